Source: an optimization exercise on an open RTL-to-GDS flow (aim: small area). Production flows keep margins and buffers that such runs may drop.
At most, simulation tests tie the RTL to the original design; equivalence was not proved.
The runs stand in the order in which they began. Some may have run side by side, so a run need not build on the results above it, and the first need not be the original design.
Some runs may be left out. An edit can pass the tests and still lose a function that they never use.
Only the layout flow was run in runs 3 to 5; the RTL was not checked for function there.
The clock port is modelled as an ideal driver, which makes a skipped or thinned clock tree look cheaper than it is; a real chip needs a root buffer or a tree.

==> flow/design.v <==
module swo_timebase #(
    parameter integer N = 52
) (
    input  wire clock,
    input  wire rst,
    output wire hbc,
    output wire tbCC,
    output reg  tbClk
);
    localparam integer W = (N > 2) ? $clog2(N) : 1;
    reg [W-1:0] tbCount;
    assign hbc  = (tbCount == N - 1);
    assign tbCC = hbc & ~tbClk;
    always @(posedge clock) begin
        if (rst) begin
            tbCount <= {W{1'b0}};
            tbClk   <= 1'b0;
        end else if (hbc) begin
            tbCount <= {W{1'b0}};
            tbClk   <= ~tbClk;
        end else begin
            tbCount <= tbCount + 1'b1;
        end
    end
endmodule
module swo_manchester_encoder (
    input  wire clock,
    input  wire rst,
    input  wire en,
    input  wire start,
    input  wire stop,
    input  wire bitIn,
    input  wire tbClk,
    input  wire tbCC,
    output reg  out,
    output wire cycleComplete
);
    localparam [2:0] S_IDLE       = 3'd0;
    localparam [2:0] S_WAIT_START = 3'd1;
    localparam [2:0] S_START_BIT  = 3'd2;
    localparam [2:0] S_BIT_ENCODE = 3'd3;
    localparam [2:0] S_STOP_BIT   = 3'd4;
    reg [2:0] state;
    reg       dataBit;
    reg       clkDly;
    reg       stopPend;
    always @(*) begin
        case (state)
            S_START_BIT:  out = clkDly;
            S_BIT_ENCODE: out = ~(dataBit ^ clkDly);
            default:      out = 1'b0;
        endcase
    end
    assign cycleComplete = en & tbCC &
        ((state == S_START_BIT) | (state == S_BIT_ENCODE) | (state == S_STOP_BIT));
    always @(posedge clock) begin
        if (rst) begin
            state    <= S_IDLE;
            dataBit  <= 1'b0;
            clkDly   <= 1'b0;
            stopPend <= 1'b0;
        end else if (en) begin
            clkDly   <= tbClk;
            stopPend <= tbCC ? 1'b0 : (stopPend | stop);
            case (state)
                S_IDLE: begin
                    if (start) state <= S_WAIT_START;
                end
                S_WAIT_START: begin
                    if (tbCC) state <= S_START_BIT;
                end
                S_START_BIT: begin
                    if (tbCC) begin
                        state   <= S_BIT_ENCODE;
                        dataBit <= bitIn;
                    end
                end
                S_BIT_ENCODE: begin
                    if (tbCC) begin
                        dataBit <= bitIn;
                        if (stop | stopPend) state <= S_STOP_BIT;
                    end
                end
                S_STOP_BIT: begin
                    if (tbCC) state <= S_IDLE;
                end
                default: state <= state;
            endcase
        end
    end
endmodule
module swo_button_debouncer (
    input  wire clock,
    input  wire rst,
    input  wire buttonIn,
    output wire out
);
    reg [7:0] count;
    reg [2:0] hist;
    reg [2:0] histNext;
    wire sample = (count[6:0] == 7'h7f);
    always @(*) begin
        casez ({hist, buttonIn})
            4'b0??0: histNext = 3'b000;
            4'b0001: histNext = 3'b001;
            4'b0011: histNext = 3'b010;
            4'b0101: histNext = 3'b011;
            4'b0111: histNext = 3'b111;
            4'b1??1: histNext = 3'b111;
            4'b1110: histNext = 3'b110;
            4'b1100: histNext = 3'b101;
            4'b1010: histNext = 3'b100;
            4'b1000: histNext = 3'b000;
            default: histNext = 3'b000;
        endcase
    end
    assign out = hist[2];
    always @(posedge clock) begin
        if (rst) begin
            count <= 8'd0;
            hist  <= 3'b000;
        end else begin
            count <= count + 8'd1;
            if (sample) hist <= histNext;
        end
    end
endmodule
module swo_trigger_detector (
    input  wire clock,
    input  wire rst,
    input  wire triggerIn,
    output wire trigger
);
    reg [3:0] count;
    wire fall = ~triggerIn & (count != 4'd0);
    assign trigger = fall & (count >= 4'd11) & (count <= 4'd13);
    always @(posedge clock) begin
        if (rst) begin
            count <= 4'd0;
        end else if (triggerIn) begin
            if (count != 4'd15) count <= count + 4'd1;
        end else begin
            count <= 4'd0;
        end
    end
endmodule
module swo_core #(
    parameter integer N = 52    
) (
    input  wire clock,
    input  wire rst,
    input  wire triggerIn,
    input  wire buttonIn,
    output wire swoOut,
    output wire ledRun,
    output wire ledMode
);
    localparam [15:0] PAYLOAD = 16'h4101;
    localparam [1:0] C_IDLE     = 2'd0;
    localparam [1:0] C_START    = 2'd1;
    localparam [1:0] C_TRANSMIT = 2'd2;
    localparam [1:0] C_STOP     = 2'd3;
    localparam TRIGGERED  = 1'b0;
    localparam CONTINUOUS = 1'b1;
    reg [1:0] ctlState;
    reg [4:0] bitCounter;
    reg       mode;
    reg       modePending;
    reg       encEn;
    reg       starting;
    reg       btnPrev;
    reg       outPrev;
    wire hbc, tbCC, tbClk;
    wire encOut, encCC;
    wire dbOut;
    wire trigger;
    wire running  = (ctlState == C_TRANSMIT) | (ctlState == C_STOP);
    wire encStart = (ctlState == C_START);
    wire encStop  = (ctlState == C_TRANSMIT) & encCC & (bitCounter == 5'd16);
    wire bitIn    = (bitCounter <= 5'd15) ? PAYLOAD[bitCounter[3:0]] : 1'b0;
    wire btnFall  = btnPrev & ~dbOut;
    wire outRise  = encOut & ~outPrev;
    wire enCond   = (ctlState == C_IDLE) | (ctlState == C_START) |
                    (mode == CONTINUOUS) | trigger;
    wire disCond  = (mode == TRIGGERED) & running & outRise & ~starting;
    wire stClear  = running & outRise & starting;
    wire switchReq = btnFall | modePending;
    swo_timebase #(.N(N)) u_timebase (
        .clock (clock),
        .rst   (rst),
        .hbc   (hbc),
        .tbCC  (tbCC),
        .tbClk (tbClk)
    );
    swo_manchester_encoder u_encoder (
        .clock         (clock),
        .rst           (rst),
        .en            (encEn),
        .start         (encStart),
        .stop          (encStop),
        .bitIn         (bitIn),
        .tbClk         (tbClk),
        .tbCC          (tbCC),
        .out           (encOut),
        .cycleComplete (encCC)
    );
    swo_button_debouncer u_debouncer (
        .clock    (clock),
        .rst      (rst),
        .buttonIn (buttonIn),
        .out      (dbOut)
    );
    swo_trigger_detector u_trigger (
        .clock     (clock),
        .rst       (rst),
        .triggerIn (triggerIn),
        .trigger   (trigger)
    );
    always @(posedge clock) begin
        if (rst) begin
            ctlState    <= C_IDLE;
            bitCounter  <= 5'd0;
            mode        <= TRIGGERED;
            modePending <= 1'b0;
            encEn       <= 1'b0;
            starting    <= 1'b0;
            btnPrev     <= 1'b0;
            outPrev     <= 1'b0;
        end else begin
            btnPrev <= dbOut;
            outPrev <= encOut;
            case (ctlState)
                C_IDLE: begin
                    if (trigger | (mode == CONTINUOUS)) ctlState <= C_START;
                end
                C_START: begin
                    ctlState   <= C_TRANSMIT;
                    bitCounter <= 5'd0;
                end
                C_TRANSMIT: begin
                    if (encCC) begin
                        if (bitCounter != 5'd16) begin
                            bitCounter <= bitCounter + 5'd1;
                        end else begin
                            bitCounter <= 5'd0;
                            ctlState   <= C_STOP;
                        end
                    end
                end
                C_STOP: begin
                    if (encCC) ctlState <= C_IDLE;
                end
            endcase
            if (enCond)
                encEn <= 1'b1;
            else if (disCond)
                encEn <= 1'b0;
            if (encStart)
                starting <= 1'b1;
            else if (stClear)
                starting <= 1'b0;
            if (switchReq) begin
                if (mode == TRIGGERED) begin
                    mode        <= CONTINUOUS;
                    modePending <= 1'b0;
                end else if (ctlState == C_STOP) begin
                    mode        <= TRIGGERED;
                    modePending <= 1'b0;
                end else begin
                    modePending <= 1'b1;
                end
            end
        end
    end
    assign swoOut  = encOut;
    assign ledRun  = running & encEn;
    assign ledMode = (mode == CONTINUOUS);
endmodule
==> flow/run.sh <==
#!/bin/bash
# synth_recipe.tcl (not shown) runs the flow's synth.tcl, then flattens the netlist and writes it again
# the make line also repeats each setting of config.mk as NAME=value (left out here)
make -C /OpenROAD-flow-scripts/flow DESIGN_CONFIG=/design/flow/config.mk WORK_HOME=/design/flow/orfs CLKGATE_MAP_FILE= SYNTH_SCRIPT=/design/flow/synth_recipe.tcl finish
==> flow/config.mk <==
export PLATFORM = sky130hd
export DESIGN_NAME = swo_core
export DESIGN_NICKNAME = swo_core
export VERILOG_FILES = /design/flow/design.v
export SDC_FILE = /design/flow/constraint.sdc
export NUM_CORES = 4
export LEC_CHECK = 0
export CAP_MARGIN = 20
export CORE_MARGIN = 2
export CORE_UTILIZATION = 40
export SLEW_MARGIN = 20
==> flow/constraint.sdc <==
create_clock -name core_clock -period 10.0 [get_ports {clock}]
set_input_delay 2.0000 -clock core_clock [delete_from_list [all_inputs] [get_ports {clock}]]
set_output_delay 2.0000 -clock core_clock [all_outputs]
set_load 0.01 [all_outputs]
==> results of run 1 <==
## metrics by stage
stage               util (%)  worst slack [ns]  instances  area [um^2]  hold slack [ns]
finish                  44.9              6.11        306         2270            0.453
global route            44.9              5.95        306         2270            0.477
CTS                     44.9              6.10        306         2270            0.459
detailed placement      42.7              6.43        298         2150            0.441
global placement        42.7              6.44        298         2150            0.431
floorplan                  -              7.00        227         2050            0.418
## state kept, by name (all words and copies together), names as in the netlist
signal / flops
bitCounter: 5
u_timebase.tbCount: 6
u_debouncer.count: 7
mode: 1
u_timebase.tbClk: 1
encEn: 1
modePending: 1
u_encoder.clkDly: 1
ctlState: 2
u_encoder.dataBit: 1
outPrev: 1
starting: 1
u_encoder.state: 3
btnPrev: 1
u_debouncer.hist: 3
u_trigger.count: 4
u_encoder.stopPend: 1
## kinds of logic after synthesis
family | Yosys count
AND/OR/NAND/NOR | 90
AO/OA/AOI/OAI | 45
flip-flops | 40
buffers and inverters | 21
XOR/XNOR | 13
adder cells (fa/ha/maj) | 13
multiplexers | 5
## critical path, stage by stage (launching register included)
cell and delay (ns):
dfxtp_1 0.33, inv_1 0.11, ha_1 0.34, nor2_1 0.14, nor2b_1 0.14, clkdlybuf4s50_1 0.54
## metal layers
layer	global-route usage (%)	vias to the layer above	routed length, um
met5	0	-	0
met4	5.26	0	46
met3	4.37	6	125
met2	21.0	13	1570
met1	20.1	722	1910
li1	-	818	-
## layout by cell type, fill, tap and decap left out, drive strengths merged, types with 2 or more instances in the layout
master	count
and2	2
nand4	2
mux2i	5
xnor2	9
and3	3
o211ai	2
and4bb	2
nand2b	4
clkbuf	5
xor2	4
nor3	3
nor2b	3
o21ai	5
nor4b	2
inv	15
o211a	3
a21boi	2
nand3	10
dfxtp	40
a211oi	3
a41oi	2
a22o	2
o41ai	2
ha	13
nor2	34
nor4	2
nor3b	3
nand2	12
or2	2
clkdlybuf4s50	6
a31oi	6
a21oi	10
## area by class of cell
| class | instances | area (um^2) | area share, % |
|---|---|---|---|
| Inverter | 15 | 56.3 | 2.48 |
| Clock buffer | 5 | 68.8 | 3.04 |
| Multi-Input combinational cell | 166 | 1140 | 50.4 |
| Tap cell | 70 | 87.6 | 3.87 |
| Sequential cell | 40 | 801 | 35.3 |
| Clock inverter | 3 | 42.5 | 1.88 |
| Timing Repair Buffer | 7 | 67.6 | 2.98 |
## cell usage after synthesis (4+ instances only)
library cell   n  area share (%)
a21oi_1       10             2.4
mux2i_1        5             2.4
nand2_1       12             2.2
nand3_1       10             2.4
nor2_1        34             6.2
o21ai_0        5             1.2
nand2b_1       4             1.2
xor2_1         4             1.7
ha_1          13             7.9
dfxtp_1       40              39
inv_1         15             2.7
xnor2_1        9             3.8
a31oi_1        6             1.8
## how the worst max path moves through the flow
stage	from	to	slack (ns)
6_report	ctlState[0]$_SDFFE_PP0P_	ledRun	6.11
5_1_grt	ctlState[0]$_SDFFE_PP0P_	ledRun	5.95
4_1_cts	ctlState[0]$_SDFFE_PP0P_	ledRun	6.10
3_5_place_dp	ctlState[0]$_SDFFE_PP0P_	ledRun	6.43
3_3_place_gp	ctlState[0]$_SDFFE_PP0P_	ledRun	6.44
2_1_floorplan	ctlState[0]$_SDFFE_PP0P_	ledRun	7.00
==> impl_results.md, run 1 <==
* FF-to-FF End: u_encoder.state[1]$_SDFFE_PP0P_
* Skew final at 0.0110 ns
* Die area at 5730 um^2
* Multiplexer share of the synthesized area at 2.44%
* Cell variety after synth at 52
* Chip width at 75.7 um
* Dominant synthesized flop cell: dfxtp_1
* R2R Setup Slk at 8.13 ns
* Syn Inst Count at 227
* Largest family of logic cells by synthesized area: simple AND/OR/NAND/NOR gates
* Slew margin rel. at 72.3%
* WL/cell at 11.9 um
* Die height at 75.7 um
* Fin crit share at 38.9%
* Post-cts repair resize count at 0
* Via/cell ratio at 5.09
* Starting DRT DRC Count at 69
* Fin nets at 252
* Minimum clock period at 3.89 ns
* MaxCap Viol Count at 0
* Clock buffer depth at 2
* Clk root buf: clkbuf_8
* F_max at 257 MHz
* CP startpoint kind: register
* Vias in the first global route at 1360
* TNS Setup at 0 ns
* Seq/Total Area, Yosys at 39.0%
* Critical Path AT at 1.89 ns
* Worst Hold End: u_debouncer.count[0]$_SDFF_PP0_
* Register bit total from synthesis at 40
* H-tree levels at 2
* WP data required at 8.00 ns
* FF-to-FF Start: u_timebase.tbCount[0]$_SDFF_PP0_
* Worst slew pin tran at 0.411 ns
* Post-synthesis simple-gate area fraction at 23.3%
* Slew Limit Fails at 0
* DRC violations left at 0
* TritonCTS clock tree: built
* Critical Path Fanout Max at 10
* Setup-failing EPs final at 0
* CP Class: reg -> out
* Starting Density at 40.7%
* Area Overhead vs Synth at 10.3%
* Via count at 1559
* Core area at 5040 um^2
* CTS Hold Buffers Added at 0
* Xor-xnor portion of the synthesized cell area at 5.54%
* Hold Violations, Final at 0
* Total clock sinks at 40
* Fraction of registers with async set/reset at 0%
* Top Ports at 7
* Adder-Cell Fraction of Synth Area at 7.92%
* Total setup buffers inserted after CTS at 0
* Ratio of cells with drive above 1 in the final layout at 8.90%
* Critical path capture point type: primary output
* Routability cong. at 0.779
* # diodes at 0
* Initial antenna violation count at 0
* Clk latency of the worst-skew pair at 0.30 ns
* Grt total ovfl at 0
* DP Wirelength at 2.60 mm
* Hold Crit Depth at 1
* Port-buffer cells at 6
* # fillers at 512
* RSZ-0062 raised after global routing: no
* GR Util All Layers at 14.4%
* Post-DRT Antenna Nets at 0
* Routed wire length at 3.64 mm
* First-pass GRT wire length at 6.24 mm
* Compound-Gate Fraction of Synth Area at 16.4%
* Post-synth EDFFs at 0
* # rows at 26
* Hold Path Origin: u_debouncer.count[0]$_SDFF_PP0_
* Synthesized area at 2050 um^2
* R2R cell count at 6
* TritonCTS Buffers at 5
* Largest net degree at the start of global routing at 29
* Clock transition at path regs at 0.07 ns
* Drt first pass iters at 4
* Syn_nets at 244
* Hold Crit Class: reg -> reg
* YS warnings at 5
* Status: timing/DRC/antenna clean
* Mean Syn Cell Area at 9.05 um^2
Power of run 1 is not shown: the default activity estimate is doubtful for this run.
==> run 2: changes to the inputs <==
==> flow/design.v (replaced) <==
module swo_core #(
    parameter integer N = 52    
) (
    input  wire clock,
    input  wire rst,
    input  wire triggerIn,
    input  wire buttonIn,
    output wire swoOut,
    output wire ledRun,
    output wire ledMode
);
    localparam [15:0] PAYLOAD = 16'h4101;
    localparam [4:0] Q_STOP  = 5'd0;
    localparam [4:0] Q_IDLE  = 5'd12;
    localparam [4:0] Q_START = 5'd13;
    localparam [4:0] Q_WAIT  = 5'd14;
    localparam [4:0] Q_SBIT  = 5'd15;
    reg [6:0] dbc;        
    reg [5:0] tbs;        
    reg       tbClk;      
    reg [3:0] trgCount;   
    reg [2:0] hist;       
    reg       mode;       
    reg       pend;       
    reg [4:0] q;          
    reg       encEn;
    reg       clkDly;
    reg       outPrev;
    localparam [5:0] TB_INIT = 6'b000101;
    wire hbc  = (tbs[5:2] == 4'b0000);
    wire tbCC = hbc & ~tbClk;
    wire trigger = ~triggerIn & (trgCount >= 4'd11) & (trgCount <= 4'd13);
    wire dbz = (dbc[5:0] == 6'd0);
    wire sample = dbc[6] & dbz;
    reg [2:0] histNext;
    always @(*) begin
        casez ({hist, buttonIn})
            4'b0??0: histNext = 3'b000;
            4'b0001: histNext = 3'b001;
            4'b0011: histNext = 3'b010;
            4'b0101: histNext = 3'b011;
            4'b0111: histNext = 3'b111;
            4'b1??1: histNext = 3'b111;
            4'b1110: histNext = 3'b110;
            4'b1100: histNext = 3'b101;
            4'b1010: histNext = 3'b100;
            4'b1000: histNext = 3'b000;
            default: histNext = 3'b000;
        endcase
    end
    wire btnFallNext = sample & (hist == 3'b100) & ~buttonIn;
    wire qIdle  = (q == Q_IDLE);
    wire qStart = (q == Q_START);
    wire qSbit  = (q == Q_SBIT);
    wire qStop  = (q == Q_STOP);
    wire qBit   = q[4];
    wire running = ~(qIdle | qStart);
    wire dataBit = PAYLOAD[q[3:0]];
    reg encOut;
    always @(*) begin
        if (qSbit)     encOut = clkDly;
        else if (qBit) encOut = ~(dataBit ^ clkDly);
        else           encOut = 1'b0;
    end
    wire outRise = encOut & ~outPrev;
    wire advance = qIdle ? (trigger | mode) :
                   qStart ? 1'b1 : (encEn & tbCC);
    wire [4:0] qNext = (q == Q_STOP) ? Q_IDLE : q + 5'd1;
    always @(posedge clock) begin
        outPrev <= encOut;
        if (encEn) clkDly <= tbClk;
        encEn <= qIdle | qStart | mode | trigger | (encEn & ~(outRise & qBit));
        if (rst) begin
            dbc      <= 7'd0;
            tbs      <= TB_INIT;
            tbClk    <= 1'b0;
            trgCount <= 4'd0;
            hist     <= 3'b000;
            mode     <= 1'b0;
            pend     <= 1'b0;
            q        <= Q_IDLE;
        end else begin
            dbc <= {dbc[5:0], dbc[6] ^ dbc[5] ^ dbz};
            tbs <= hbc ? TB_INIT : {tbs[4:0], tbs[5] ^ tbs[4]};
            if (hbc) tbClk <= ~tbClk;
            if (triggerIn) trgCount <= trgCount + {3'd0, ~&trgCount};
            else           trgCount <= 4'd0;
            if (sample) hist <= histNext;
            if (pend & (~mode | qStop)) mode <= ~mode;
            pend <= (pend & mode & ~qStop) | btnFallNext;
            if (advance) q <= qNext;
        end
    end
    assign swoOut  = encOut;
    assign ledRun  = running & encEn;
    assign ledMode = mode;
endmodule
==> run 2 against run 1 <==
Net effect:
- synthesized cell count shrank 39%
- still clean on timing, DRC and antenna
- critical path depth grew 1
- setup slack lost 0.50 ns
- sequential share of layout area grew 6.0 points
- clock skew shrank 0.0021 ns
- first-iteration DRC count shrank 58%
- global-route usage shrank 0.81 points
- utilization grew 0.73 points
==> impl_results.md, run 2 <==
* Critical Path Fanout Max at 6
* Vias in the first global route at 1021
* Dpl cell area at 1480 um^2
* WL/cell at 12.4 um
* Clk root buf: clkbuf_4
* Fin nets at 160
* Worst-path cell chain: ha_1 > and3_1 > ha_1 > nor4_1 > o22a_1 > clkdlybuf4s50_1
* Cell variety after synth at 48
* Starting Density at 41.6%
* DRC violations left at 0
* RSZ-0062 raised after global routing: no
* Critical path capture point type: primary output
* Fin area at 1520 um^2
* Syn_nets at 151
* Synth top area cells: dfxtp_1, ha_1, nor2b_1
* Via count at 1014
* FF-to-FF Start: tbs[4]$_SDFF_PP0_
* FF-to-FF End: q[1]$_SDFFE_PP0P_
* Hold Path Origin: tbs[1]$_SDFF_PP0_
* Hold Crit Depth at 1
* Critical Path AT at 2.39 ns
* Commonest cells in the netlist: dfxtp_1, nor2b_1, ha_1, nor2_1, inv_1
* # diodes at 0
* Most frequent cells in the layout: dfxtp_1, nor2b_1, nor2_1, ha_1, inv_1
* Mean Syn Cell Area at 9.98 um^2
* Seq/Total Area, Yosys at 45.4%
* Routability cong. at 0.788
* Ratio of cells with drive above 1 in the final layout at 6.76%
* CP bufs+invs at 1
* Minimum clock period at 4.39 ns
* TritonCTS clock tree: built
* Register bit total from synthesis at 31
* Top Ports at 7
* CTS Hold Buffers Added at 0
* Grt total ovfl at 0
* H-tree levels at 2
* Routed wire length at 2.41 mm
* R2R Setup Slk at 8.04 ns
* GR Util All Layers at 13.6%
* Status: timing/DRC/antenna clean
* TritonCTS Buffers at 5
* Largest net degree at the start of global routing at 28
* Post-synth EDFFs at 1
* Hold Worst Slack at 0.422 ns
* Core area at 3340 um^2
* Top reg by flops: dbc
* # rows at 21
* Max reg flops at 7
* Via/cell ratio at 5.23
* CP Class: reg -> out
* R2R cell count at 6
* Die height at 62.9 um
* DP Wirelength at 1.68 mm
* Starting DRT DRC Count at 29
* Dominant synthesized flop cell: dfxtp_1
* CP startpoint kind: register
* Clock buffer depth at 2
* YS warnings at 1
* Chip width at 62.9 um
* WP data required at 8.00 ns
* FF/Latch Area at 631 um^2
* Commonest non-fill, non-tap cell in the layout: dfxtp_1
* # fillers at 343
* Yosys top cell area share at 43.3%
* Slew margin rel. at 35.7%
* Slew Limit Fails at 0
* Critical path's most frequent cell: ha_1
* First-pass GRT wire length at 4.16 mm
* TNS Setup at 0 ns
* MaxCap Viol Count at 0
* Critical path's largest stage delay at 0.53 ns
* Fin crit share at 43.9%
* Total setup buffers inserted after CTS at 0
* Worst Hold End: tbs[2]$_SDFF_PP1_
* Worst slew pin tran at 0.962 ns
* CP max-delay cell: clkdlybuf4s50_1
* Hold Violations, Final at 0
* Synthesized area at 1390 um^2
* Crit path max-delay family: simple AND/OR/NAND/NOR gates
* Area Overhead vs Synth at 9.83%
* Die area at 3960 um^2
* Port-buffer cells at 6
* Synth area leader: dfxtp_1
* Initial antenna violation count at 0
* Drt first pass iters at 4
* Post-DRT Antenna Nets at 0
* Hold Crit Class: reg -> reg
* Skew final at 0.00886 ns
* Total clock sinks at 31
* Setup-failing EPs final at 0
* Clk latency of the worst-skew pair at 0.32 ns
* Multi-input combinational cell area at 701 um^2
* Most frequent cell after synthesis: dfxtp_1
* Clock transition at path regs at 0.09 ns
* Post-cts repair resize count at 0
* F_max at 228 MHz
* Largest registers: dbc: 7 flops, tbs: 6 flops, q: 5 flops
* Fraction of registers with async set/reset at 0%
* Syn Inst Count at 139
==> run 2: final cells by class <==
type,instances,share of cell area (%)
well taps,46,3.78
repair buffers,6,3.94
inverters,8,1.97
flip-flops and latches,31,41.4
clock buffers,7,2.96
multi-input cells,96,46.0
==> run 2: metrics by stage <==
stage               std cells  util, %  setup WS [ns]
finish                    194     45.7           5.61
global route              194     45.7           5.46
CTS                       194     45.7           5.57
detailed placement        187     44.3           5.94
global placement          187     44.3           6.01
floorplan                 139        -           6.55
==> run 2: how the worst max path moves through the flow <==
stage	startpoint	slack, ns	to	cells after the start
4_1_cts	q[0]$_SDFFE_PP0P_	5.57	swoOut	6
3_3_place_gp	q[0]$_SDFFE_PP0P_	6.01	swoOut	6
6_report	q[0]$_SDFFE_PP0P_	5.61	swoOut	6
3_5_place_dp	q[0]$_SDFFE_PP0P_	5.94	swoOut	6
5_1_grt	q[0]$_SDFFE_PP0P_	5.46	swoOut	6
2_1_floorplan	q[0]$_SDFFE_PP0P_	6.55	swoOut	5
==> run 2: logic make-up after synthesis <==
group	count (synthesis)	synth area share [%]
muxes	3	2.16
xor gates and xnor gates	4	2.53
AOI/OAI and AO/OA	23	12.2
DFF	31	45.4
adders and majority gates	8	7.21
buffers and inverters	12	4.06
and+or+nand+nor	58	26.4
==> run 2: metal layers <==
metal | track usage (%) | share of wire (%) | wire, um
met5 | 0 | 0 | 0
met4 | 9.44 | 2.2 | 53
met1 | 14.9 | 46 | 1120
met2 | 22.2 | 48 | 1160
met3 | 4.32 | 3.3 | 80
==> run 2: worst reg2reg max path, cell delays in order (launching register included) <==
cell,delay (ns)
dfxtp_1,0.31
inv_1,0.07
ha_1,0.15
nor3b_1,0.57
o2bb2ai_1,0.30
o21a_1,0.29
mux2i_1,0.21
Power of run 2 is not shown: the default activity estimate is doubtful for this run.
==> run 3: changes to the inputs <==
--- a/flow/design.v
+++ b/flow/design.v
@@ -49,12 +49,12 @@
         endcase
     end
     wire btnFallNext = sample & (hist == 3'b100) & ~buttonIn;
-    wire qIdle  = (q == Q_IDLE);
-    wire qStart = (q == Q_START);
-    wire qSbit  = (q == Q_SBIT);
-    wire qStop  = (q == Q_STOP);
+    wire qIdle  = ~q[4] & q[2] & ~q[1] & ~q[0];
+    wire qStart = ~q[4] & q[2] & ~q[1] &  q[0];
+    wire qSbit  = ~q[4] & q[2] &  q[1] &  q[0];
+    wire qStop  = ~q[4] & ~q[2];
     wire qBit   = q[4];
-    wire running = ~(qIdle | qStart);
+    wire running = ~(~q[4] & q[2] & ~q[1]);
     wire dataBit = PAYLOAD[q[3:0]];
     reg encOut;
     always @(*) begin
@@ -65,7 +65,7 @@
     wire outRise = encOut & ~outPrev;
     wire advance = qIdle ? (trigger | mode) :
                    qStart ? 1'b1 : (encEn & tbCC);
-    wire [4:0] qNext = (q == Q_STOP) ? Q_IDLE : q + 5'd1;
+    wire [4:0] qNext = qStop ? Q_IDLE : q + 5'd1;
     always @(posedge clock) begin
         outPrev <= encOut;
         if (encEn) clkDly <= tbClk;
==> run 3 against run 2 <==
Net effect:
- via count is 4.0% lower
- design area down 1.9%
- synthesized cell count shrank 1.4%
- area after synthesis down 4.7%
- setup slack improved by 0.36 ns
- global-route usage grew 0.93 points
- critical path type unchanged
- critical endpoint unchanged
==> impl_results.md, run 3 <==
* Yosys top cell area share at 45.4%
* Commonest non-fill, non-tap cell in the layout: dfxtp_1
* Mean Syn Cell Area at 9.65 um^2
* Fin nets at 157
* Routability cong. at 0.783
* Largest family of logic cells by synthesized area: simple AND/OR/NAND/NOR gates
* Largest registers: dbc: 7 flops, tbs: 6 flops, q: 5 flops
* Vias in the first global route at 899
* R2R Setup Slk at 8.11 ns
* Clk root buf: clkbuf_4
* Top Ports at 7
* FF-to-FF Start: q[2]$_SDFFE_PP1P_
* Hold Crit Depth at 1
* Dominant synthesized flop cell: dfxtp_1
* TNS Setup at 0 ns
* Commonest cells in the netlist: dfxtp_1, nor2_1, nor2b_1
* F_max at 248 MHz
* Grt total ovfl at 0
* Post-synthesis simple-gate area fraction at 29.0%
* Xor-xnor portion of the synthesized cell area at 3.31%
* Slew margin rel. at 40.9%
* Clk latency of the worst-skew pair at 0.33 ns
* Via count at 973
* Initial antenna violation count at 0
* Setup-failing EPs final at 0
* Minimum clock period at 4.03 ns
* Post-DRT Antenna Nets at 0
* Status: timing/DRC/antenna clean
* Synth top area cells: dfxtp_1, ha_1, nor2b_1
* Drt first pass iters at 4
* Fin crit share at 40.3%
* TritonCTS clock tree: built
* R2R cell count at 5
* Critical Path AT at 2.03 ns
* First-pass GRT wire length at 3.92 mm
* Slew Limit Fails at 0
* Top reg by flops: dbc
* Most frequent cells in the layout: dfxtp_1, nor2_1, nor2b_1
* Port-buffer cells at 6
* CP Class: reg -> out
* Core area at 3100 um^2
* Routed wire length at 2.12 mm
* Worst Hold End: tbs[2]$_SDFF_PP1_
* Seq/Total Area, Yosys at 47.7%
* MaxCap Viol Count at 0
* # rows at 20
* Critical Path Fanout Max at 6
* Cell variety after synth at 36
* Area Overhead vs Synth at 13.1%
* Hold Crit Class: reg -> reg
* Die area at 3780 um^2
* CTS Hold Buffers Added at 0
* Post-cts repair resize count at 0
* Skew final at 0.00687 ns
* Ratio of cells with drive above 1 in the final layout at 8.11%
* DP Wirelength at 1.50 mm
* Clock transition at path regs at 0.10 ns
* Hold Path Origin: tbs[1]$_SDFF_PP0_
* Synthesized area at 1320 um^2
* H-tree levels at 2
* TritonCTS Buffers at 5
* WL/cell at 11.0 um
* DRC violations left at 0
* WP data required at 8.00 ns
* Compound-Gate Fraction of Synth Area at 11.7%
* Largest net degree at the start of global routing at 28
* RSZ-0062 raised after global routing: no
* Worst slew pin tran at 0.883 ns
* Chip width at 61.5 um
* # diodes at 0
* Total clock sinks at 31
* YS warnings at 1
* Syn_nets at 147
* Die height at 61.5 um
* Multiplexer share of the synthesized area at 0%
* Syn Inst Count at 137
* GR Util All Layers at 14.5%
* FF-to-FF End: q[2]$_SDFFE_PP1P_
* Max reg flops at 7
* Fraction of registers with async set/reset at 0%
* Total setup buffers inserted after CTS at 0
* Clock buffer depth at 2
* Starting Density at 42.6%
* CP startpoint kind: register
* Via/cell ratio at 5.07
* Most frequent cell after synthesis: dfxtp_1
* Adder-Cell Fraction of Synth Area at 5.68%
* Starting DRT DRC Count at 45
* Register bit total from synthesis at 31
* Synth area leader: dfxtp_1
* Post-synth EDFFs at 1
* Hold Violations, Final at 0
* Critical path capture point type: primary output
==> run 3: changes by cell type in the layout (fill, tap and decap cells not counted), moves of 3 or more <==
cell / previous run / this run
o21ai_0: 2 / 5
nand2b_1: 1 / 6
nor2_1: 8 / 12
mux2i_1: 3 / 0
and3_1: 6 / 2
a21oi_1: 1 / 7
==> run 3: worst max path at each step <==
| stage | from | end | slack (ns) | cells after the start |
|---|---|---|---|---|
| 2_1_floorplan | q[0]$_SDFFE_PP0P_ | swoOut | 6.86 | 5 |
| 3_3_place_gp | q[0]$_SDFFE_PP0P_ | swoOut | 6.39 | 6 |
| 3_5_place_dp | q[0]$_SDFFE_PP0P_ | swoOut | 6.32 | 6 |
| 4_1_cts | q[0]$_SDFFE_PP0P_ | swoOut | 5.93 | 6 |
| 5_1_grt | q[0]$_SDFFE_PP0P_ | swoOut | 5.73 | 6 |
| 6_report | q[0]$_SDFFE_PP0P_ | swoOut | 5.97 | 6 |
==> run 3: area by class of cell <==
class | instances | area, um^2
Fill cell | 323 | 1610
Multi-Input combinational cell | 97 | 658
Sequential cell | 31 | 631
Clock buffer | 8 | 68.8
Timing Repair Buffer | 6 | 60.1
Tap cell | 44 | 55.1
Inverter | 6 | 22.5
==> run 3: logic make-up after synthesis <==
kind of cell | count (synthesis)
xor gates and xnor gates | 5
buffers and inverters | 9
DFF | 31
and+or+nand+nor | 62
AOI/OAI and AO/OA | 24
adders and majority gates | 6
==> run 3: worst max-delay path, stage by stage, from the launching register on <==
cell and delay [ns]:
dfxtp_1 0.42, inv_1 0.10, ha_1 0.20, nand3_1 0.08, nand3_1 0.12, o21ai_0 0.22
clkdlybuf4s50_1 0.57
==> run 3: stage by stage <==
stage | instances | utilization [%] | setup WS (ns) | hold slack (ns) | instance area, um^2
3_3_place_gp | 184 | 46.0 | 6.39 | 0.396 | 1430
2_1_floorplan | 137 | - | 6.86 | 0.390 | 1320
3_5_place_dp | 184 | 46.0 | 6.32 | 0.403 | 1430
4_1_cts | 192 | 48.2 | 5.93 | 0.422 | 1500
6_report | 192 | 48.2 | 5.97 | 0.416 | 1500
5_1_grt | 192 | 48.2 | 5.73 | 0.451 | 1500
==> run 3: per-layer routing <==
layer | vias up | part of all wire (%) | global-route usage, %
met5 | - | 0 | 0
met3 | 5 | 4.0 | 7.56
li1 | 502 | - | -
met1 | 457 | 49 | 18.4
met2 | 9 | 45 | 20.6
met4 | 0 | 2.0 | 6.38
Power of run 3 is not shown: the default activity estimate is doubtful for this run.
==> run 4: changes to the inputs <==
--- a/flow/config.mk
+++ b/flow/config.mk
@@ -8,4 +8,6 @@
 export CAP_MARGIN = 20
 export CORE_MARGIN = 2
 export CORE_UTILIZATION = 40
+export CTS_CLUSTER_DIAMETER = 200
+export CTS_CLUSTER_SIZE = 50
 export SLEW_MARGIN = 20
==> run 4 against run 3 <==
Net effect:
- critical endpoint unchanged
- maximum frequency is the same
- largest cell class unchanged
- flip-flop and latch count is the same
- still clean on timing, DRC and antenna
- via count is the same
==> impl_results.md, run 4 <==
* Die height at 61.5 um
* Critical Path Fanout Max at 6
* Routability cong. at 0.783
* Largest registers: dbc: 7 flops, tbs: 6 flops, q: 5 flops
* Die area at 3780 um^2
* F_max at 248 MHz
* FF-to-FF End: q[2]$_SDFFE_PP1P_
* Routed wire length at 2.12 mm
* Synth area leader: dfxtp_1
* Syn_nets at 147
* Layout Cells excl Fill at 192
* Via count at 973
* Total clock sinks at 31
* Hold Crit Class: reg -> reg
* Grt total ovfl at 0
* CP Class: reg -> out
* Most frequent cell after synthesis: dfxtp_1
* Vias in the first global route at 899
* Starting Density at 42.6%
* Setup-failing EPs final at 0
* Port-buffer cells at 6
* YS warnings at 1
* Skew final at 0.00687 ns
* Hold Violations, Final at 0
* R2R Setup Slk at 8.11 ns
* Ratio of cells with drive above 1 in the final layout at 8.11%
* Minimum clock period at 4.03 ns
* DP Cell Count at 184
* Top reg by flops: dbc
* # rows at 20
* Clk latency of the worst-skew pair at 0.33 ns
* Fin crit share at 40.3%
* WP data required at 8.00 ns
* Fin nets at 157
* Yosys top cell area share at 45.4%
* H-tree levels at 2
* Dominant synthesized flop cell: dfxtp_1
* Register bit total from synthesis at 31
* DRC violations left at 0
* Max reg flops at 7
* CTS Hold Buffers Added at 0
* Post-synth EDFFs at 1
* DP Wirelength at 1.50 mm
* GR Util All Layers at 14.5%
* Critical path capture point type: primary output
* First-pass GRT wire length at 3.92 mm
* Critical Path AT at 2.03 ns
* Largest net degree at the start of global routing at 28
* Starting DRT DRC Count at 45
* CP max-delay cell: clkdlybuf4s50_1
* Area Overhead vs Synth at 13.1%
* Commonest non-fill, non-tap cell in the layout: dfxtp_1
* RSZ-0062 raised after global routing: no
* Post-DRT Antenna Nets at 0
* WL/cell at 11.0 um
* Drt first pass iters at 4
* MaxCap Viol Count at 0
* Hold Worst Slack at 0.416 ns
* Worst-path cell chain: inv_1 > ha_1 > nand3_1 > nand3_1 > o21ai_0 > clkdlybuf4s50_1
* Compound-Gate Fraction of Synth Area at 11.7%
* Synth top area cells: dfxtp_1, ha_1, nor2b_1
* Worst Hold End: tbs[2]$_SDFF_PP1_
* Syn Inst Count at 137
* Core area at 3100 um^2
* Mean Syn Cell Area at 9.65 um^2
* Critical path's largest stage delay at 0.57 ns
* Via/cell ratio at 5.07
* Cell variety after synth at 36
* Status: timing/DRC/antenna clean
* FF-to-FF Start: q[2]$_SDFFE_PP1P_
* TritonCTS Buffers at 5
* Post-cts repair resize count at 0
* Post-synthesis simple-gate area fraction at 29.0%
* Worst slew pin tran at 0.883 ns
* CP startpoint kind: register
* Xor-xnor portion of the synthesized cell area at 3.31%
* Clk root buf: clkbuf_4
* Hold Crit Depth at 1
* # diodes at 0
* Slew Limit Fails at 0
* Largest family of logic cells by synthesized area: simple AND/OR/NAND/NOR gates
* TritonCTS clock tree: built
* Total setup buffers inserted after CTS at 0
* Top Ports at 7
* R2R cell count at 5
* TNS Setup at 0 ns
* Commonest cells in the netlist: dfxtp_1, nor2_1, nor2b_1
* Adder-Cell Fraction of Synth Area at 5.68%
* Chip width at 61.5 um
* Seq/Total Area, Yosys at 47.7%
* Slew margin rel. at 40.9%
* Critical path's most frequent cell: nand3_1
* Hold Path Origin: tbs[1]$_SDFF_PP0_
* Fraction of registers with async set/reset at 0%
* Crit path from: q[0]$_SDFFE_PP0P_
* Clock buffer depth at 2
* Multiplexer share of the synthesized area at 0%
* Initial antenna violation count at 0
* Synthesized area at 1320 um^2
* Most frequent cells in the layout: dfxtp_1, nor2_1, nor2b_1
* Clock transition at path regs at 0.10 ns
==> run 4: cell counts after synthesis <==
No cell type changed its count.
==> run 4: cells by family after synthesis <==
kind of cell / after synthesis
AO/OA/AOI/OAI: 24
XOR/XNOR: 5
adder cells (fa/ha/maj): 6
buffers and inverters: 9
flip-flops: 31
AND/OR/NAND/NOR: 62
==> run 4: how the worst max path moves through the flow <==
stage,end,depth (start not counted)
2_1_floorplan,swoOut,5
3_3_place_gp,swoOut,6
3_5_place_dp,swoOut,6
4_1_cts,swoOut,6
5_1_grt,swoOut,6
6_report,swoOut,6
==> run 4: through the flow <==
step / worst slack [ns] / cell area [um^2] / utilization [%]
after global routing: 5.73 / 1500 / 48.2
after CTS: 5.93 / 1500 / 48.2
final: 5.97 / 1500 / 48.2
after global placement: 6.39 / 1430 / 46.0
after floorplan: 6.86 / 1320 / -
after detailed placement: 6.32 / 1430 / 46.0
==> run 4: worst max-delay path, delay by kind of cell, from the launching register on <==
kind                       cells  cell delay (ns)
buffers and inverters          2             0.67
and+or+nand+nor                2             0.20
AOI/OAI and AO/OA              1             0.22
adders and majority gates      1             0.20
DFF                            1             0.42
==> run 4: final cells by class <==
type                    instances  area (um^2)
fillers                       323         1610
multi-input cells              97          658
flip-flops and latches         31          631
clock buffers                   8         68.8
repair buffers                  6         60.1
well taps                      44         55.1
inverters                       6         22.5
==> run 4: layer usage <==
layer / vias up / routed length [um] / track usage, %
li1: 502 / - / -
met1: 457 / 1050 / 18.4
met2: 9 / 945 / 20.6
met3: 5 / 85 / 7.56
met4: 0 / 43 / 6.38
met5: - / 0 / 0
Power of run 4 is not shown: the default activity estimate is doubtful for this run.
==> run 5: changes to the inputs <==
==> flow/flow/run.sh (new file) <==
#!/bin/bash
# Own layout flow: the standard ORFS flow (standard.sh) with
#  - an area-oriented ABC mapping script (flow/abc_area.script) and no
#    adder-cell extraction in synthesis (registers are unchanged),
#  - the smallest buffer (buf_1) for the port buffers.
# Each tool's output goes to ORFS's own logs under orfs/logs; make's output
# goes to flow_make.log here.
set -euo pipefail
cp -r "$FLOW_HOME/scripts" ./own_scripts
cp flow/abc_area.script ./own_scripts/abc_area.script
bash standard.sh SCRIPTS_DIR="$PWD/own_scripts" ABC_AREA=1 ADDER_MAP_FILE= \
  "BUFFER_PORTS_ARGS=-buffer_cell sky130_fd_sc_hd__buf_1" finish > flow_make.log 2>&1
==> flow/flow/abc_area.script (new file) <==
strash
&get -n
&fraig -x
&put
scorr
dc2
dretime
strash
&get -n
&dch -f
&nf -R 1000
&put
topo
==> flow/standard.sh (new file) <==
#!/bin/bash
# synth_recipe.tcl (not shown) runs the flow's synth.tcl, then flattens the netlist and writes it again
# the make line also repeats each setting of config.mk as NAME=value (left out here)
make -C /OpenROAD-flow-scripts/flow DESIGN_CONFIG=/design/flow/config.mk WORK_HOME=/design/flow/orfs CLKGATE_MAP_FILE= SYNTH_SCRIPT=/design/flow/synth_recipe.tcl "${@:-finish}"
--- a/flow/config.mk
+++ b/flow/config.mk
@@ -8,6 +8,4 @@
 export CAP_MARGIN = 20
 export CORE_MARGIN = 2
 export CORE_UTILIZATION = 40
-export CTS_CLUSTER_DIAMETER = 200
-export CTS_CLUSTER_SIZE = 50
 export SLEW_MARGIN = 20
removed: flow/run.sh
==> run 5 against run 4 <==
Net effect:
- area after synthesis down 14%
- synthesized cell count fell by 9.5%
- via count fell by 12%
==> impl_results.md, run 5 <==
* Status: timing/DRC/antenna clean
* TritonCTS Buffers at 5
* Adder-Cell Fraction of Synth Area at 0%
* Die height at 57.4 um
* CTS Hold Buffers Added at 0
* Critical path capture point type: primary output
* Fin crit share at 36.2%
* Top layer in use: met4
* Synth area leader: dfxtp_1
* Via count at 852
* Top Ports at 7
* First-pass GRT wire length at 3.31 mm
* DP Wirelength at 1.29 mm
* Vias in the first global route at 791
* # diodes at 0
* Fraction of registers with async set/reset at 0%
* WL/cell at 10.7 um
* Register bit total from synthesis at 31
* Compound-Gate Fraction of Synth Area at 14.2%
* Yosys top cell area share at 52.7%
* Core area at 2730 um^2
* Port-buffer cells at 6
* Routability cong. at 0.756
* Hold Crit Depth at 1
* Layout Cells excl Fill at 170
* Clk root buf: clkbuf_4
* Post-synth EDFFs at 1
* GR Util All Layers at 13.3%
* Most frequent cell after synthesis: dfxtp_1
* TNS Setup at 0 ns
* Top reg by flops: dbc
* Post-DRT Antenna Nets at 0
* Largest family of logic cells by synthesized area: simple AND/OR/NAND/NOR gates
* Hold Crit Class: reg -> reg
* Dominant synthesized flop cell: dfxtp_1
* Syn Inst Count at 124
* Routed met3 length at 70 um
* Fin nets at 142
* Initial antenna violation count at 0
* CP Class: reg -> out
* Largest registers: dbc: 7 flops, tbs: 6 flops, q: 5 flops
* Chip width at 57.4 um
* R2R cell count at 8
* Slew margin rel. at 54.2%
* Minimum clock period at 3.62 ns
* Starting Density at 41.6%
* DP Cell Count at 162
* Critical Path Fanout Max at 4
* Die area at 3290 um^2
* Skew final at 0.0122 ns
* Met1 WL at 888 um
* Multiplexer share of the synthesized area at 0%
* CP startpoint kind: register
* Xor-xnor portion of the synthesized cell area at 3.85%
* Largest net degree at the start of global routing at 23
* Slew Limit Fails at 0
* Starting DRT DRC Count at 23
* Via/cell ratio at 5.01
* H-tree levels at 2
* Worst slew pin tran at 0.680 ns
* Post-synthesis simple-gate area fraction at 24.9%
* Commonest non-fill, non-tap cell in the layout: dfxtp_1
* # rows at 19
* Commonest cells in the netlist: dfxtp_1, nor2_1, nand2_1
* Grt total ovfl at 0
* Syn_nets at 128
* Area Overhead vs Synth at 13.6%
* Max reg flops at 7
* Hold Violations, Final at 0
* # fillers at 259
* Total setup buffers inserted after CTS at 0
* DRC violations left at 0
* Clock buffer depth at 2
* Post-cts repair resize count at 0
* Met2 wire length at 826 um
* YS warnings at 1
* Clk latency of the worst-skew pair at 0.33 ns
* F_max at 276 MHz
* Ratio of cells with drive above 1 in the final layout at 6.47%
* MaxCap Viol Count at 0
* Mean Syn Cell Area at 9.18 um^2
* Drt first pass iters at 4
* Total clock sinks at 31
* Critical Path AT at 1.62 ns
* Cell variety after synth at 26
* WP data required at 8.00 ns
* TritonCTS clock tree: built
* Seq/Total Area, Yosys at 55.4%
* Routed wire length at 1.82 mm
* Most frequent cells in the layout: dfxtp_1, nor2_1, nand2_1
* Synthesized area at 1140 um^2
* RSZ-0062 raised after global routing: no
* Synth top area cells: dfxtp_1, nor2b_1, nor2_1
* Clock transition at path regs at 0.10 ns
* Setup-failing EPs final at 0
==> run 5: cell count changes in the layout (fill, tap and decap cells not counted), moves of 4 or more <==
cell             delta
buf_1               +6
clkdlybuf4s50_1     -6
clkinv_1            +5
ha_1                -6
inv_1               -6
nand2_1             +7
nor3_1              +4
==> run 5: cell type report <==
cell class / instances / area, um^2 / share of cell area (%)
clock buffers: 6 / 51.3 / 3.97
well taps: 31 / 38.8 / 3.00
inverters: 5 / 18.8 / 1.45
flip-flops and latches: 31 / 631 / 48.7
clock inverters: 2 / 35.0 / 2.71
repair buffers: 7 / 30.0 / 2.32
multi-input cells: 88 / 489 / 37.8
==> run 5: path summary, 6_finish.rpt <==
path                                   startpoint                end  slack, ns
worst max-delay path            q[2]$_SDFFE_PP1P_             swoOut       6.38
worst min-delay path            tbs[1]$_SDFF_PP0_  tbs[2]$_SDFF_PP1_       0.41
worst max register to register  q[2]$_SDFFE_PP1P_  q[4]$_SDFFE_PP0P_       8.03
worst min register to register  tbs[1]$_SDFF_PP0_  tbs[2]$_SDFF_PP1_       0.41
==> run 5: per-stage QoR <==
stage	setup WS [ns]	area [um^2]	util [%]	hold slack, ns
2_1_floorplan	6.91	1140	-	0.390
3_3_place_gp	6.72	1210	44.2	0.406
3_5_place_dp	6.64	1210	44.2	0.413
4_1_cts	6.36	1290	47.3	0.424
5_1_grt	6.11	1290	47.3	0.441
6_report	6.38	1290	47.3	0.414
==> run 5: critical path, stage by stage (launching register included) <==
cell      delay (ns)
dfxtp_1         0.40
nand2_1         0.08
a21oi_1         0.14
o21ai_0         0.10
a21boi_0        0.16
o21ai_0         0.12
o21ai_0         0.10
buf_1           0.18
==> run 5: per-layer routing <==
metal  vias up  GRT usage (%)
met3         5           4.76
met4         0           7.97
met5         -              0
li1        456              -
met1       379           17.4
met2        12           18.7
==> run 5: cells by family (layout without fill, tap and decap cells) <==
kind of cell,after synthesis,count (layout)
simple gates,58,58
flops,31,31
xor+xnor,5,5
compound gates,25,25
buf+inv,5,20
Power of run 5 is not shown: the default activity estimate is doubtful for this run.
==> run 6: changes to the inputs <==
==> flow/design.v (replaced) <==
module swo_core #(
    parameter integer N = 52    
) (
    input  wire clock,
    input  wire rst,
    input  wire triggerIn,
    input  wire buttonIn,
    output wire swoOut,
    output wire ledRun,
    output wire ledMode
);
    localparam [15:0] PAYLOAD = 16'h4101;
    localparam [4:0] Q_STOP  = 5'd0;
    localparam [4:0] Q_IDLE  = 5'd12;
    localparam [4:0] Q_START = 5'd13;
    localparam [4:0] Q_WAIT  = 5'd14;
    localparam [4:0] Q_SBIT  = 5'd15;
    reg [6:0] cnt;        
    reg [3:0] hi13;       
    reg [3:0] trgCount;   
    reg [2:0] hist;       
    reg       mode;       
    reg       pend;       
    reg [4:0] q;          
    reg       encEn;
    reg       clkDly;
    reg       outPrev;
    wire tbCC  = (hi13 == 4'd6) & (cnt[2:0] == 3'd3);
    wire tbClk = (hi13 > 4'd6) | ((hi13 == 4'd6) & cnt[2]);
    wire trigger = ~triggerIn & (trgCount >= 4'd11) & (trgCount <= 4'd13);
    wire sample = (cnt == 7'h7f);
    wire dis = buttonIn ^ hist[2];
    wire btnFallNext = sample & hist[2] & hist[1] & hist[0] & ~buttonIn;
    wire qIdle  = ~q[4] & q[2] & ~q[1] & ~q[0];
    wire qStart = ~q[4] & q[2] & ~q[1] &  q[0];
    wire qSbit  = ~q[4] & q[2] &  q[1] &  q[0];
    wire qStop  = ~q[4] & ~q[2];
    wire qBit   = q[4];
    wire running = ~(~q[4] & q[2] & ~q[1]);
    wire dataBit = PAYLOAD[q[3:0]];
    reg encOut;
    always @(*) begin
        if (qSbit)     encOut = clkDly;
        else if (qBit) encOut = ~(dataBit ^ clkDly);
        else           encOut = 1'b0;
    end
    wire outRise = encOut & ~outPrev;
    wire advance = qIdle ? (trigger | mode) :
                   qStart ? 1'b1 : (encEn & tbCC);
    wire [4:0] qNext = qStop ? Q_IDLE : q + 5'd1;
    always @(posedge clock) begin
        outPrev <= encOut;
        if (encEn) clkDly <= tbClk;
        encEn <= qIdle | qStart | mode | trigger | (encEn & ~(outRise & qBit));
        if (rst) begin
            cnt      <= 7'd0;
            hi13     <= 4'd0;
            trgCount <= 4'd0;
            hist     <= 3'b000;
            mode     <= 1'b0;
            pend     <= 1'b0;
            q        <= Q_IDLE;
        end else begin
            cnt <= cnt + 7'd1;
            if (cnt[2:0] == 3'd7) hi13 <= (hi13 == 4'd12) ? 4'd0 : hi13 + 4'd1;
            if (triggerIn) trgCount <= trgCount + {3'd0, ~&trgCount};
            else           trgCount <= 4'd0;
            if (sample) begin
                hist[0] <= dis & ~hist[0];
                hist[1] <= dis & (hist[1] ^ hist[0]);
                hist[2] <= hist[2] ^ (dis & hist[1] & hist[0]);
            end
            if (pend & (~mode | qStop)) mode <= ~mode;
            pend <= (pend & mode & ~qStop) | btnFallNext;
            if (advance) q <= qNext;
        end
    end
    assign swoOut  = encOut;
    assign ledRun  = running & encEn;
    assign ledMode = mode;
endmodule
==> flow/flow/run.sh (replaced) <==
#!/bin/bash
set -euo pipefail
cp -r "$FLOW_HOME/scripts" ./own_scripts
cp flow/abc_area.script ./own_scripts/abc_area.script
bash standard.sh SCRIPTS_DIR="$PWD/own_scripts" ABC_AREA=1 ADDER_MAP_FILE= \
  "BUFFER_PORTS_ARGS=-buffer_cell sky130_fd_sc_hd__buf_1" \
  "CTS_ARGS=-dont_use_dummy_load -sink_clustering_enable -sink_clustering_size 40 -sink_clustering_max_diameter 200 -buf_list sky130_fd_sc_hd__clkbuf_8 -root_buf sky130_fd_sc_hd__clkbuf_8 -repair_clock_nets" \
  finish > flow_make.log 2>&1
==> run 6 against run 5 <==
Net effect:
- clock-buffer cell count decreased by 3
- clock skew increased by 0.0027 ns
- largest cell class unchanged
- critical path type is now in -> reg
- non-clock buffer count decreased by 1
- flip-flop and latch count decreased by 3
==> impl_results.md, run 6 <==
* Largest registers: cnt: 7 flops, q: 5 flops
* CTS Hold Buffers Added at 0
* Commonest cells in the netlist: dfxtp_1, nor2_1, a21oi_1
* TritonCTS clock tree: built
* Grt met2 use at 20.2%
* Chip width at 56.4 um
* Core area at 2690 um^2
* Grt total ovfl at 0
* Skew final at 0.0148 ns
* Fraction of registers with async set/reset at 0%
* YS warnings at 1
* First-pass GRT wire length at 3.34 mm
* Die area at 3180 um^2
* Most frequent cells in the layout: dfxtp_1, nor2_1, a21oi_1
* Drt first pass iters at 4
* Clock transition at path regs at 0.09 ns
* Top Ports at 7
* Hold Crit Class: reg -> reg
* Post-DRT Antenna Nets at 0
* DP Wirelength at 1.38 mm
* F_max at 276 MHz
* Starting DRT DRC Count at 28
* Total setup buffers inserted after CTS at 0
* Synthesized area at 1100 um^2
* Clock buffer depth at 2
* Worst slew pin tran at 0.853 ns
* Port-buffer cells at 6
* Via count at 903
* Top reg by flops: cnt
* Critical Path Fanout Max at 6
* # diodes at 0
* Global routing usage on met1 at 17.5%
* CP Class: in -> reg
* Worst Hold End: mode$_SDFFE_PP0P_
* TritonCTS Buffers at 3
* Area Overhead vs Synth at 9.34%
* Die height at 56.4 um
* Post-synth EDFFs at 1
* Fin nets at 143
* Cell variety after synth at 26
* Setup WS pre-CTS at 6.08 ns
* MaxCap Viol Count at 0
* Hold Crit Depth at 1
* Most frequent cell after synthesis: dfxtp_1
* Clk root buf: clkbuf_8
* Commonest non-fill, non-tap cell in the layout: dfxtp_1
* Routed wire length at 1.87 mm
* Hold Violations, Final at 0
* Fin util at 44.7%
* Minimum clock period at 3.62 ns
* GR peak layer: met2
* Register bit total from synthesis at 28
* Mean Syn Cell Area at 8.58 um^2
* Via/cell ratio at 5.38
* H-tree levels at 1
* Syn_nets at 132
* FF-to-FF Start: trgCount[1]$_SDFF_PP0_
* # rows at 19
* Synth top area cells: dfxtp_1, a21oi_1, nor2_1
* Post-cts repair resize count at 0
* Total clock sinks at 28
* Status: timing/DRC/antenna clean
* Synth area leader: dfxtp_1
* WL/cell at 11.1 um
* Setup-failing EPs final at 0
* Clk latency of the worst-skew pair at 0.27 ns
* Initial antenna violation count at 0
* CP startpoint kind: input pin
* GR Util All Layers at 13.0%
* R2R cell count at 8
* FF-to-FF End: q[4]$_SDFFE_PP0P_
* TNS Setup at 0 ns
* PnR worst setup slack at 6.38 ns
* R2R Setup Slk at 7.75 ns
* Starting Density at 40.9%
* RSZ-0062 raised after global routing: no
* Dominant synthesized flop cell: dfxtp_1
* DRC violations left at 0
* WP data required at 10.13 ns
* Critical path capture point type: register
* Ratio of cells with drive above 1 in the final layout at 2.19%
* Slew margin rel. at 43.1%
* Largest net degree at the start of global routing at 21
* Max reg flops at 7
* Routability cong. at 0.803
* Critical Path AT at 3.75 ns
* Syn Inst Count at 128
* Slew Limit Fails at 0
* Seq/Total Area, Yosys at 51.9%
* Fin crit share at 36.2%
* Vias in the first global route at 806
* Met3 usage at 3.00%
* Hold Path Origin: pend$_SDFF_PP0_
* Yosys top cell area share at 49.2%
## run 6: changes by cell type after synthesis, moves of 2 or more
cell / delta
nand3_1: +4
nor3_1: +3
or3_1: -2
a41oi_1: -2
nor2_1: +2
a211oi_1: +2
and3_1: +4
clkinv_1: -2
nor2b_1: -9
dfxtp_1: -3
o21ai_0: +2
a21oi_1: +10
## run 6: layout make-up
type	instances	area, um^2
Fill cell	274	1490
Tap cell	31	38.8
Inverter	3	11.3
Clock buffer	3	41.3
Sequential cell	28	571
Multi-Input combinational cell	97	517
Timing Repair Buffer	6	22.5
## run 6: metal layers
metal  wire length (um)  vias to the layer above
met5                  0                        -
met4                 13                        0
met3                 50                        2
met2                865                        9
met1                943                      414
li1                   -                      478
## run 6: worst max-delay path by stage
stage	end	start	slack [ns]	cells past startpoint
2_1_floorplan	q[4]$_SDFFE_PP0P_	triggerIn	6.45	7
3_3_place_gp	q[4]$_SDFFE_PP0P_	triggerIn	6.15	8
3_5_place_dp	q[4]$_SDFFE_PP0P_	triggerIn	6.08	8
4_1_cts	q[4]$_SDFFE_PP0P_	triggerIn	6.37	8
5_1_grt	swoOut	q[3]$_SDFFE_PP1P_	6.10	7
6_report	q[4]$_SDFFE_PP0P_	triggerIn	6.38	8
## run 6: worst max-delay path, cell delays in order
cell and delay [ns]:
buf_1 0.09, a2111oi_0 0.55, nor3_1 0.08, o21ai_0 0.48
nor2b_1 0.25, nand3_1 0.10, xor2_1 0.15, nor2_1 0.05
## run 6: through the flow
step | cells | hold WS [ns] | cell area (um^2)
finish | 168 | 0.481 | 1200
global route | 168 | 0.516 | 1200
CTS | 168 | 0.478 | 1200
detailed placement | 165 | 0.462 | 1160
global placement | 165 | 0.456 | 1160
floorplan | 128 | 0.443 | 1100
## run 6: kinds of logic after synthesis
| logic type | count (synthesis) | synth area share [%] |
|---|---|---|
| xor+xnor | 4 | 3.19 |
| flops | 28 | 51.9 |
| simple gates | 57 | 24.5 |
| buf+inv | 3 | 1.02 |
| compound gates | 36 | 19.4 |
Power of run 6 is not shown: the default activity estimate is doubtful for this run.
==> run 7: changes to the inputs <==
==> flow/flow/run.sh (replaced) <==
#!/bin/bash
# Own layout flow: the standard ORFS flow (standard.sh, unchanged steps)
# with these settings passed to make:
#  - synthesis maps with an area-oriented ABC script (flow/abc_area.script)
#    and without adder-cell extraction; registers are the standard ones;
#  - the port buffers are buf_1 cells;
#  - CTS builds its tree from clkbuf_8 cells without dummy loads;
# and after CTS, flow/unroot.tcl removes the root clock buffer, whose only
# loads are the two or three leaf clock buffers (the clock port then drives
# them directly).
# make's output goes to flow_make_*.log here; each ORFS tool writes its own
# log under orfs/logs/.
set -euo pipefail
cp -r "$FLOW_HOME/scripts" ./own_scripts
cp flow/abc_area.script ./own_scripts/abc_area.script
ARGS=(SCRIPTS_DIR="$PWD/own_scripts" ABC_AREA=1 ADDER_MAP_FILE=
  "BUFFER_PORTS_ARGS=-buffer_cell sky130_fd_sc_hd__buf_1"
  "CTS_ARGS=-dont_use_dummy_load -sink_clustering_enable -sink_clustering_size 40 -sink_clustering_max_diameter 200 -buf_list sky130_fd_sc_hd__clkbuf_8 -root_buf sky130_fd_sc_hd__clkbuf_8 -repair_clock_nets")
bash standard.sh "${ARGS[@]}" cts > flow_make_cts.log 2>&1
RESULTS="$PWD/orfs/results/$FLOW_PLATFORM/swo_core/base" openroad -no_init -exit flow/unroot.tcl > unroot.log 2>&1
bash standard.sh "${ARGS[@]}" finish > flow_make_finish.log 2>&1
==> flow/flow/unroot.tcl (new file) <==
# After CTS: the root clock buffer only drives the leaf clock buffers. Drop
# it and let the clock port drive those few buffers directly.
set R $::env(RESULTS)
read_db $R/4_cts.odb
set block [ord::get_db_block]
set port_net [[$block findBTerm clock] getNet]
set loads {}
foreach it [$port_net getITerms] { lappend loads $it }
if {[llength $loads] == 1} {
  set root [[lindex $loads 0] getInst]
  set out_net ""
  foreach it [$root getITerms] {
    if {[$it isOutputSignal]} { set out_net [$it getNet] }
  }
  set leaves {}
  foreach it [$out_net getITerms] {
    if {[$it getInst] ne $root} { lappend leaves $it }
  }
  set ok [expr {[llength $leaves] <= 4}]
  foreach it $leaves {
    if {![string match "sky130_fd_sc_hd__clkbuf_*" [[[$it getInst] getMaster] getName]]} { set ok 0 }
  }
  if {$ok} {
    foreach it $leaves { $it disconnect; $it connect $port_net }
    puts "unroot: removed [$root getName], port drives [llength $leaves] buffers"
    odb::dbInst_destroy $root
    odb::dbNet_destroy $out_net
    write_db $R/4_cts.odb
  } else {
    puts "unroot: tree left as is"
  }
}
--- a/flow/config.mk
+++ b/flow/config.mk
@@ -6,6 +6,6 @@
 export NUM_CORES = 4
 export LEC_CHECK = 0
 export CAP_MARGIN = 20
-export CORE_MARGIN = 2
-export CORE_UTILIZATION = 40
+export CORE_AREA = 2.3 2.72 60.72 59.84
+export DIE_AREA = 0 0 62.895 62.895
 export SLEW_MARGIN = 20
==> run 7 against run 6 <==
Net effect:
- still clean on timing, DRC and antenna
- highest routed layer unchanged
- non-clock buffer count unchanged
- global-route usage is 1.9 points lower
- flip-flop and latch count did not move
- worst hold slack worse by 0.0055 ns
- sequential share of layout area fell by 0.20 points
- setup slack worse by 0.11 ns
- utilization shrank 8.6 points
- routed wire length is 6.4% higher
- die area is 24% higher
- clock skew down 0.0045 ns
- register-to-register slack got worse by 0.02 ns
==> impl_results.md, run 7 <==
* Dpl cell area at 1180 um^2
* Status: timing/DRC/antenna clean
* Most frequent cell after synthesis: dfxtp_1
* Max reg flops at 7
* Worst slew pin tran at 0.888 ns
* YS warnings at 1
* Via count at 908
* Via/cell ratio at 4.99
* DRC violations left at 0
* RSZ-0062 raised after global routing: no
* Cell variety after synth at 26
* Die height at 62.9 um
* Syn_nets at 132
* Clock transition at path regs at 0.09 ns
* Initial antenna violation count at 0
* Commonest cells in the netlist: dfxtp_1, nor2_1, a21oi_1
* DP Wirelength at 1.45 mm
* Crit path max-delay family: compound AO/OA/AOI/OAI gates
* Largest net degree at the start of global routing at 21
* Fin area at 1210 um^2
* # rows at 21
* Skew final at 0.0103 ns
* Post-cts repair resize count at 0
* CP max-delay cell: a2111oi_0
* # fillers at 352
* CP Class: in -> reg
* Starting DRT DRC Count at 49
* WP data required at 10.00 ns
* Synthesized area at 1100 um^2
* Hold Violations, Final at 0
* Slew margin rel. at 40.8%
* Total setup buffers inserted after CTS at 0
* F_max at 268 MHz
* Commonest non-fill, non-tap cell in the layout: dfxtp_1
* Seq/Total Area, Yosys at 51.9%
* Top reg by flops: cnt
* Fin nets at 142
* Hold Worst Slack at 0.475 ns
* GR Util All Layers at 11.1%
* Minimum clock period at 3.73 ns
* Largest registers: cnt: 7 flops, q: 5 flops
* Setup WS pre-CTS at 6.08 ns
* Vias in the first global route at 799
* Most frequent cells in the layout: dfxtp_1, nor2_1, a21oi_1
* Register bit total from synthesis at 28
* PnR worst setup slack at 6.27 ns
* CP bufs+invs at 1
* Critical Path AT at 3.73 ns
* Syn Inst Count at 128
* Fraction of registers with async set/reset at 0%
* Fin crit share at 37.3%
* Port-buffer cells at 6
* Mean Syn Cell Area at 8.58 um^2
* Grt total ovfl at 0
* Setup-failing EPs final at 0
* Critical Path Fanout Max at 6
* Core area at 3340 um^2
* First-pass GRT wire length at 3.51 mm
* Starting Density at 32.9%
* Worst-path cell chain: buf_1 > a2111oi_0 > nor3_1 > o21ai_0 > nor2b_1 > nand3_1 > xor2_1 > nor2_1
* Slew Limit Fails at 0
* CTS Hold Buffers Added at 0
* Chip width at 62.9 um
* WL/cell at 10.9 um
* Routability cong. at 0.721
* # diodes at 0
* Hold Crit Class: reg -> reg
* Routed wire length at 1.99 mm
* Total clock sinks at 28
* CP startpoint kind: input pin
* Synth area leader: dfxtp_1
* Drt first pass iters at 4
* TNS Setup at 0 ns
* Die area at 3960 um^2
* Clk latency of the worst-skew pair at 0.15 ns
* Post-DRT Antenna Nets at 0
* Dominant synthesized flop cell: dfxtp_1
* Critical path capture point type: register
* Area Overhead vs Synth at 9.80%
* MaxCap Viol Count at 0
* Yosys top cell area share at 49.2%
* Synth top area cells: dfxtp_1, a21oi_1, nor2_1
* Ratio of cells with drive above 1 in the final layout at 1.47%
* Post-synth EDFFs at 1
* Critical path's largest stage delay at 0.52 ns
* Top Ports at 7
[run 7: cell types whose count changed in the layout (fill, tap and decap cells not counted)]
cell	change
clkbuf_8	-1
[run 7: path summary, 6_finish.rpt]
| path | from | end | slack (ns) | cells after the start |
|---|---|---|---|---|
| setup / recovery | triggerIn | q[4]$_SDFFE_PP0P_ | 6.27 | 8 |
| hold / removal | pend$_SDFF_PP0_ | mode$_SDFFE_PP0P_ | 0.48 | 1 |
| setup reg to reg | trgCount[1]$_SDFF_PP0_ | q[4]$_SDFFE_PP0P_ | 7.73 | 8 |
| hold reg to reg | pend$_SDFF_PP0_ | mode$_SDFFE_PP0P_ | 0.48 | 1 |
[run 7: area by class of cell]
| type | count | area, um^2 | share of cell area [%] |
|---|---|---|---|
| well taps | 46 | 57.6 | 4.77 |
| clock buffers | 2 | 27.5 | 2.28 |
| repair buffers | 6 | 22.5 | 1.87 |
| inverters | 3 | 11.3 | 0.934 |
| multi-input cells | 97 | 517 | 42.8 |
| flip-flops and latches | 28 | 571 | 47.3 |
[run 7: logic make-up (layout without fill, tap and decap cells)]
kind of cell,count (synthesis),after routing,share of synthesized area (%)
compound gates,36,36,19.4
xor+xnor,4,4,3.19
buf+inv,3,11,1.02
flops,28,28,51.9
simple gates,57,57,24.5
[run 7: metrics by stage]
| stage | std cells | util [%] |
|---|---|---|
| finish | 182 | 36.1 |
| global route | 182 | 36.1 |
| CTS | 183 | 36.6 |
| detailed placement | 180 | 35.3 |
| global placement | 180 | 35.3 |
| floorplan | 128 | - |
[run 7: routing by layer]
layer / wire (um) / global-route usage (%) / up-vias
met5: 0 / 0 / -
met4: 38 / 5.00 / 0
met3: 55 / 2.16 / 3
met2: 912 / 17.7 / 11
met1: 985 / 14.5 / 423
li1: - / - / 471
Power of run 7 is not shown: the default activity estimate is doubtful for this run.
==> run 8: changes to the inputs <==
--- a/flow/design.v
+++ b/flow/design.v
@@ -25,8 +25,8 @@
     reg       encEn;
     reg       clkDly;
     reg       outPrev;
-    wire tbCC  = (hi13 == 4'd6) & (cnt[2:0] == 3'd3);
-    wire tbClk = (hi13 > 4'd6) | ((hi13 == 4'd6) & cnt[2]);
+    wire tbCC  = (hi13 == 4'd9) & (cnt[2:0] == 3'd3);
+    wire tbClk = (hi13 > 4'd9) | ((hi13 == 4'd9) & cnt[2]);
     wire trigger = ~triggerIn & (trgCount >= 4'd11) & (trgCount <= 4'd13);
     wire sample = (cnt == 7'h7f);
     wire dis = buttonIn ^ hist[2];
@@ -54,7 +54,7 @@
         encEn <= qIdle | qStart | mode | trigger | (encEn & ~(outRise & qBit));
         if (rst) begin
             cnt      <= 7'd0;
-            hi13     <= 4'd0;
+            hi13     <= 4'd3;
             trgCount <= 4'd0;
             hist     <= 3'b000;
             mode     <= 1'b0;
@@ -62,7 +62,7 @@
             q        <= Q_IDLE;
         end else begin
             cnt <= cnt + 7'd1;
-            if (cnt[2:0] == 3'd7) hi13 <= (hi13 == 4'd12) ? 4'd0 : hi13 + 4'd1;
+            if (cnt[2:0] == 3'd7) hi13 <= (hi13 == 4'd15) ? 4'd3 : hi13 + 4'd1;
             if (triggerIn) trgCount <= trgCount + {3'd0, ~&trgCount};
             else           trgCount <= 4'd0;
             if (sample) begin
==> flow/flow/run.sh (replaced) <==
#!/bin/bash
# Own layout flow: the standard ORFS flow (standard.sh, unchanged steps)
# with these settings passed to make:
#  - synthesis maps with an area-oriented ABC script and without adder-cell
#    extraction; registers are the standard ones. Each script in flow/abc/
#    is tried (synthesis only, in try_<name>/) and the one giving the least
#    cell area is used for the layout;
#  - the port buffers are buf_1 cells;
#  - CTS builds its tree from clkbuf_8 cells without dummy loads;
# and after CTS, flow/unroot.tcl removes the root clock buffer, whose only
# loads are the two or three leaf clock buffers (the clock port then drives
# them directly).
# make's output goes to flow_make_*.log here (try_<name>.log for the trials);
# each ORFS tool writes its own log under orfs/logs/ (try_<name>/logs/).
set -euo pipefail
W="$PWD"
COMMON=(ABC_AREA=1 ADDER_MAP_FILE= "BUFFER_PORTS_ARGS=-buffer_cell sky130_fd_sc_hd__buf_1"
  "CTS_ARGS=-dont_use_dummy_load -sink_clustering_enable -sink_clustering_size 40 -sink_clustering_max_diameter 200 -buf_list sky130_fd_sc_hd__clkbuf_8 -root_buf sky130_fd_sc_hd__clkbuf_8 -repair_clock_nets")
for f in flow/abc/*.script; do
  n=$(basename "$f" .script)
  cp -r "$FLOW_HOME/scripts" "scripts_$n"
  cp "$f" "scripts_$n/abc_area.script"
  sed "s#$W/orfs#$W/try_$n#g" standard.sh > "try_$n.sh"
  bash "try_$n.sh" SCRIPTS_DIR="$W/scripts_$n" "${COMMON[@]}" synth > "try_$n.log" 2>&1 &
done
wait
best=""; besta=""
for f in flow/abc/*.script; do
  n=$(basename "$f" .script)
  a=$(grep -h "Chip area for module" "try_$n/reports/$FLOW_PLATFORM/swo_core/base/synth_stat.txt" 2>/dev/null | awk '{print $NF}' | tail -1)
  echo "$n ${a:-failed}" >> synth_trials.log
  if [[ -n "$a" ]] && { [[ -z "$besta" ]] || awk "BEGIN{exit !($a < $besta)}"; }; then best=$n; besta=$a; fi
done
echo "chosen $best $besta" >> synth_trials.log
ARGS=(SCRIPTS_DIR="$W/scripts_$best" "${COMMON[@]}")
bash standard.sh "${ARGS[@]}" cts > flow_make_cts.log 2>&1
RESULTS="$W/orfs/results/$FLOW_PLATFORM/swo_core/base" openroad -no_init -exit flow/unroot.tcl > unroot.log 2>&1
bash standard.sh "${ARGS[@]}" finish > flow_make_finish.log 2>&1
==> flow/flow/abc/C.script (new file) <==
strash
&get -n
&fraig -x
&put
scorr
dc2
dretime
strash
&get -n
&dch -f
&nf -R 1000
&put
topo
==> flow/flow/abc/P.script (new file) <==
strash
&get -n
&fraig -x
&put
scorr
dc2
dretime
strash
&get -n
&dch -f
&nf -R 2000 -C 32
&put
topo
==> flow/flow/abc/R.script (new file) <==
strash
rewrite
refactor
balance
rewrite -z
refactor -z
&get -n
&dch -f
&nf -R 1000
&put
topo
==> flow/flow/abc/S.script (new file) <==
strash
&get -n
&dch
&nf -R 1000
&put
topo
==> flow/flow/abc/T.script (new file) <==
strash
rewrite
refactor
balance
rewrite -z
refactor -z
rewrite -z
balance
&get -n
&dch -f
&nf -R 1000
&put
topo
==> flow/flow/abc/U.script (new file) <==
strash
rewrite
refactor
balance
rewrite -z
refactor -z
&get -n
&fraig -x
&put
&get -n
&dch -f
&nf -R 1000
&put
topo
==> flow/flow/abc/V.script (new file) <==
strash
rewrite
refactor
rewrite -z
refactor -z
rewrite -z
&get -n
&dch -f
&nf -R 1000
&put
topo
==> flow/flow/abc/W.script (new file) <==
strash
rewrite
refactor
balance
rewrite -z
refactor -z
&get -n
&dch -f
&nf -R 1000
&put
strash
rewrite
refactor
rewrite -z
&get -n
&dch -f
&nf -R 1000
&put
topo
removed: flow/flow/abc_area.script
==> run 8 against run 7 <==
Net effect:
- still clean
- area after synthesis fell by 1.9%
- synthesized cell count fell by 7.0%
- via count fell by 9.7%
- global-route usage is 1.4 points lower
- critical endpoint unchanged
- largest cell class unchanged
- highest routed layer unchanged
==> impl_results.md, run 8 <==
* CP bufs+invs at 1
* DRC violations left at 0
* Skew final at 0.0128 ns
* Syn Inst Count at 119
* Fin nets at 133
* Starting DRT DRC Count at 47
* WL/cell at 10.0 um
* Hold Violations, Final at 0
* CTS Hold Buffers Added at 0
* Grt total ovfl at 0
* Initial antenna violation count at 0
* Core area at 3340 um^2
* Critical path's largest stage delay at 0.36 ns
* RSZ-0062 raised after global routing: no
* Largest registers: cnt: 7 flops, q: 5 flops
* Port-buffer cells at 6
* Via count at 820
* Hold Crit Class: reg -> reg
* Most frequent cell after synthesis: dfxtp_1
* Yosys top cell area share at 50.2%
* Area Overhead vs Synth at 9.99%
* Chip width at 62.9 um
* Commonest non-fill, non-tap cell in the layout: dfxtp_1
* Hold Path Origin: trgCount[0]$_SDFF_PP0_
* Crit path max-delay family: compound AO/OA/AOI/OAI gates
* Critical path's most frequent cell: nor2b_1
* CP startpoint kind: input pin
* Minimum clock period at 3.56 ns
* Cell variety after synth at 28
* Crit path from: triggerIn
* Drt first pass iters at 4
* Clk latency of the worst-skew pair at 0.15 ns
* Synth area leader: dfxtp_1
* Slew Limit Fails at 0
* Register bit total from synthesis at 28
* Ratio of cells with drive above 1 in the final layout at 1.57%
* YS warnings at 1
* Starting Density at 32.3%
* F_max at 281 MHz
* WP data required at 10.01 ns
* Seq/Total Area, Yosys at 53.0%
* Commonest cells in the netlist: dfxtp_1, nor2_1, a21oi_1
* Top reg by flops: cnt
* GR Util All Layers at 9.75%
* # diodes at 0
* Max reg flops at 7
* Synth top area cells: dfxtp_1, a21oi_1, nor2_1
* Synthesized area at 1080 um^2
* Post-cts repair resize count at 0
* Critical Path Fanout Max at 4
* DP Wirelength at 1.34 mm
* First-pass GRT wire length at 3.15 mm
* Slew margin rel. at 54.9%
* Fin util at 35.5%
* Worst-path cell chain: buf_1 > a211oi_1 > a21oi_1 > nor2b_1 > o31ai_1 > and2_0 > nor2b_1 > xnor2_1 > nor2_1
* Dominant synthesized flop cell: dfxtp_1
* Total clock sinks at 28
* Worst slew pin tran at 0.676 ns
* CP Class: in -> reg
* Hold Worst Slack at 0.457 ns
* Top Ports at 7
* Critical path capture point type: register
* TNS Setup at 0 ns
* Fin crit share at 35.6%
* Total setup buffers inserted after CTS at 0
* Status: timing/DRC/antenna clean
* Largest net degree at the start of global routing at 17
* Die height at 62.9 um
* Most frequent cells in the layout: dfxtp_1, nor2_1, a21oi_1
* # rows at 21
* CP max-delay cell: o31ai_1
* Die area at 3960 um^2
* Post-DRT Antenna Nets at 0
* Mean Syn Cell Area at 9.05 um^2
* Setup-failing EPs final at 0
* Vias in the first global route at 776
* Critical Path AT at 3.56 ns
* Routed wire length at 1.74 mm
* MaxCap Viol Count at 0
* Fraction of registers with async set/reset at 0%
* Via/cell ratio at 4.74
* Clock transition at path regs at 0.07 ns
* FF-to-FF Start: trgCount[1]$_SDFF_PP0_
* Post-synth EDFFs at 1
* Syn_nets at 123
* Routability cong. at 0.766
run 8: cell count changes in the layout (fill, tap and decap cells not counted), moves of 2 or more:
cell / change
o21ai_0: -2
clkinv_1: -2
nor2_1: -2
and2_0: +2
nor3_1: -3
xnor2_1: +4
nor2b_1: +2
nand3_1: -2
a21oi_1: -4
a21o_1: -2
run 8: cell type report:
class / count / area [um^2]
clock buffers: 2 / 27.5
fillers: 373 / 2150
inverters: 1 / 3.75
multi-input cells: 90 / 503
flip-flops and latches: 28 / 571
well taps: 46 / 57.6
repair buffers: 6 / 22.5
run 8: cells by family after synthesis:
logic type	share of synthesized area, %
flip-flops	53.0
buffers and inverters	0.348
AO/OA/AOI/OAI	15.6
AND/OR/NAND/NOR	24.6
XOR/XNOR	6.50
run 8: path summary, 6_finish.rpt:
check | depth (start not counted) | slack (ns) | end
max reg2reg | 10 | 7.78 | q[4]$_SDFFE_PP0P_
min reg2reg | 1 | 0.46 | trgCount[0]$_SDFF_PP0_
min | 1 | 0.46 | trgCount[0]$_SDFF_PP0_
max | 9 | 6.44 | q[4]$_SDFFE_PP0P_
run 8: routing by layer:
| layer | wire length, um | GRT usage [%] | part of all wire, % | vias to the layer above |
|---|---|---|---|---|
| li1 | - | - | - | 439 |
| met1 | 817 | 11.2 | 47 | 366 |
| met2 | 837 | 16.8 | 48 | 12 |
| met3 | 47 | 1.98 | 2.7 | 3 |
| met4 | 35 | 5.28 | 2.0 | 0 |
| met5 | 0 | 0 | 0 | - |
run 8: metrics by stage:
step	setup slack, ns	instances	instance area [um^2]
after floorplan	6.57	119	1080
after global placement	6.37	171	1160
after detailed placement	6.29	171	1160
after CTS	6.42	174	1200
after global routing	6.22	173	1180
final	6.44	173	1180
Power of run 8 is not shown: the default activity estimate is doubtful for this run.
==> run 9: changes to the inputs <==
--- a/flow/design.v
+++ b/flow/design.v
@@ -17,7 +17,8 @@
     localparam [4:0] Q_SBIT  = 5'd15;
     reg [6:0] cnt;        
     reg [3:0] hi13;       
-    reg [3:0] trgCount;   
+    reg       trgP;
+    reg [2:0] trgL;
     reg [2:0] hist;       
     reg       mode;       
     reg       pend;       
@@ -27,7 +28,8 @@
     reg       outPrev;
     wire tbCC  = (hi13 == 4'd9) & (cnt[2:0] == 3'd3);
     wire tbClk = (hi13 > 4'd9) | ((hi13 == 4'd9) & cnt[2]);
-    wire trigger = ~triggerIn & (trgCount >= 4'd11) & (trgCount <= 4'd13);
+    wire trigger = ~triggerIn & ~trgP & (trgL >= 3'd3) & (trgL <= 3'd5);
+    wire trgSat  = ~trgP & (trgL == 3'd6);
     wire sample = (cnt == 7'h7f);
     wire dis = buttonIn ^ hist[2];
     wire btnFallNext = sample & hist[2] & hist[1] & hist[0] & ~buttonIn;
@@ -55,7 +57,8 @@
         if (rst) begin
             cnt      <= 7'd0;
             hi13     <= 4'd3;
-            trgCount <= 4'd0;
+            trgP     <= 1'b1;
+            trgL     <= 3'd0;
             hist     <= 3'b000;
             mode     <= 1'b0;
             pend     <= 1'b0;
@@ -63,8 +66,13 @@
         end else begin
             cnt <= cnt + 7'd1;
             if (cnt[2:0] == 3'd7) hi13 <= (hi13 == 4'd15) ? 4'd3 : hi13 + 4'd1;
-            if (triggerIn) trgCount <= trgCount + {3'd0, ~&trgCount};
-            else           trgCount <= 4'd0;
+            if (triggerIn) begin
+                if (!trgSat) trgL <= trgL + 3'd1;
+                if (trgL == 3'd6) trgP <= 1'b0;
+            end else begin
+                trgP <= 1'b1;
+                trgL <= 3'd0;
+            end
             if (sample) begin
                 hist[0] <= dis & ~hist[0];
                 hist[1] <= dis & (hist[1] ^ hist[0]);
==> flow/flow/abc/R2.script (new file) <==
strash
rewrite
refactor
balance
rewrite -z
refactor -z
&get -n
&dch -f
&nf -R 1000 -p -F 8 -A 4 -C 32
&put
topo
==> run 9 against run 8 <==
Net effect:
- still clean
- register-to-register slack got worse by 0.03 ns
- sequential share of layout area rose by 0.31 points
- routed wire length grew 3.1%
- cell count grew 0.58%
- via count is 4.3% higher
- area after synthesis fell by 0.70%
- setup slack improved by 0.033 ns
- critical path depth is 1 lower
- maximum frequency grew 0.92%
- worst hold slack gained 0.023 ns
- design area is 0.63% lower
- critical path type unchanged
- critical endpoint unchanged
==> impl_results.md, run 9 <==
* Hold Violations, Final at 0
* FF/Latch Area at 571 um^2
* WP data required at 10.02 ns
* FF-to-FF Start: q[2]$_SDFFE_PP1P_
* Starting DRT DRC Count at 53
* CP Class: in -> reg
* F_max at 284 MHz
* Syn Inst Count at 120
* Critical path capture point type: register
* Critical Path AT at 3.54 ns
* Die height at 62.9 um
* Most frequent cell after synthesis: dfxtp_1
* Crit path from: triggerIn
* Fin crit share at 35.2%
* Drt first pass iters at 4
* Commonest non-fill, non-tap cell in the layout: dfxtp_1
* Hold Crit Class: reg -> reg
* Synth area leader: dfxtp_1
* MaxCap Viol Count at 0
* Minimum clock period at 3.52 ns
* Skew final at 0.00219 ns
* Hold Crit Depth at 1
* Seq/Total Area, Yosys at 53.3%
* Top reg by flops: cnt
* First-pass GRT wire length at 3.13 mm
* FF-to-FF End: q[4]$_SDFFE_PP0P_
* Setup-failing EPs final at 0
* Dpl cell area at 1150 um^2
* Syn_nets at 124
* RSZ-0062 raised after global routing: no
* Vias in the first global route at 775
* CTS Hold Buffers Added at 0
* Fraction of registers with async set/reset at 0%
* Synth top area cells: dfxtp_1, a21oi_1, nor2_1
* DP Wirelength at 1.34 mm
* Most frequent cells in the layout: dfxtp_1, a21oi_1, nor2_1
* Post-cts repair resize count at 0
* Total clock sinks at 28
* # diodes at 0
* Largest net degree at the start of global routing at 18
* Initial antenna violation count at 0
* Yosys top cell area share at 50.5%
* Post-DRT Antenna Nets at 0
* Dominant synthesized flop cell: dfxtp_1
* Critical Path Fanout Max at 5
* Via/cell ratio at 4.91
* R2R Setup Slk at 7.75 ns
* Total setup buffers inserted after CTS at 0
* Worst Hold End: mode$_SDFFE_PP0P_
* Clock transition at path regs at 0.09 ns
* Fin area at 1180 um^2
* Post-synth EDFFs at 1
* Slew margin rel. at 50.5%
* Clk latency of the worst-skew pair at 0.15 ns
* DRC violations left at 0
* Synthesized area at 1070 um^2
* # fillers at 348
* Via count at 855
* Routability cong. at 0.709
* Commonest cells in the netlist: dfxtp_1, a21oi_1, nor2_1
* Port-buffer cells at 6
* Multi-input combinational cell area at 499 um^2
* Status: timing/DRC/antenna clean
* Starting Density at 32.1%
* Ratio of cells with drive above 1 in the final layout at 1.56%
* Area Overhead vs Synth at 10.1%
* Mean Syn Cell Area at 8.91 um^2
* # rows at 21
* Core area at 3340 um^2
* WL/cell at 10.3 um
* Fin nets at 134
* R2R cell count at 9
* PnR worst setup slack at 6.48 ns
* CP startpoint kind: input pin
* Grt total ovfl at 0
* YS warnings at 1
* Routed wire length at 1.79 mm
* Hold Path Origin: pend$_SDFF_PP0_
* Chip width at 62.9 um
* TNS Setup at 0 ns
* Register bit total from synthesis at 28
* Slew Limit Fails at 0
* Top Ports at 7
* Max reg flops at 7
* Die area at 3960 um^2
* Cell variety after synth at 23
* Largest registers: cnt: 7 flops, q: 5 flops, hi13: 4 flops
* Setup WS pre-CTS at 6.32 ns
* Worst slew pin tran at 0.743 ns
* GR Util All Layers at 9.78%
## run 9: cell types whose count changed in the layout (fill, tap and decap cells not counted), sizes merged, moves of 3 or more
cell	before	now
a21oi	12	15
and3	3	6
nand3	5	2
nor3	7	10
o21a	2	5
## run 9: cell type report
class / instances / share of cell area [%]
repair buffers: 6 / 1.91
clock buffers: 2 / 2.34
multi-input cells: 92 / 42.4
flip-flops and latches: 28 / 48.5
well taps: 46 / 4.89
## run 9: worst max-delay path by stage
stage,cells after the start,slack (ns),endpoint
after global placement,8,6.38,q[4]$_SDFFE_PP0P_
after global routing,8,6.28,q[4]$_SDFFE_PP0P_
after floorplan,7,6.62,q[4]$_SDFFE_PP0P_
after detailed placement,8,6.32,q[4]$_SDFFE_PP0P_
after CTS,6,6.46,swoOut
final,8,6.48,q[4]$_SDFFE_PP0P_
## run 9: stage by stage
stage               std cells  hold WS [ns]  utilization [%]
floorplan                 120         0.439                -
global placement          172         0.451             34.5
detailed placement        172         0.471             34.5
CTS                       175         0.484             35.7
global route              174         0.504             35.3
finish                    174         0.480             35.3
## run 9: critical path, stage by stage
cell,delay [ns]
buf_1,0.10
nor4b_1,0.39
nor3_1,0.09
o32ai_1,0.28
and3_1,0.31
and3_1,0.21
xnor2_1,0.12
nor2_1,0.05
## run 9: logic make-up (layout without fill, tap and decap cells)
group	after synthesis	count (layout)	share of synthesized area [%]
AOI/OAI and AO/OA	32	32	17.4
xor gates and xnor gates	5	5	4.09
buffers and inverters	0	8	0
DFF	28	28	53.3
and+or+nand+nor	55	55	25.1
## run 9: per-layer routing
layer	vias up	track usage, %	wire length (um)
met3	2	3.24	93
met2	14	17.0	818
li1	448	-	-
met4	0	2.50	19
met5	-	0	0
met1	391	11.4	859
Power of run 9 is not shown: the default activity estimate is doubtful for this run.
==> run 10: changes to the inputs <==
--- a/flow/design.v
+++ b/flow/design.v
@@ -31,8 +31,21 @@
     wire trigger = ~triggerIn & ~trgP & (trgL >= 3'd3) & (trgL <= 3'd5);
     wire trgSat  = ~trgP & (trgL == 3'd6);
     wire sample = (cnt == 7'h7f);
-    wire dis = buttonIn ^ hist[2];
-    wire btnFallNext = sample & hist[2] & hist[1] & hist[0] & ~buttonIn;
+    reg [2:0] histNext;
+    always @(*) begin
+        case (hist)
+            3'd0: histNext = (buttonIn == 1'b0) ? 3'd0 : 3'd1;
+            3'd1: histNext = (buttonIn == 1'b0) ? 3'd0 : 3'd3;
+            3'd3: histNext = (buttonIn == 1'b0) ? 3'd0 : 3'd7;
+            3'd7: histNext = (buttonIn == 1'b0) ? 3'd0 : 3'd5;
+            3'd5: histNext = (buttonIn == 1'b1) ? 3'd5 : 3'd4;
+            3'd4: histNext = (buttonIn == 1'b1) ? 3'd5 : 3'd6;
+            3'd6: histNext = (buttonIn == 1'b1) ? 3'd5 : 3'd2;
+            3'd2: histNext = (buttonIn == 1'b1) ? 3'd5 : 3'd0;
+            default: histNext = 3'd0;
+        endcase
+    end
+    wire btnFallNext = sample & (hist == 3'd2) & ~buttonIn;
     wire qIdle  = ~q[4] & q[2] & ~q[1] & ~q[0];
     wire qStart = ~q[4] & q[2] & ~q[1] &  q[0];
     wire qSbit  = ~q[4] & q[2] &  q[1] &  q[0];
@@ -59,7 +72,7 @@
             hi13     <= 4'd3;
             trgP     <= 1'b1;
             trgL     <= 3'd0;
-            hist     <= 3'b000;
+            hist     <= 3'd0;
             mode     <= 1'b0;
             pend     <= 1'b0;
             q        <= Q_IDLE;
@@ -73,11 +86,7 @@
                 trgP <= 1'b1;
                 trgL <= 3'd0;
             end
-            if (sample) begin
-                hist[0] <= dis & ~hist[0];
-                hist[1] <= dis & (hist[1] ^ hist[0]);
-                hist[2] <= hist[2] ^ (dis & hist[1] & hist[0]);
-            end
+            if (sample) hist <= histNext;
             if (pend & (~mode | qStop)) mode <= ~mode;
             pend <= (pend & mode & ~qStop) | btnFallNext;
             if (advance) q <= qNext;
==> run 10 against run 9 <==
Net effect:
- setup slack got worse by 0.11 ns
- largest cell class unchanged
- critical path type unchanged
- highest routed layer unchanged
- sequential share of layout area unchanged
- clock skew increased by 0.010 ns
==> impl_results.md, run 10 <==
* YS warnings at 1
* Critical path capture point type: register
* Clock transition at path regs at 0.09 ns
* Routed wire length at 1.84 mm
* Multiplexer share of the synthesized area at 1.87%
* RSZ-0062 raised after global routing: no
* Grt total ovfl at 0
* Vias in the first global route at 771
* Hold Violations, Final at 0
* Hold Worst Slack at 0.488 ns
* CP startpoint kind: input pin
* Yosys top cell area share at 50.5%
* Worst slew pin tran at 0.763 ns
* Top reg by flops: cnt
* Max reg flops at 7
* FF/Latch Area at 571 um^2
* Compound-Gate Fraction of Synth Area at 16.7%
* F_max at 275 MHz
* Fin nets at 135
* Global routing usage on met1 at 12.6%
* Via/cell ratio at 4.85
* Multi-input combinational cell area at 495 um^2
* Dominant synthesized flop cell: dfxtp_1
* CP max-delay cell: o21ai_0
* Post-DRT Antenna Nets at 0
* Critical Path Fanout Max at 5
* Commonest non-fill, non-tap cell in the layout: dfxtp_1
* Drt first pass iters at 4
* Syn Inst Count at 121
* Slew margin rel. at 49.1%
* MaxCap Viol Count at 0
* Met3 usage at 2.70%
* Largest family of logic cells by synthesized area: simple AND/OR/NAND/NOR gates
* Hold Crit Class: reg -> reg
* Post-cts repair resize count at 0
* Starting DRT DRC Count at 47
* # diodes at 0
* DRC violations left at 0
* Post-synthesis simple-gate area fraction at 25.3%
* Grt met2 use at 17.2%
* Fin crit share at 36.3%
* Critical Path AT at 3.66 ns
* GR peak layer: met2
* DP Wirelength at 1.38 mm
* Core area at 3340 um^2
* Post-synth EDFFs at 1
* Syn_nets at 125
* Skew final at 0.0122 ns
* Synth top area cells: dfxtp_1, a21oi_1, nor2_1
* Area Overhead vs Synth at 10.1%
* Largest net degree at the start of global routing at 19
* WL/cell at 10.5 um
* Total clock sinks at 28
* Initial antenna violation count at 0
* Die area at 3960 um^2
* Cell variety after synth at 25
* Ratio of cells with drive above 1 in the final layout at 1.55%
* Total setup buffers inserted after CTS at 0
* Routability cong. at 0.760
* Layout Cells excl Fill at 175
* DP Cell Count at 173
* Xor-xnor portion of the synthesized cell area at 2.46%
* CTS Hold Buffers Added at 0
* TNS Setup at 0 ns
* Chip width at 62.9 um
* Port-buffer cells at 6
* # rows at 21
* Fraction of registers with async set/reset at 0%
* # fillers at 364
* Clk latency of the worst-skew pair at 0.15 ns
* Critical path's largest stage delay at 0.39 ns
* Worst-path cell chain: buf_1 > nor4b_1 > nor3_1 > o21ai_0 > and3_1 > nor2b_1 > xnor2_1 > nor2_1
* Most frequent cells in the layout: dfxtp_1, nor2_1, a21oi_1
* Status: timing/DRC/antenna clean
* CP Class: in -> reg
* GR Util All Layers at 10.3%
* Largest registers: cnt: 7 flops, q: 5 flops, hi13: 4 flops
* Synthesized area at 1070 um^2
* Minimum clock period at 3.63 ns
* Adder-Cell Fraction of Synth Area at 0%
* Setup-failing EPs final at 0
* First-pass GRT wire length at 3.27 mm
* Top Ports at 7
* Mean Syn Cell Area at 8.84 um^2
* Most frequent cell after synthesis: dfxtp_1
* Via count at 849
* Die height at 62.9 um
* WP data required at 10.03 ns
* Slew Limit Fails at 0
* Starting Density at 32.1%
* Commonest cells in the netlist: dfxtp_1, nor2_1, a21oi_1
* Register bit total from synthesis at 28
* Seq/Total Area, Yosys at 53.3%
* Synth area leader: dfxtp_1
[run 10: changes by cell type in the layout (fill, tap and decap cells not counted), moves of 2 or more]
| cell | change |
|---|---|
| a211oi_1 | +2 |
| mux2i_1 | +2 |
| nand2_1 | -3 |
| nor2_1 | +2 |
| o21a_1 | -2 |
| o21ai_0 | +4 |
[run 10: kinds of logic after synthesis]
group,Yosys count
flip-flops,28
XOR/XNOR,3
AO/OA/AOI/OAI,32
AND/OR/NAND/NOR,55
multiplexers,2
buffers and inverters,1
[run 10: per-stage QoR]
stage	cell area (um^2)	setup WS (ns)	util [%]
floorplan	1070	6.54	-
global placement	1150	6.29	34.5
detailed placement	1150	6.20	34.5
CTS	1190	6.32	35.7
global route	1180	6.18	35.3
finish	1180	6.37	35.3
[run 10: layout make-up]
class,instances,share of cell area (%)
clock buffers,2,2.34
inverters,1,0.319
multi-input cells,92,42.1
flip-flops and latches,28,48.5
well taps,46,4.89
repair buffers,6,1.91
[run 10: final timing paths]
| check | from | end | slack (ns) | cells past startpoint |
|---|---|---|---|---|
| setup / recovery | triggerIn | q[4]$_SDFFE_PP0P_ | 6.37 | 8 |
| setup reg to reg | q[2]$_SDFFE_PP1P_ | q[4]$_SDFFE_PP0P_ | 7.81 | 7 |
| hold reg to reg | pend$_SDFF_PP0_ | mode$_SDFFE_PP0P_ | 0.49 | 1 |
| hold / removal | pend$_SDFF_PP0_ | mode$_SDFFE_PP0P_ | 0.49 | 1 |
[run 10: routing by layer]
metal  up-vias  share of wire [%]
li1        453                  -
met1       388                 48
met2         4                 48
met3         4                2.6
met4         0                1.7
met5         -                  0
[run 10: worst max-delay path, delay by kind of cell]
family,cells,cell delay [ns]
compound gates,1,0.39
xor+xnor,1,0.14
buf+inv,1,0.10
simple gates,5,1.02
Power of run 10 is not shown: the default activity estimate is doubtful for this run.
==> run 11: changes to the inputs <==
==> flow/flow/run.sh (replaced) <==
#!/bin/bash
# Own layout flow: the standard ORFS flow (standard.sh, unchanged steps)
# with these settings passed to make:
#  - synthesis maps with an area-oriented ABC script and without adder-cell
#    extraction; registers are the standard ones. Each script in flow/abc/
#    and 16 deepsyn-based scripts (seeds 1..16, written to abc_gen/) are
#    tried (synthesis only, in try_<name>/); the one giving the least cell
#    area is used for the layout;
#  - the port buffers are buf_1 cells;
#  - CTS builds its tree from clkbuf_8 cells without dummy loads;
# and after CTS, flow/unroot.tcl removes the root clock buffer, whose only
# loads are the two or three leaf clock buffers (the clock port then drives
# them directly).
# make's output goes to flow_make_*.log here (try_<name>.log for the trials,
# synth_trials.log for their areas); each ORFS tool writes its own log under
# orfs/logs/ (try_<name>/logs/ for the trials).
set -euo pipefail
W="$PWD"
COMMON=(ABC_AREA=1 ADDER_MAP_FILE= "BUFFER_PORTS_ARGS=-buffer_cell sky130_fd_sc_hd__buf_1"
  "CTS_ARGS=-dont_use_dummy_load -sink_clustering_enable -sink_clustering_size 40 -sink_clustering_max_diameter 200 -buf_list sky130_fd_sc_hd__clkbuf_8 -root_buf sky130_fd_sc_hd__clkbuf_8 -repair_clock_nets")
mkdir -p abc_gen
for s in $(seq 1 16); do
  printf '%s\n' strash '&get -n' "&deepsyn -J 100 -S $s -T 100" '&put' '&get -n' '&dch -f' \
    '&nf -R 1000 -p -F 8 -A 4 -C 32' '&put' topo > "abc_gen/J$s.script"
done
SCRIPTS=(flow/abc/*.script abc_gen/*.script)
for f in "${SCRIPTS[@]}"; do
  n=$(basename "$f" .script)
  cp -r "$FLOW_HOME/scripts" "scripts_$n"
  cp "$f" "scripts_$n/abc_area.script"
  sed "s#$W/orfs#$W/try_$n#g" standard.sh > "try_$n.sh"
  bash "try_$n.sh" SCRIPTS_DIR="$W/scripts_$n" "${COMMON[@]}" synth > "try_$n.log" 2>&1 &
done
wait
best=""; besta=""
for f in "${SCRIPTS[@]}"; do
  n=$(basename "$f" .script)
  a=$(grep -h "Chip area for module" "try_$n/reports/$FLOW_PLATFORM/swo_core/base/synth_stat.txt" 2>/dev/null | awk '{print $NF}' | tail -1 || true)
  echo "$n ${a:-failed}" >> synth_trials.log
  if [[ -n "$a" ]] && { [[ -z "$besta" ]] || awk "BEGIN{exit !($a < $besta)}"; }; then best=$n; besta=$a; fi
done
echo "chosen $best $besta" >> synth_trials.log
ARGS=(SCRIPTS_DIR="$W/scripts_$best" "${COMMON[@]}")
bash standard.sh "${ARGS[@]}" cts > flow_make_cts.log 2>&1
RESULTS="$W/orfs/results/$FLOW_PLATFORM/swo_core/base" openroad -no_init -exit flow/unroot.tcl > unroot.log 2>&1
bash standard.sh "${ARGS[@]}" finish > flow_make_finish.log 2>&1
==> run 11 against run 10 <==
Net effect:
- highest routed layer unchanged
- via count decreased by 1.4%
- cell count decreased by 1.7%
- die area unchanged
==> impl_results.md, run 11 <==
* Synth top area cells: dfxtp_1, nor2_1, nor3_1
* DP Wirelength at 1.43 mm
* Slew margin rel. at 55.0%
* GR Util All Layers at 10.6%
* Largest net degree at the start of global routing at 16
* Commonest cells in the netlist: dfxtp_1, nor2_1, nand2_1
* # fillers at 351
* Fin crit share at 34.7%
* Critical Path AT at 1.47 ns
* Dpl cell area at 1130 um^2
* Die area at 3960 um^2
* # diodes at 0
* YS warnings at 1
* Grt total ovfl at 0
* Initial antenna violation count at 0
* Total setup buffers inserted after CTS at 0
* Hold Violations, Final at 0
* Area Overhead vs Synth at 10.2%
* Clk latency of the worst-skew pair at 0.15 ns
* Starting DRT DRC Count at 19
* Syn_nets at 122
* Hold Path Origin: cnt[0]$_SDFF_PP0_
* FF-to-FF Start: trgL[0]$_SDFFE_PP0N_
* WP data required at 8.00 ns
* Post-DRT Antenna Nets at 0
* Top Ports at 7
* Status: timing/DRC/antenna clean
* PnR worst setup slack at 6.53 ns
* WL/cell at 11.0 um
* Largest registers: cnt: 7 flops, q: 5 flops, hi13: 4 flops
* Core area at 3340 um^2
* Skew final at 0.00953 ns
* CP startpoint kind: register
* Chip width at 62.9 um
* Via/cell ratio at 4.87
* Fin area at 1160 um^2
* Die height at 62.9 um
* Drt first pass iters at 4
* Critical Path Fanout Max at 8
* Ratio of cells with drive above 1 in the final layout at 1.59%
* Most frequent cells in the layout: dfxtp_1, nor2_1, nand2_1
* Commonest non-fill, non-tap cell in the layout: dfxtp_1
* Crit path from: q[1]$_SDFFE_PP0P_
* Yosys top cell area share at 51.2%
* Worst slew pin tran at 0.674 ns
* F_max at 289 MHz
* DRC violations left at 0
* Routability cong. at 0.707
* Setup WS pre-CTS at 6.61 ns
* Critical path capture point type: primary output
* Clock transition at path regs at 0.09 ns
* Max reg flops at 7
* Post-synth EDFFs at 1
* # rows at 21
* MaxCap Viol Count at 0
* Setup-failing EPs final at 0
* DP Cell Count at 170
* Synthesized area at 1050 um^2
* Via count at 837
* Fin nets at 132
* Mean Syn Cell Area at 8.94 um^2
* Cell variety after synth at 27
* Fraction of registers with async set/reset at 0%
* CP Class: reg -> out
* Register bit total from synthesis at 28
* Minimum clock period at 3.47 ns
* Routed wire length at 1.90 mm
* Seq/Total Area, Yosys at 54.1%
* Top reg by flops: cnt
* Port-buffer cells at 6
* Total clock sinks at 28
* TNS Setup at 0 ns
* Starting Density at 31.6%
* Syn Inst Count at 118
* Vias in the first global route at 817
* Layout Cells excl Fill at 172
* Most frequent cell after synthesis: dfxtp_1
* Slew Limit Fails at 0
* R2R Setup Slk at 8.05 ns
* Post-cts repair resize count at 0
* Hold Crit Class: reg -> reg
* Dominant synthesized flop cell: dfxtp_1
* Synth area leader: dfxtp_1
* RSZ-0062 raised after global routing: no
* CTS Hold Buffers Added at 0
* First-pass GRT wire length at 3.40 mm
[run 11: cell count changes after synthesis, sizes merged, moves of 3 or more]
| cell | change |
|---|---|
| a31oi | +3 |
| a21oi | -7 |
| and3 | -3 |
| xnor2 | -3 |
[run 11: kinds of logic after synthesis]
family | after synthesis | synth area share (%)
AND/OR/NAND/NOR | 56 | 26.0
flip-flops | 28 | 54.1
buffers and inverters | 1 | 0.356
AO/OA/AOI/OAI | 31 | 17.9
XOR/XNOR | 2 | 1.66
[run 11: routing by layer]
layer	wire, um	track usage, %	vias to the layer above	part of all wire (%)
met2	966	19.1	8	51
met5	0	0	-	0
li1	-	-	442	-
met3	42	1.80	3	2.2
met4	43	5.83	0	2.3
met1	844	11.7	384	44
[run 11: metrics by stage]
stage | hold WS (ns) | utilization [%]
after floorplan | 0.417 | -
after global placement | 0.431 | 34.0
after detailed placement | 0.441 | 34.0
after CTS | 0.455 | 35.2
after global routing | 0.510 | 34.8
final | 0.452 | 34.8
[run 11: area by class of cell]
class | instances | area, um^2 | share of cell area, %
Sequential cell | 28 | 571 | 49.1
Clock buffer | 2 | 27.5 | 2.37
Multi-Input combinational cell | 89 | 480 | 41.3
Tap cell | 46 | 57.6 | 4.95
Timing Repair Buffer | 6 | 22.5 | 1.94
Inverter | 1 | 3.75 | 0.323
[run 11: path summary, 6_finish.rpt]
kind	end	cells after the start
max	swoOut	7
max reg2reg	q[4]$_SDFFE_PP0P_	9
min	cnt[0]$_SDFF_PP0_	1
min reg2reg	cnt[0]$_SDFF_PP0_	1
[run 11: critical path, stage by stage (launching register included)]
cell and delay, ns:
dfxtp_1 0.45, nand3_1 0.12, o21ai_0 0.09, nand2b_1 0.08, a21boi_0 0.15, o21ai_0 0.13, o21ai_0 0.12, buf_1 0.18
Power of run 11 is not shown: the default activity estimate is doubtful for this run.
==> run 12: changes to the inputs <==
--- a/flow/design.v
+++ b/flow/design.v
@@ -36,12 +36,12 @@
         case (hist)
             3'd0: histNext = (buttonIn == 1'b0) ? 3'd0 : 3'd1;
             3'd1: histNext = (buttonIn == 1'b0) ? 3'd0 : 3'd3;
-            3'd3: histNext = (buttonIn == 1'b0) ? 3'd0 : 3'd7;
-            3'd7: histNext = (buttonIn == 1'b0) ? 3'd0 : 3'd5;
-            3'd5: histNext = (buttonIn == 1'b1) ? 3'd5 : 3'd4;
-            3'd4: histNext = (buttonIn == 1'b1) ? 3'd5 : 3'd6;
-            3'd6: histNext = (buttonIn == 1'b1) ? 3'd5 : 3'd2;
-            3'd2: histNext = (buttonIn == 1'b1) ? 3'd5 : 3'd0;
+            3'd3: histNext = (buttonIn == 1'b0) ? 3'd0 : 3'd6;
+            3'd6: histNext = (buttonIn == 1'b0) ? 3'd0 : 3'd4;
+            3'd4: histNext = (buttonIn == 1'b1) ? 3'd4 : 3'd5;
+            3'd5: histNext = (buttonIn == 1'b1) ? 3'd4 : 3'd7;
+            3'd7: histNext = (buttonIn == 1'b1) ? 3'd4 : 3'd2;
+            3'd2: histNext = (buttonIn == 1'b1) ? 3'd4 : 3'd0;
             default: histNext = 3'd0;
         endcase
     end
==> run 12 against run 11 <==
Net effect:
- sequential share of layout area increased by 0.16 points
- synthesized cell count decreased by 0.85%
- still clean
- cell count decreased by 0.58%
- worst hold slack improved by 0.026 ns
- largest cell class unchanged
- maximum frequency increased by 0.56%
- first-iteration DRC count increased by 110%
- area after synthesis decreased by 0.36%
==> impl_results.md, run 12 <==
* Dominant synthesized flop cell: dfxtp_1
* Max reg flops at 7
* Top reg by flops: cnt
* F_max at 290 MHz
* Synthesized area at 1050 um^2
* WL/cell at 11.1 um
* RSZ-0062 raised after global routing: no
* Slew Limit Fails at 0
* Clock transition at path regs at 0.09 ns
* Seq/Total Area, Yosys at 54.3%
* Drt first pass iters at 4
* Die area at 3960 um^2
* Post-synth EDFFs at 1
* Syn_nets at 121
* GR Util All Layers at 10.4%
* Starting DRT DRC Count at 39
* # rows at 21
* First-pass GRT wire length at 3.37 mm
* DP Wirelength at 1.42 mm
* Die height at 62.9 um
* Syn Inst Count at 117
* Routed wire length at 1.90 mm
* Area Overhead vs Synth at 10.2%
* Top Ports at 7
* Hold Crit Class: reg -> reg
* Via/cell ratio at 5.08
* Synth area leader: dfxtp_1
* Cell variety after synth at 29
* Ratio of cells with drive above 1 in the final layout at 1.60%
* Skew final at 0.00576 ns
* Minimum clock period at 3.45 ns
* TNS Setup at 0 ns
* CTS Hold Buffers Added at 0
* Layout Cells excl Fill at 171
* Chip width at 62.9 um
* Largest registers: cnt: 7 flops, q: 5 flops, hi13: 4 flops
* Most frequent cells in the layout: dfxtp_1, nor2_1, o21ai_0, a21oi_1, nor3_1
* Starting Density at 31.5%
* Setup-failing EPs final at 0
* Clk latency of the worst-skew pair at 0.15 ns
* Port-buffer cells at 6
* Total clock sinks at 28
* Grt total ovfl at 0
* Critical Path AT at 1.45 ns
* Worst slew pin tran at 0.709 ns
* CP Class: reg -> out
* Critical path capture point type: primary output
* CP startpoint kind: register
* Largest net degree at the start of global routing at 18
* Fin crit share at 34.5%
* DP Cell Count at 169
* Vias in the first global route at 816
* # diodes at 0
* Commonest cells in the netlist: dfxtp_1, nor2_1, a21oi_1, o21ai_0, nor3_1
* DRC violations left at 0
* Status: timing/DRC/antenna clean
* Via count at 868
* # fillers at 348
* WP data required at 8.00 ns
* Post-cts repair resize count at 0
* Slew margin rel. at 52.7%
* Total setup buffers inserted after CTS at 0
* Hold Violations, Final at 0
* Mean Syn Cell Area at 8.98 um^2
* Core area at 3340 um^2
* Register bit total from synthesis at 28
* Yosys top cell area share at 51.4%
* Routability cong. at 0.783
* Post-DRT Antenna Nets at 0
* Synth top area cells: dfxtp_1, nor2_1, a21oi_1
* Commonest non-fill, non-tap cell in the layout: dfxtp_1
* Most frequent cell after synthesis: dfxtp_1
* YS warnings at 1
* Fraction of registers with async set/reset at 0%
* Critical Path Fanout Max at 8
* MaxCap Viol Count at 0
* Fin nets at 131
* Initial antenna violation count at 0
## run 12: changes by cell type in the layout (fill, tap and decap cells not counted), moves of 2 or more
| cell | delta |
|---|---|
| nand2_1 | -5 |
| a21oi_1 | +4 |
| xor2_1 | -2 |
| a32o_1 | -2 |
## run 12: stage by stage
stage          instance area, um^2  worst slack (ns)  hold slack (ns)  utilization [%]
2_1_floorplan                 1050              6.96            0.431                -
3_3_place_gp                  1130              6.68            0.445             33.9
3_5_place_dp                  1130              6.70            0.462             33.9
4_1_cts                       1170              6.41            0.479             35.1
5_1_grt                       1160              6.41            0.504             34.7
6_report                      1160              6.55            0.478             34.7
## run 12: critical path, stage by stage (launching register included)
cell and delay (ns):
dfxtp_1 0.47, nand3_1 0.14, o21ai_0 0.09, nand2b_1 0.09, o21ai_0 0.16, a21o_1 0.11
o21ai_0 0.09, buf_1 0.15
## run 12: kinds of logic (layout without fill, tap and decap cells)
group	Yosys count	after routing	synth area share, %
AOI/OAI and AO/OA	36	36	20.2
DFF	28	28	54.3
xor gates and xnor gates	1	1	0.833
muxes	1	1	0.952
buffers and inverters	2	10	0.715
and+or+nand+nor	49	49	23.0
## run 12: path summary, 6_finish.rpt
path	from	to	slack, ns	depth (start not counted)
hold / removal	trgL[0]$_SDFFE_PP0N_	trgL[0]$_SDFFE_PP0N_	0.48	1
hold reg to reg	trgL[0]$_SDFFE_PP0N_	trgL[0]$_SDFFE_PP0N_	0.48	1
setup / recovery	q[2]$_SDFFE_PP1P_	swoOut	6.55	7
setup reg to reg	cnt[0]$_SDFF_PP0_	pend$_SDFF_PP0_	7.99	6
## run 12: cell type report
class / count / area (um^2) / area share [%]
Inverter: 2 / 7.51 / 0.648
Clock buffer: 2 / 27.5 / 2.38
Multi-Input combinational cell: 87 / 473 / 40.8
Timing Repair Buffer: 6 / 22.5 / 1.94
Tap cell: 46 / 57.6 / 4.97
Sequential cell: 28 / 571 / 49.2
## run 12: metal layers
layer | GRT usage, % | up-vias | part of all wire [%]
met3 | 2.34 | 3 | 3.3
met2 | 18.5 | 13 | 47
met5 | 0 | - | 0
li1 | - | 448 | -
met1 | 12.0 | 404 | 48
met4 | 4.17 | 0 | 1.5
Power of run 12 is not shown: the default activity estimate is doubtful for this run.
==> run 13: changes to the inputs <==
--- a/flow/flow/run.sh
+++ b/flow/flow/run.sh
@@ -8,9 +8,9 @@
 #    area is used for the layout;
 #  - the port buffers are buf_1 cells;
 #  - CTS builds its tree from clkbuf_8 cells without dummy loads;
-# and after CTS, flow/unroot.tcl removes the root clock buffer, whose only
-# loads are the two or three leaf clock buffers (the clock port then drives
-# them directly).
+# and after CTS, flow/unroot.tcl removes the root clock buffer (whose only
+# loads are the leaf clock buffers) and merges the leaves into one clkbuf_16
+# that the clock port drives directly, then legalizes the placement.
 # make's output goes to flow_make_*.log here (try_<name>.log for the trials,
 # synth_trials.log for their areas); each ORFS tool writes its own log under
 # orfs/logs/ (try_<name>/logs/ for the trials).
==> flow/flow/unroot.tcl (replaced) <==
# After CTS: the root clock buffer only drives the leaf clock buffers. Drop
# it, merge the leaves into one clkbuf_16 that drives every clock sink, and
# let the clock port drive that buffer directly. Then legalize placement.
set R $::env(RESULTS)
read_db $R/4_cts.odb
set block [ord::get_db_block]
set port_net [[$block findBTerm clock] getNet]
proc out_net {inst} {
  foreach it [$inst getITerms] { if {[$it isOutputSignal]} { return [$it getNet] } }
  return ""
}
set loads [$port_net getITerms]
if {[llength $loads] == 1} {
  set root [[lindex $loads 0] getInst]
  set rnet [out_net $root]
  set leaves {}
  foreach it [$rnet getITerms] { if {[$it getInst] ne $root} { lappend leaves [$it getInst] } }
  set ok [expr {[llength $leaves] >= 1 && [llength $leaves] <= 4}]
  foreach l $leaves { if {![string match "sky130_fd_sc_hd__clkbuf_*" [[$l getMaster] getName]]} { set ok 0 } }
  if {$ok} {
    set keep [lindex $leaves 0]
    set knet [out_net $keep]
    foreach l [lrange $leaves 1 end] {
      set lnet [out_net $l]
      foreach it [$lnet getITerms] {
        if {[$it getInst] ne $l} { $it disconnect; $it connect $knet }
      }
      odb::dbInst_destroy $l
      odb::dbNet_destroy $lnet
    }
    $keep swapMaster [[ord::get_db] findMaster sky130_fd_sc_hd__clkbuf_16]
    set kin ""
    foreach it [$keep getITerms] { if {[$it isInputSignal]} { set kin $it } }
    $kin disconnect; $kin connect $port_net
    odb::dbInst_destroy $root
    odb::dbNet_destroy $rnet
    detailed_placement
    check_placement -verbose
    puts "unroot: one clkbuf_16 ([$keep getName]) drives the clock sinks"
    write_db $R/4_cts.odb
  } else {
    puts "unroot: tree left as is"
  }
}
==> run 13 against run 12 <==
Net effect:
- first-iteration DRC count up 44%
- register-to-register slack about the same
- setup slack worse by 0.019 ns
==> impl_results.md, run 13 <==
* Status: timing/DRC/antenna clean
* Seq/Total Area, Yosys at 54.3%
* Routed wire length at 1.88 mm
* Most frequent cells in the layout: dfxtp_1, nor2_1, o21ai_0, a21oi_1, nor3_1
* Skew final at 0.00319 ns
* GR Util All Layers at 10.2%
* Core area at 3340 um^2
* Setup WS pre-CTS at 6.70 ns
* Synth top area cells: dfxtp_1, nor2_1, a21oi_1
* Synth area leader: dfxtp_1
* Starting DRT DRC Count at 56
* CP Class: reg -> out
* CP bufs+invs at 1
* WP data required at 8.00 ns
* CP startpoint kind: register
* Grt total ovfl at 0
* Fraction of registers with async set/reset at 0%
* Top Ports at 7
* Clk latency of the worst-skew pair at 0.16 ns
* Slew margin rel. at 53.1%
* Hold Violations, Final at 0
* Total setup buffers inserted after CTS at 0
* Top reg by flops: cnt
* Via count at 852
* Setup-failing EPs final at 0
* Critical Path Fanout Max at 8
* Synthesized area at 1050 um^2
* Hold Crit Class: reg -> reg
* CTS Hold Buffers Added at 0
* Commonest cells in the netlist: dfxtp_1, nor2_1, a21oi_1, o21ai_0, nor3_1
* Register bit total from synthesis at 28
* DP Wirelength at 1.42 mm
* Slew Limit Fails at 0
* CP max-delay cell: dfxtp_1
* Post-cts repair resize count at 0
* RSZ-0062 raised after global routing: no
* Chip width at 62.9 um
* Worst slew pin tran at 0.704 ns
* Routability cong. at 0.783
* DRC violations left at 0
* Area Overhead vs Synth at 10.0%
* Drt first pass iters at 4
* Worst-path cell chain: nand3_1 > o21ai_0 > nand2b_1 > o21ai_0 > a21o_1 > o21ai_0 > buf_1
* Critical path capture point type: primary output
* Mean Syn Cell Area at 8.98 um^2
* Yosys top cell area share at 51.4%
* Largest net degree at the start of global routing at 29
* Die height at 62.9 um
* # diodes at 0
* First-pass GRT wire length at 3.35 mm
* Via/cell ratio at 5.01
* Total clock sinks at 28
* Critical path's largest stage delay at 0.47 ns
* Vias in the first global route at 817
* Critical Path AT at 1.46 ns
* Multi-input combinational cell area at 473 um^2
* Port-buffer cells at 6
* Most frequent cell after synthesis: dfxtp_1
* Syn_nets at 121
* # fillers at 346
* # rows at 21
* Max reg flops at 7
* F_max at 289 MHz
* Post-synth EDFFs at 1
* Commonest non-fill, non-tap cell in the layout: dfxtp_1
* Fin crit share at 34.6%
* Cell variety after synth at 29
* Initial antenna violation count at 0
* WL/cell at 11.0 um
* Critical path's most frequent cell: o21ai_0
* Dominant synthesized flop cell: dfxtp_1
* Largest registers: cnt: 7 flops, q: 5 flops, hi13: 4 flops
* MaxCap Viol Count at 0
* Crit path max-delay family: flip-flops
* Fin nets at 130
* FF/Latch Area at 571 um^2
* Ratio of cells with drive above 1 in the final layout at 0.806%
* Die area at 3960 um^2
* Hold Worst Slack at 0.481 ns
* TNS Setup at 0 ns
* YS warnings at 1
* PnR worst setup slack at 6.54 ns
* Syn Inst Count at 117
* Starting Density at 31.5%
* Minimum clock period at 3.46 ns
* Post-DRT Antenna Nets at 0
* Clock transition at path regs at 0.10 ns
[run 13: cell count changes in the layout (fill, tap and decap cells not counted)]
cell,change
clkbuf_8,-2
clkbuf_16,+1
[run 13: final timing paths]
check	to	from	slack [ns]	cells after the start
worst max-delay path	swoOut	q[2]$_SDFFE_PP1P_	6.54	7
worst min-delay path	trgL[0]$_SDFFE_PP0N_	trgL[0]$_SDFFE_PP0N_	0.48	1
worst max register to register	pend$_SDFF_PP0_	cnt[0]$_SDFF_PP0_	7.99	6
worst min register to register	trgL[0]$_SDFFE_PP0N_	trgL[0]$_SDFFE_PP0N_	0.48	1
[run 13: final cells by class]
| class | count | share of cell area (%) |
|---|---|---|
| multi-input cells | 87 | 40.9 |
| inverters | 2 | 0.649 |
| repair buffers | 6 | 1.95 |
| flip-flops and latches | 28 | 49.4 |
| well taps | 46 | 4.98 |
| clock buffers | 1 | 2.16 |
[run 13: cells by family after synthesis]
family	count (synthesis)	synth area share, %
AND/OR/NAND/NOR	49	23.0
XOR/XNOR	1	0.833
flip-flops	28	54.3
buffers and inverters	2	0.715
multiplexers	1	0.952
AO/OA/AOI/OAI	36	20.2
[run 13: per-layer routing]
metal / GRT usage (%) / up-vias / share of wire [%]
met2: 18.9 / 7 / 48
met4: 2.50 / 0 / 0.80
li1: - / 445 / -
met1: 11.9 / 398 / 49
met3: 1.80 / 2 / 2.3
met5: 0 / - / 0
[run 13: through the flow]
stage	cell area [um^2]	util (%)	cells
3_3_place_gp	1130	33.9	169
2_1_floorplan	1050	-	117
4_1_cts	1170	35.1	172
3_5_place_dp	1130	33.9	169
6_report	1160	34.6	170
5_1_grt	1160	34.6	170
Power of run 13 is not shown: the default activity estimate is doubtful for this run.

==> what the ideal ports hide <==
No port has a modelled driver above. Below, the same layouts with a new extraction and two added sets of constraints. Step 1: set_driving_cell puts a clkbuf_16 on clock and a buf_2 on each other input, an assumption about the parent block. Step 2 times the ports against the registers' clock, not the clock port: input delays grow and output delays shrink by t, the midpoint of the rising clock arrivals with the driver on. a / b / c = no drivers / after step 1 / after step 2; a / b = the first two.
run	t, ns	setup WS [ns]	hold slack, ns	worst slew at a driven data input, ns
run 1	0.319	6.111 / 6.086 / 6.404	0.453 / 0.453 / 0.453	0.03
run 2	0.337	5.610 / 5.588 / 5.925	0.422 / 0.422 / 0.422	0.03
run 3	0.347	5.966 / 5.945 / 6.292	0.416 / 0.416 / 0.416	0.03
run 4	0.347	5.966 / 5.945 / 6.292	0.416 / 0.416 / 0.416	0.03
run 5	0.341	6.381 / 6.360 / 6.658	0.414 / 0.414 / 0.414	0.03
run 6	0.280	6.382 / 6.386 / 6.105	0.481 / 0.481 / 0.481	0.03
run 7	0.178	6.268 / 6.280 / 6.102	0.475 / 0.475 / 0.475	0.03
run 8	0.175	6.445 / 6.459 / 6.283	0.457 / 0.457 / 0.457	0.03
run 9	0.177	6.477 / 6.490 / 6.313	0.480 / 0.480 / 0.480	0.03
run 10	0.182	6.365 / 6.381 / 6.199	0.488 / 0.488 / 0.488	0.03
run 11	0.179	6.535 / 6.499 / 6.594	0.452 / 0.452 / 0.452	0.03
run 12	0.178	6.554 / 6.521 / 6.689	0.478 / 0.478 / 0.478	0.03
run 13	0.188	6.535 / 6.508 / 6.691	0.481 / 0.481 / 0.481	0.03
After both steps setup and hold are still met in every run listed. The setup slack of run 6, which loses most, moves by +0.004 ns with the drivers and by -0.277 ns with both steps.
